What follows belongs to an exercise in optimizing a design on an open flow for small area, a short achievable clock period and few clock cycles; a production flow would make more cautious choices.
In this exercise RTL edits were held to simulation tests only and were not proved equivalent to the original.
Order is by start time. A run may have started before the one above it ended, and the first run may already hold edits.
Not every run is shown, and edits may drop behaviour that the tests do not exercise.

## design/flow/design.v

```verilog
module cellular_automaton_engine (
    input  wire        clk,
    input  wire        rst,         
    input  wire        req_valid,
    output wire        req_ready,
    input  wire [63:0] req_data,
    output wire        rsp_valid,
    input  wire        rsp_ready,
    output wire [63:0] rsp_data
);
    localparam N = 9;
    localparam [7:0] OP_LOAD_STATE = 8'h01,
                     OP_READ_STATE = 8'h02,
                     OP_NEXT_U32   = 8'h03,
                     OP_NEXT_U64   = 8'h04,
                     OP_FILL_BYTES = 8'h05,
                     OP_SEED_U64   = 8'h06,
                     OP_SEED_BYTES = 8'h07,
                     OP_STEP       = 8'h08;
    localparam [7:0] ST_OK             = 8'h00,
                     ST_INVALID_LENGTH = 8'h01,
                     ST_ILLEGAL_CMD    = 8'h02,
                     ST_NOT_SEEDED     = 8'h03;
    localparam [63:0] PCG_MUL = 64'd6364136223846793005,
                      PCG_INC = 64'd11634580027462260723;
    localparam [3:0] S_IDLE  = 4'd0,
                     S_LOAD  = 4'd1,    
                     S_SEEDB = 4'd2,    
                     S_SEEDU = 4'd3,    
                     S_PCG   = 4'd4,    
                     S_STEP  = 4'd5,    
                     S_GEN   = 4'd6,    
                     S_HDR   = 4'd7,    
                     S_DATA  = 4'd8,    
                     S_READ  = 4'd9;    
    function [31:0] rule30w(input [31:0] x);
        rule30w = (x >> 1) ^ (x | (x << 1));
    endfunction
    function [32*N-1:0] r30p_align(input [32*N-1:0] x);
        integer k;
        begin
            for (k = 0; k < N; k = k + 1) begin
                r30p_align[32*k +: 32] = {1'b0,
                                          x[32*((k + 1) % N) + 1],
                                          x[32*k + 1 +: 29],
                                          x[32*((k + N - 1) % N) + 29]};
            end
        end
    endfunction
    function [32*N-1:0] r30p_step(input [32*N-1:0] x);
        reg [32*N-1:0] a;
        reg [32*N-1:0] t;
        integer k;
        begin
            a = r30p_align(x);
            for (k = 0; k < N; k = k + 1)
                t[32*k +: 32] = rule30w(a[32*k +: 32]) & 32'h3FFF_FFFE;
            r30p_step = r30p_align(t);
        end
    endfunction
    function [31:0] gather(input [31:0] acc, input [32*N-1:0] x);
        reg [31:0] r;
        integer k;
        begin
            r = acc;
            for (k = 0; k < N; k = k + 1)
                r = {r[30:0], r[31]} | {31'd0, x[32*k + 1]};
            gather = r;
        end
    endfunction
    reg [32*N-1:0] s;           
    reg            seeded;
    reg [3:0]  state;
    reg [3:0]  after_hdr;       
    reg [63:0] hdr;             
    reg [7:0]  opc;
    reg [31:0] arg;
    reg [31:0] cnt;             
    reg [3:0]  idx;             
    reg [1:0]  round;           
    reg        half;            
    reg [31:0] acc;
    reg [31:0] lo_word;
    reg [63:0] beat;
    reg [63:0] pcg;
    wire [7:0]  h_opc = req_data[7:0];
    wire [31:0] h_arg = req_data[63:32];
    wire [32*N-1:0] s_next = r30p_step(s);
    wire [31:0]     acc_next = gather(acc, s);
    wire [63:0] pcg_next = pcg * PCG_MUL + PCG_INC;
    wire [31:0] pcg_xs   = ((pcg_next >> 18) ^ pcg_next) >> 27;
    wire [4:0]  pcg_rot  = pcg_next[63:59];
    wire [31:0] pcg_out  = (pcg_xs >> pcg_rot) | (pcg_xs << ((6'd32 - {1'b0, pcg_rot}) & 6'd31));
    wire [3:0]  beat_bytes = (cnt >= 32'd8) ? 4'd8 : cnt[3:0];
    function [63:0] byte_mask(input [3:0] nbytes);
        integer b;
        begin
            for (b = 0; b < 8; b = b + 1)
                byte_mask[8*b +: 8] = (b < nbytes) ? 8'hFF : 8'h00;
        end
    endfunction
    function [63:0] mk_hdr(input [7:0] status, input [7:0] ropc, input [31:0] info);
        mk_hdr = {info, 16'd0, ropc, status};
    endfunction
    wire req_fire = req_valid && req_ready;
    wire rsp_fire = rsp_valid && rsp_ready;
    assign req_ready = (state == S_IDLE) || (state == S_LOAD) ||
                       (state == S_SEEDB) || (state == S_SEEDU);
    assign rsp_valid = (state == S_HDR) || (state == S_DATA) || (state == S_READ);
    assign rsp_data  = (state == S_HDR)  ? hdr :
                       (state == S_DATA) ? beat :
                       (state == S_READ) ? {32'd0, s[32*idx +: 32]} : 64'd0;
    always @(posedge clk) begin
        if (rst) begin
            state  <= S_IDLE;
            seeded <= 1'b0;
        end else begin
            case (state)
                S_IDLE: if (req_fire) begin
                    opc <= h_opc;
                    arg <= h_arg;
                    idx <= 4'd0;
                    case (h_opc)
                        OP_LOAD_STATE: begin
                            cnt <= h_arg;
                            if (h_arg == 32'd0) begin
                                hdr       <= mk_hdr(ST_INVALID_LENGTH, h_opc, N);
                                after_hdr <= S_IDLE;
                                state     <= S_HDR;
                            end else begin
                                state <= S_LOAD;
                            end
                        end
                        OP_SEED_BYTES: state <= S_SEEDB;
                        OP_SEED_U64:   state <= S_SEEDU;
                        OP_READ_STATE, OP_NEXT_U32, OP_NEXT_U64, OP_FILL_BYTES, OP_STEP: begin
                            after_hdr <= S_IDLE;
                            state     <= S_HDR;
                            if (!seeded) begin
                                hdr <= mk_hdr(ST_NOT_SEEDED, h_opc, 32'd0);
                            end else begin
                                case (h_opc)
                                    OP_READ_STATE: begin
                                        hdr       <= mk_hdr(ST_OK, h_opc, N);
                                        after_hdr <= S_READ;
                                    end
                                    OP_NEXT_U32, OP_NEXT_U64: begin
                                        hdr       <= mk_hdr(ST_OK, h_opc, 32'd1);
                                        cnt       <= (h_opc == OP_NEXT_U32) ? 32'd4 : 32'd8;
                                        after_hdr <= S_GEN;
                                    end
                                    OP_FILL_BYTES: begin
                                        hdr <= mk_hdr(ST_OK, h_opc,
                                                      ({1'b0, h_arg} + 33'd7) >> 3);
                                        cnt <= h_arg;
                                        if (h_arg != 32'd0)
                                            after_hdr <= S_GEN;
                                    end
                                    default: begin  
                                        hdr <= mk_hdr(ST_OK, h_opc, 32'd0);
                                        cnt <= h_arg;
                                        if (h_arg != 32'd0)
                                            state <= S_STEP;
                                    end
                                endcase
                            end
                            acc   <= 32'd0;
                            round <= 2'd0;
                            half  <= 1'b0;
                        end
                        default: begin
                            hdr       <= mk_hdr(ST_ILLEGAL_CMD, h_opc, 32'd0);
                            after_hdr <= S_IDLE;
                            state     <= S_HDR;
                        end
                    endcase
                end
                S_LOAD: if (req_fire) begin
                    if (arg == N)
                        s[32*idx +: 32] <= req_data[31:0];
                    idx <= idx + 4'd1;
                    cnt <= cnt - 32'd1;
                    if (cnt == 32'd1) begin
                        after_hdr <= S_IDLE;
                        state     <= S_HDR;
                        if (arg == N) begin
                            seeded <= 1'b1;
                            hdr    <= mk_hdr(ST_OK, opc, 32'd0);
                        end else begin
                            hdr    <= mk_hdr(ST_INVALID_LENGTH, opc, N);
                        end
                    end
                end
                S_SEEDB: if (req_fire) begin
                    s[64*idx +: 32] <= req_data[31:0];
                    if (idx != 4'd4)
                        s[64*idx + 32 +: 32] <= req_data[63:32];
                    idx <= idx + 4'd1;
                    if (idx == 4'd4) begin
                        seeded    <= 1'b1;
                        hdr       <= mk_hdr(ST_OK, opc, 32'd0);
                        after_hdr <= S_IDLE;
                        state     <= S_HDR;
                    end
                end
                S_SEEDU: if (req_fire) begin
                    pcg   <= req_data;
                    state <= S_PCG;
                end
                S_PCG: begin
                    pcg             <= pcg_next;
                    s[32*idx +: 32] <= pcg_out;
                    idx             <= idx + 4'd1;
                    if (idx == N - 1) begin
                        seeded    <= 1'b1;
                        hdr       <= mk_hdr(ST_OK, opc, 32'd0);
                        after_hdr <= S_IDLE;
                        state     <= S_HDR;
                    end
                end
                S_STEP: begin
                    s   <= s_next;
                    cnt <= cnt - 32'd1;
                    if (cnt == 32'd1) begin
                        after_hdr <= S_IDLE;
                        state     <= S_HDR;
                    end
                end
                S_GEN: begin
                    s     <= s_next;
                    acc   <= acc_next;
                    round <= round + 2'd1;
                    if (round == 2'd3) begin
                        acc <= 32'd0;
                        if (!half && cnt > 32'd4) begin
                            lo_word <= acc_next;
                            half    <= 1'b1;
                        end else begin
                            if (half)
                                beat <= {acc_next, lo_word} & byte_mask(beat_bytes);
                            else
                                beat <= {32'd0, acc_next} & byte_mask(beat_bytes);
                            half  <= 1'b0;
                            state <= S_DATA;
                        end
                    end
                end
                S_HDR: if (rsp_fire) begin
                    state <= after_hdr;
                end
                S_DATA: if (rsp_fire) begin
                    cnt   <= cnt - {28'd0, beat_bytes};
                    state <= (cnt <= 32'd8) ? S_IDLE : S_GEN;
                end
                S_READ: if (rsp_fire) begin
                    idx <= idx + 4'd1;
                    if (idx == N - 1)
                        state <= S_IDLE;
                end
                default: state <= S_IDLE;
            endcase
        end
    end
endmodule
```

## design/flow/run.sh

```bash
#!/bin/bash
# synth_recipe.tcl (not shown) runs the flow's synth.tcl, then flattens the netlist and writes it again
# the make line also repeats each setting of config.mk as NAME=value (left out here)
make -C /OpenROAD-flow-scripts/flow DESIGN_CONFIG=/design/flow/config.mk WORK_HOME=/design/flow/orfs CLKGATE_MAP_FILE= SYNTH_SCRIPT=/design/flow/synth_recipe.tcl finish
```

## design/flow/config.mk

```make
export PLATFORM = sky130hd
export DESIGN_NAME = cellular_automaton_engine
export DESIGN_NICKNAME = cellular_automaton_engine
export VERILOG_FILES = /design/flow/design.v
export SDC_FILE = /design/flow/constraint.sdc
export NUM_CORES = 4
export LEC_CHECK = 0
export CAP_MARGIN = 20
export CORE_MARGIN = 2
export CORE_UTILIZATION = 25
export PLACE_DENSITY = 0.35
export SLEW_MARGIN = 20
```

## design/flow/constraint.sdc

```tcl
create_clock -name core_clock -period 14.0 [get_ports {clk}]
set_input_delay 2.8000 -clock core_clock [delete_from_list [all_inputs] [get_ports {clk}]]
set_output_delay 2.8000 -clock core_clock [all_outputs]
set_load 0.01 [all_outputs]
```

==> summary.txt, run 1 <==
die area=310,300 um2; I/O Buffers=133; commonest cells in the netlist=inv_1 (1,331), fa_1 (950), nor2_1 (606); Post-synth EDFFs=601; fmax=0.07505 GHz; via/cell ratio=5.314; CP Launch Point=pcg[18]; count leader, synth=inv_1; cell count after synthesis=7,802; Worst Tran Pin Value=1332 ps; final hold vios=0; Worst Clk Skew=47.15 ps; largest net degree at the start of global routing=151; area grow syn2layout=13.42%; Mapped Avg Cell Area=9.801 um2; CP Buf/Inv Count=12; Die X=557.1 um; fin. max-slew vios=0; fraction of layout cells with a size suffix above 1=7.487%; final worst-path cycle share=95.17%; Detail Placement HPWL=322,100 um; initial antenna violation count=34; clk buf depth=3; global-route wire length before repair=558,100 um; Critical Path AT=13,790 ps; Worst path slowest cell=xor2_1; Netlist cell types=104; HP Class=flip-flop to flip-flop; area of the multi-input gates=52,120 um2; clk latency of the worst-skew pair=750 ps; share of the synthesized area in the top cell type=24.87%; row cnt=203; drt initial violations=8,175; Worst Path Required=14,470 ps; Vias=64,140; Worst Setup Path Type=flip-flop to flip-flop; Slew HR=10.57%; Seq. cell area=18,150 um2; final setup fails=0; hold path startpoint=acc[15]; RR Startpoint=pcg[18]; clock period minus worst slack=13,320 ps; asr flop ratio synth=0%; Critical Path Fanout Max=17; Hold-fix buffers, CTS=0; Startpoint Class=flip-flop; leading area contributor after synthesis=fa_1; CP peak stage delay=770 ps; post-route ant nets=0; total iterations of the first detailed-routing run=10; Placer Congestion=0.9478; critical path's top delay family=adder cells; clock-pin slew on the worst setup and hold paths=80 ps; wire per inst=33.75 um; Fin Hold WS=501.5 ps; num ports=134; CTS H-tree depth=3; setup TNS=0 ps; #FFs+latches synth=606; Area contributors post-synth=fa_1 (25%), edfxtp_1 (24%), ha_1 (9.7%), inv_1 (6.5%), xnor2_1 (3.5%); Core Area=305,000 um2; Worst R2R Setup Slack=680 ps; unrepaired setup endpoints after global routing=no; CTS buffer count=84; Post-CTS Setup Bufs=0; die height=557.1 um; clk sinks=606; Netlist Area Pre-Place=76,470 um2; Total Wirelength=407,400 um; CTS tree=built; Root Buffer=clkbuf_16; vias in the first global route=64,410; Filler Cell Count=32,320; GR Overflow Total=0; crit path capture type=flip-flop; residual DRC count=0; MaxCap Viol Count=0; synth warn=1; ys flop type=edfxtp_1; status=complete, no violations; Tot GR Track Use=25.94%; Post-layout nets=9,502; sequential area share after synthesis=23.73%; PostCTS Resize Cnt=0; Initial Utilization=25.07%
logic make-up after synthesis:
kind of cell / after synthesis / synth area share [%]
AND/OR/NAND/NOR: 1579 / 9.130
buffers and inverters: 1731 / 8.614
AO/OA/AOI/OAI: 1665 / 14.83
adder cells (fa/ha/maj): 1543 / 34.57
flip-flops: 606 / 23.73
other: 1 / 0.004904
multiplexers: 264 / 4.167
XOR/XNOR: 413 / 4.946
path summary, 6_finish.rpt:
| kind | endpoint | cells after the start |
|---|---|---|
| worst min register to register | lo_word[24] | 0 |
| worst max register to register | s[213] | 37 |
| worst max-delay path | s[213] | 37 |
| worst min-delay path | lo_word[24] | 0 |
routing by layer:
metal	global-route usage [%]	part of all wire, %	wire length (um)	up-vias
met4	7.049	3.0	12160	18
met3	4.476	7.3	29760	461
met1	37.75	46	188400	33680
met5	0	0.036	147	-
met2	39.22	43	177000	2925
li1	-	-	-	27060
state kept, by name, summed over array words and instances, names as in the netlist, 2 cells and up:
| name | count |
|---|---|
| s | 288 |
| beat | 64 |
| pcg | 64 |
| hdr | 40 |
| acc | 32 |
| arg | 32 |
| cnt | 32 |
| lo_word | 32 |
| opc | 8 |
| idx | 4 |
| state | 4 |
| after_hdr | 2 |
| round | 2 |
area by class of cell:
| type | instances | share of cell area (%) |
|---|---|---|
| diodes | 11 | 0.03174 |
| well taps | 4100 | 5.915 |
| multi-input cells | 5465 | 60.09 |
| inverters | 1332 | 5.765 |
| clock buffers | 96 | 2.500 |
| repair buffers | 402 | 3.966 |
| flip-flops and latches | 606 | 20.92 |
| clock inverters | 59 | 0.8136 |
cell usage in the layout (no fill, tap or decap), drive strengths merged, types with 130 or more instances in the layout:
| master | count |
|---|---|
| clkdlybuf4s50 | 130 |
| nand2 | 522 |
| ha | 593 |
| nor2 | 606 |
| fa | 950 |
| inv | 1332 |
| o21ai | 546 |
| edfxtp | 601 |
| buf | 272 |
| mux2i | 183 |
| a21oi | 290 |
| xnor2 | 310 |
| a222oi | 183 |
per-stage QoR:
step	setup slack (ps)	util, %	instance area, um2	std cells
2_1_floorplan	3193	-	76480	7802
3_3_place_gp	675.2	27.45	83730	11900
3_5_place_dp	924.4	27.48	83820	11910
4_1_cts	887.8	28.42	86690	12060
5_1_grt	249.9	28.43	86710	12060
6_report	675.7	28.43	86730	12070
Testbench counts, summed over its fixed seeds: cycles 6,631.
Power of run 1 is left out: the tool's default activity adds up to more than one toggle a clock period on the data nets, which glitch-free logic cannot reach.
==> run 2: too many edits to list; what changed since run 1 <==
design/flow/design.v: 264 -> 3453 lines; modules unchanged: 0
  cellular_automaton_engine: edited, 264 -> 3453 lines, shown in part
==> module cellular_automaton_engine, changes in run 2, first 46 of 3624 lines <==
@@ -10,4 +10,5 @@
 );
     localparam N = 9;
+    localparam C = 261;
     localparam [7:0] OP_LOAD_STATE = 8'h01,
                      OP_READ_STATE = 8'h02,
@@ -22,241 +23,3429 @@
                      ST_ILLEGAL_CMD    = 8'h02,
                      ST_NOT_SEEDED     = 8'h03;
-    localparam [63:0] PCG_MUL = 64'd6364136223846793005,
-                      PCG_INC = 64'd11634580027462260723;
     localparam [3:0] S_IDLE  = 4'd0,
                      S_LOAD  = 4'd1,    
-                     S_SEEDB = 4'd2,    
-                     S_SEEDU = 4'd3,    
-                     S_PCG   = 4'd4,    
-                     S_STEP  = 4'd5,    
+                     S_SBA   = 4'd2,    
+                     S_SBB   = 4'd3,    
+                     S_SEEDU = 4'd4,    
+                     S_PCG   = 4'd5,    
                      S_GEN   = 4'd6,    
-                     S_HDR   = 4'd7,    
-                     S_DATA  = 4'd8,    
-                     S_READ  = 4'd9;    
-    function [31:0] rule30w(input [31:0] x);
-        rule30w = (x >> 1) ^ (x | (x << 1));
-    endfunction
-    function [32*N-1:0] r30p_align(input [32*N-1:0] x);
-        integer k;
-        begin
-            for (k = 0; k < N; k = k + 1) begin
-                r30p_align[32*k +: 32] = {1'b0,
-                                          x[32*((k + 1) % N) + 1],
-                                          x[32*k + 1 +: 29],
-                                          x[32*((k + N - 1) % N) + 29]};
-            end
-        end
-    endfunction
-    function [32*N-1:0] r30p_step(input [32*N-1:0] x);
-        reg [32*N-1:0] a;
-        reg [32*N-1:0] t;
-        integer k;
-        begin
-            a = r30p_align(x);
-            for (k = 0; k < N; k = k + 1)
==> run 2 against run 1 <==
Compared with the run above:
- still clean on timing, DRC and antenna
- core utilization barely moved
- final cell count fell by 13%
- setup slack better by 5100 ps
==> summary.txt, run 2 <==
status=complete, no violations; Slew HR=21.29% (+11 points); clock period minus worst slack=8175 ps (-5149 ps); fraction of the mapped netlist area in adder cells=22.87% (-12 points); Placer Congestion=0.9079 (-4.2%); synth warn=2 (+1); commonest non-fill, non-tap cells in the layout=nor2_1 (1,033), xnor2_1 (796), inv_1 (738); Worst path slowest cell=buf_4; share of the synthesized area in the top cell type=27.67% (+2.8 points); CTS buffer count=92 (+9.5%); sequential area share after synthesis=28.15% (+4.4 points); Seq. cell area=18,640 um2 (+2.7%); Root Buffer=clkbuf_16; via/cell ratio=4.865 (-8.5%); CTS tree=built; RR Startpoint=rem[18]; met2 usage=34.70% (-4.5 points); initial antenna violation count=24 (-29%); fmax=0.1223 GHz (+63%); Mapped Avg Cell Area=9.536 um2 (-2.7%); post-route ant nets=0 (unchanged); unrepaired setup endpoints after global routing=no; FF-to-FF path depth=18 (-51%); Worst R2R Setup Slack=7490 ps (+6810 ps); leading area contributor after synthesis=edfxtp_1; Core Area=263,000 um2 (-14%); commonest cells in the netlist=nor2_1 (1,038), xnor2_1 (797), inv_1 (739); max reg flops=288 (unchanged); Netlist cell types=88 (-15%); Worst Clk Skew=56.57 ps (+9.421 ps); Worst Tran Pin Value=1151 ps (-181.6 ps); Initial Utilization=25.17% (+0.11 points); grt peak-use layer=met2; Hold Crit Depth=2 (+2); Filler Cell Count=28,120 (-13%); final setup fails=0 (unchanged); largest net degree at the start of global routing=126 (-17%); Netlist Area Pre-Place=66,200 um2 (-13%); setup TNS=0 ps (unchanged); final hold vios=0 (unchanged); clock-pin slew on the worst setup and hold paths=50 ps (-30 ps); fraction of synthesized area in multiplexers=2.236% (-1.9 points); clk buf depth=3 (unchanged); Critical Path AT=8550 ps (-5240 ps); asr flop ratio synth=0% (unchanged); GR Overflow Total=0 (unchanged); clk sinks=626 (+3.3%); ys flop type=edfxtp_1; num ports=134 (unchanged); crit path cell chain=clkdlybuf4s50_1 > or4_1 > nor2_1 > nand3_1 > nor2_1 > nor2_1 > o211ai_4 > buf_4 > or3_4 > buf_4 > buf_4; CTS H-tree depth=3 (unchanged); Worst Hold Endpoint=s[2][31]; drt initial violations=4,480 (-45%); crit path capture type=flip-flop; wire per inst=27.71 um (-18%); row cnt=188 (-7.4%); area of the multi-input gates=43,590 um2 (-16%); Post-synth EDFFs=610 (+1.5%); cell count after synthesis=6,942 (-11%); fin area=74,720 um2 (-14%); Area contributors post-synth=edfxtp_1 (28%), fa_1 (19%), xnor2_1 (11%), xor2_1 (7.0%), nor2_1 (5.9%); die area=268,900 um2 (-13%); Total Wirelength=292,400 um (-28%); Worst Setup Path Type=input pin to flip-flop; CP Buf/Inv Count=4 (-8); Worst Path Required=14,380 ps (-90 ps); critical path's top delay family=buffers and inverters; Startpoint Class=input pin; commonest non-fill, non-tap cell in the layout=nor2_1; clk latency of the worst-skew pair=790 ps (+40 ps); CP peak stage delay=890 ps (+120 ps); Hold-fix buffers, CTS=0 (unchanged); fraction of layout cells with a size suffix above 1=4.593% (-2.9 points); compound-cell area share of the yosys netlist=12.60% (-2.2 points); #FFs+latches synth=626 (+3.3%); Die X=518.6 um (-6.9%); Critical Path Fanout Max=64 (+47); largest family of logic cells by synthesized area=adder cells; Cell Area, Placed=71,640 um2 (-15%); HP Class=flip-flop to flip-flop; hold path startpoint=s[2][31]; residual DRC count=0 (unchanged); I/O Buffers=133 (unchanged); Post-layout nets=7,854 (-17%); final worst-path cycle share=58.39% (-37 points); PostCTS Resize Cnt=0 (unchanged); Vias=51,340 (-20%); xor/xnor share of the synthesized area=17.52% (+13 points); die height=518.6 um (-6.9%); vias in the first global route=52,170 (-19%); Tot GR Track Use=21.42% (-4.5 points); count leader, synth=nor2_1; fin. max-slew vios=0 (unchanged); grt met3 use=3.204% (-1.3 points); RR Endpoint=rem[31]; area grow syn2layout=12.87%; Post-CTS Setup Bufs=0 (unchanged); MaxCap Viol Count=0 (unchanged); met1 Track Usage GR=29.19% (-8.6 points); Detail Placement HPWL=228,000 um (-29%); total iterations of the first detailed-routing run=7 (-3); post-synthesis simple-gate area fraction=10.44% (+1.3 points); global-route wire length before repair=413,500 um (-26%); Top reg by flops=s
[run 2: cell families after synthesis]
| family | count (synthesis) |
|---|---|
| AO/OA/AOI/OAI | 1306 |
| buffers and inverters | 1066 |
| XOR/XNOR | 1324 |
| AND/OR/NAND/NOR | 1657 |
| flip-flops | 626 |
| adder cells (fa/ha/maj) | 826 |
| multiplexers | 137 |
[run 2: final cells by class]
class                   instances  share of cell area [%]
diodes                          5                 0.01675
clock buffers                 110                   3.213
clock inverters                57                  0.8959
inverters                     742                   3.731
multi-input cells            5250                   58.34
flip-flops and latches        626                   24.95
well taps                    3515                   5.886
repair buffers                248                   2.971
[run 2: worst max-delay path by stage]
stage | from | to | depth (start not counted)
floorplan | rst | cs_c[10] | 3
finish | req_data[7] | s[3][14] | 11
CTS | req_data[6] | s[3][14] | 11
global route | req_data[7] | s[4][15] | 11
detailed placement | req_data[6] | s[5][13] | 11
global placement | req_data[7] | s[5][15] | 11
[run 2: stage by stage]
step	worst slack (ps)	hold slack [ps]	utilization [%]	cells
6_report	5825	498.8	28.41	10550
4_1_cts	5858	502.7	28.41	10550
3_5_place_dp	5020	483.8	27.24	10380
3_3_place_gp	5051	481.8	27.24	10380
5_1_grt	5576	527.2	28.41	10550
2_1_floorplan	1528	460.1	-	6942
[run 2: layer usage]
metal / share of wire [%] / up-vias
met5: 0.038 / -
met3: 5.0 / 306
met4: 3.6 / 18
met1: 45 / 26370
met2: 46 / 1427
li1: - / 23220
[run 2: worst reg2reg max path: stages, from the launching register on]
cell and delay [ps]:
edfxtp_1 560, or4_4 640, nor4_2 520, or4b_4 580, nor2_1 220, nand2_4 450
inv_4 310, ha_1 250, o21ai_0 90, a21oi_1 460, o211ai_1 230, a21oi_1 440
a2111oi_0 300, o41ai_1 500, a21oi_1 200, xnor2_1 200, nor2_1 60, a21oi_1 150
a31oi_1 100
Testbench counts for the RTL of run 2, summed over its fixed seeds: cycles 3,342.
Power of run 2 is not shown: the default activity estimate is doubtful for this run.
==> run 3: too many edits to list; what changed since run 2 <==
design/flow/design.v: 3453 -> 3890 lines; modules unchanged: 0
  cellular_automaton_engine: edited, 3453 -> 3862 lines, shown in part
  r30cell: new, 8 lines
  ceil8: new, 6 lines
  subsm: new, 7 lines
  add16c: new, 7 lines
==> module cellular_automaton_engine, changes in run 3, first 41 of 6997 lines <==
@@ -28,9 +28,9 @@
                      S_SBB   = 4'd3,    
                      S_SEEDU = 4'd4,    
-                     S_PCG   = 4'd5,    
                      S_GEN   = 4'd6,    
                      S_READ  = 4'd7,    
                      S_STEP  = 4'd8,    
-                     S_LAST  = 4'd9;    
+                     S_LAST  = 4'd9,    
+                     S_CATCH = 4'd10;   
     reg [31:0] s [0:N-1];
     reg        seeded;
@@ -46,12 +46,14 @@
     reg        ok9;             
     reg [2:0]  sbi;             
-    reg [63:0] st;              
-    reg [63:0] cs_s, cs_c;      
-    reg        ph;              
-    reg [3:0]  pidx;            
+    reg        sh_lo, sh_hi;    
+    reg [15:0] q0, q1, q2, q3;  
+    reg [4:0]  q1d1, q1d2;      
+    reg [15:0] q2d;             
+    reg [3:0]  pcnt;            
+    reg        pbusy;           
     assign req_ready = req_ready_r;
     assign rsp_valid = rsp_valid_r;
     assign rsp_data  = rsp_r;
-    wire [C-1:0] c0, c1, c2, c3, c4;
+    wire [C-1:0] c0, c1, c2, c3, c4, c5, c6, c7;
     genvar gk, gc;
     generate
@@ -60,8 +62,20 @@
         end
         for (gc = 0; gc < C; gc = gc + 1) begin : g_rule
-            assign c1[gc] = c0[(gc + 1) % C] ^ (c0[gc] | c0[(gc + C - 1) % C]);
-            assign c2[gc] = c1[(gc + 1) % C] ^ (c1[gc] | c1[(gc + C - 1) % C]);
-            assign c3[gc] = c2[(gc + 1) % C] ^ (c2[gc] | c2[(gc + C - 1) % C]);
-            assign c4[gc] = c3[(gc + 1) % C] ^ (c3[gc] | c3[(gc + C - 1) % C]);
+            r30cell u1 (.l(c0[(gc + C - 1) % C]), .m(c0[gc]), .r(c0[(gc + 1) % C]), .y(c1[gc]));
+            r30cell u2 (.l(c1[(gc + C - 1) % C]), .m(c1[gc]), .r(c1[(gc + 1) % C]), .y(c2[gc]));
==> module r30cell as of run 3 <==
module r30cell (
    input  wire l,
    input  wire m,
    input  wire r,
    output wire y
);
    assign y = r ^ (m | l);
endmodule
==> module ceil8 as of run 3 <==
module ceil8 (
    input  wire [31:0] x,
    output wire [31:0] y
);
    assign y = {3'd0, x[31:3]} + {31'd0, |x[2:0]};
endmodule
==> module subsm as of run 3 <==
module subsm (
    input  wire [31:0] x,
    input  wire [3:0]  d,
    output wire [31:0] y
);
    assign y = x - {28'd0, d};
endmodule
==> module add16c as of run 3 <==
module add16c (
    input  wire [15:0] a,
    input  wire [15:0] b,
    output wire [16:0] s
);
    assign s = {1'b0, a} + {1'b0, b};
endmodule
removed: design/flow/run.sh
==> design/flow/flow/run.sh (new file) <==
#!/bin/bash
# The standard ORFS layout (standard.sh: standard synthesis, floorplan,
# placement, CTS, routing, finish), with the setup repair asked to keep a
# larger margin under the design's clock period so that it works on the
# design's real critical paths. The SDC, clock period and I/O delays are
# the standard flow's, unchanged. make's full output goes to flow_make.log here; ORFS's
# per-step logs stay under orfs/logs/.
set -euo pipefail
cd "$(dirname "$0")/.."
bash standard.sh SETUP_SLACK_MARGIN=10 TNS_END_PERCENT=100 finish > flow_make.log 2>&1
==> design/flow/standard.sh (new file) <==
#!/bin/bash
# synth_recipe.tcl (not shown) runs the flow's synth.tcl, then flattens the netlist and writes it again
# the make line also repeats each setting of config.mk as NAME=value (left out here)
make -C /OpenROAD-flow-scripts/flow DESIGN_CONFIG=/design/flow/config.mk WORK_HOME=/design/flow/orfs CLKGATE_MAP_FILE= SYNTH_SCRIPT=/design/flow/synth_recipe.tcl "${@:-finish}"
--- a/design/flow/config.mk
+++ b/design/flow/config.mk
@@ -8,5 +8,7 @@
 export CAP_MARGIN = 20
 export CORE_MARGIN = 2
-export CORE_UTILIZATION = 25
-export PLACE_DENSITY = 0.35
+export CORE_UTILIZATION = 50
+export PLACE_DENSITY = 0.6
 export SLEW_MARGIN = 20
+export SYNTH_HIERARCHICAL = 1
+export SYNTH_MINIMUM_KEEP_SIZE = 0
==> run 3 against run 2 <==
Compared with the run above:
- clock skew fell by 4.9 ps
- worst hold slack lost 170 ps
- sequential share of layout area shrank 2.4 points
- via count rose by 12%
==> summary.txt, run 3 <==
via/cell ratio=5.726 (+18%); CP peak stage delay=340 ps (-550 ps); Mapped Avg Cell Area=9.494 um2 (-0.44%); Initial Utilization=50.19% (+25 points); Die X=383.1 um (-26%); vias in the first global route=55,600 (+6.6%); area grow syn2layout=23.36%; commonest non-fill, non-tap cells in the layout=nor2_2 (1,099), nand2_1 (928), xnor2_1 (884); residual DRC count=0 (unchanged); Detail Placement HPWL=188,600 um (-17%); fmax=0.2228 GHz (+82%); commonest non-fill, non-tap cell in the layout=nor2_2; Total Wirelength=259,300 um (-11%); Critical Path AT=4940 ps (-3610 ps); Worst Path Required=14,450 ps (+70 ps); Worst Hold Endpoint=q1d2[4]; Worst Setup Path Type=input pin to flip-flop; Fin Hold WS=333.4 ps (-165.4 ps); Worst Tran Pin Value=1122 ps (-28.94 ps); wire per inst=25.78 um (-7.0%); Vias=57,600 (+12%); Cell Count, Final, Fillers Out=10,060 (-4.7%); row cnt=139 (-26%); Post-layout nets=9,001 (+15%); status=complete, no violations; final setup fails=0 (unchanged); Core Area=143,100 um2 (-46%); CP Buf/Inv Count=6 (+2); largest net degree at the start of global routing=103 (-18%); die height=383.1 um (-26%); synth warn=8 (+6); CTS tree=built; MaxCap Viol Count=0 (unchanged); fraction of layout cells with a size suffix above 1=32.51% (+28 points); crit path cell chain=buf_2 > nor4_4 > nand2_2 > nor4b_4 > buf_6 > nor2_4 > nor2_2 > o21ai_2 > a2111oi_4 > buf_6 > buf_12 > buf_12 > clkbuf_16; Critical Path Fanout Max=8 (-88%); total iterations of the first detailed-routing run=6 (-1); Worst path slowest cell=nor4_4; final setup margin=9511 ps (+3686 ps); Startpoint Class=input pin; num ports=134 (unchanged); Seq. cell area=19,990 um2 (+7.2%); Inst Count DP=9,455 (-8.9%); Hold Crit Depth=0 (-2); Top reg by flops=s; clk latency of the worst-skew pair=750 ps (-40 ps); largest registers=s (288), rsp_r (64); crit path capture type=flip-flop; RR Endpoint=q1[15]; Filler Cell Count=11,840 (-58%); die area=146,700 um2 (-45%); fin. max-slew vios=0 (unchanged); cell count after synthesis=7,567 (+9.0%); post-route ant nets=0 (unchanged); RR Startpoint=q1[9]; clock-pin slew on the worst setup and hold paths=60 ps (about the same); Root Buffer=clkbuf_16; GR Overflow Total=0 (unchanged); hold path startpoint=q1d1[4]; I/O Buffers=133 (unchanged); area of the multi-input gates=54,540 um2 (+25%); final hold vios=0 (unchanged); max reg flops=288 (unchanged); Netlist Area Pre-Place=71,840 um2 (+8.5%); Slew HR=24.93% (+3.6 points); setup TNS=0 ps (unchanged); FF-to-FF path depth=16 (-2); HP Class=flip-flop to flip-flop; CTS buffer count=96 (+4.3%); clk sinks=758 (+21%); Worst Clk Skew=51.63 ps (-4.942 ps); critical path's top delay family=buffers and inverters; Worst R2R Setup Slack=9560 ps (+2070 ps); Placer Congestion=1.001 (+10%); drt initial violations=5,911 (+32%); initial antenna violation count=38 (+58%); Hold-fix buffers, CTS=0 (unchanged); Tot GR Track Use=34.40% (+13 points); DP Worst Slack=7057 ps (+2036 ps); clock period minus worst slack=4489 ps (-3686 ps); unrepaired setup endpoints after global routing=yes; global-route wire length before repair=374,100 um (-9.5%); clk buf depth=3 (unchanged); CTS H-tree depth=3 (unchanged); final worst-path cycle share=32.06% (-26 points)
## run 3: what timing repair did
item,CTS,global route
pin swaps,142,209
endpoints found under the hold margin,0,0
gates resized for setup,1104,435
setup buffers,198,196
gates cloned,18,1
endpoints found under the setup margin,1022,355
## run 3: how the worst max path moves through the flow
| stage | end | depth (start not counted) | startpoint | slack (ps) |
|---|---|---|---|---|
| after floorplan | s[0][0] | 5 | rsp_ready | 5750 |
| after global placement | rsp_r[22] | 9 | req_data[50] | 7040 |
| after detailed placement | rsp_r[30] | 9 | req_data[50] | 7060 |
| after CTS | rsp_r[13] | 12 | req_data[63] | 9370 |
| after global routing | rsp_r[28] | 14 | req_data[56] | 9460 |
| final | rsp_r[28] | 13 | req_data[51] | 9510 |
## run 3: layout make-up
type | instances | area share, %
multi-input cells | 5862 | 61.54
flip-flops and latches | 758 | 22.55
repair buffers | 618 | 6.350
inverters | 728 | 3.230
clock buffers | 118 | 2.908
well taps | 1903 | 2.687
clock inverters | 59 | 0.7017
diodes | 13 | 0.03671
## run 3: metal layers
metal	track usage, %	part of all wire, %
met1	50.14	43
met2	50.26	43
met3	7.601	10
met4	11.91	4.0
met5	0	0.052
## run 3: metrics by stage
| stage | util, % | cell area (um2) |
|---|---|---|
| floorplan | - | 72380 |
| finish | 61.92 | 88630 |
| detailed placement | 52.87 | 75680 |
| global placement | 52.87 | 75670 |
| CTS | 58.85 | 84240 |
| global route | 61.90 | 88600 |
Testbench counts for the RTL of run 3, summed over its fixed seeds: cycles 2,958.
Power of run 3 is left out: the tool's default activity adds up to more than one toggle a clock period on the data nets, which glitch-free logic cannot reach.
==> run 4, diff against run 3 <==
--- a/design/flow/design.v
+++ b/design/flow/design.v
@@ -26,5 +26,4 @@
                      S_LOAD  = 4'd1,    
                      S_SBA   = 4'd2,    
-                     S_SBB   = 4'd3,    
                      S_SEEDU = 4'd4,    
                      S_GEN   = 4'd6,    
@@ -46,5 +45,6 @@
     reg        ok9;             
     reg [2:0]  sbi;             
-    reg        sh_lo, sh_hi;    
+    reg        sh_lo;           
+    reg        sh_two;          
     reg [15:0] q0, q1, q2, q3;  
     reg [4:0]  q1d1, q1d2;      
@@ -67,13 +67,13 @@
             r30cell u4 (.l(c3[(gc + C - 1) % C]), .m(c3[gc]), .r(c3[(gc + 1) % C]), .y(c4[gc]));
             if ((gc % 29) <= 2 || (gc % 29) >= 27)
-                r30cell u5 (.l(c4[(gc + C - 1) % C]), .m(c4[gc]), .r(c4[(gc + 1) % C]), .y(c5[gc]));
+                assign c5[gc] = c4[(gc + 1) % C] ^ (c4[gc] | c4[(gc + C - 1) % C]);
             else
                 assign c5[gc] = 1'b0;
             if ((gc % 29) <= 1 || (gc % 29) >= 28)
-                r30cell u6 (.l(c5[(gc + C - 1) % C]), .m(c5[gc]), .r(c5[(gc + 1) % C]), .y(c6[gc]));
+                assign c6[gc] = c5[(gc + 1) % C] ^ (c5[gc] | c5[(gc + C - 1) % C]);
             else
                 assign c6[gc] = 1'b0;
             if ((gc % 29) == 0)
-                r30cell u7 (.l(c6[(gc + C - 1) % C]), .m(c6[gc]), .r(c6[(gc + 1) % C]), .y(c7[gc]));
+                assign c7[gc] = c6[(gc + 1) % C] ^ (c6[gc] | c6[(gc + C - 1) % C]);
             else
                 assign c7[gc] = 1'b0;
@@ -3632,8 +3632,8 @@
     always @* begin
         s_t1 = step1;
-        s_sh = sh_lo | sh_hi | pcg_sh | st_read;
+        s_sh = sh_lo | pcg_sh | st_read;
         s_en = (gen_one & rsp_free) | (gen_lo & (~g_l4 | rsp_free)) | (state == S_CATCH) |
-               step4 | step1 | sh_lo | sh_hi | pcg_sh | (st_read & rsp_free);
-        s_in = sh_lo ? lo : sh_hi ? rem : pcg_sh ? pcg_out : s[0];
+               step4 | step1 | sh_lo | sh_two | pcg_sh | (st_read & rsp_free);
+        s_in = sh_lo ? lo : pcg_sh ? pcg_out : s[0];
     end
     always @(posedge clk) begin
@@ -3657,5 +3657,6 @@
         for (i = 0; i < N; i = i + 1) begin
             if (s_en)
-                s[i] <= s_sh ? ((i == N - 1) ? s_in : s[(i + 1) % N]) :
+                s[i] <= sh_two ? ((i == N - 1) ? rem : (i == N - 2) ? lo : s[(i + 2) % N]) :
+                        s_sh ? ((i == N - 1) ? s_in : s[(i + 1) % N]) :
                         s_t1 ? pack(c1, i) : pack(c4, i);
         end
@@ -3664,4 +3665,57 @@
         hdr = {info, 16'd0, opc, status};
     endfunction
+    wire        h_ok_cmd = (h_opc == OP_READ_STATE) | (h_opc == OP_NEXT_U32) | (h_opc == OP_NEXT_U64) |
+                           (h_opc == OP_FILL_BYTES) | (h_opc == OP_STEP);
+    wire [7:0]  h_status = (h_opc == OP_LOAD_STATE) ? ST_INVALID_LENGTH :
+                           h_ok_cmd ? (seeded ? ST_OK : ST_NOT_SEEDED) : ST_ILLEGAL_CMD;
+    wire [31:0] h_infov  = (h_opc == OP_LOAD_STATE) ? N :
+                           (~seeded | ~h_ok_cmd) ? 32'd0 :
+                           (h_opc == OP_READ_STATE) ? N :
+                           (h_opc == OP_FILL_BYTES) ? h_info :
+                           (h_opc == OP_STEP) ? 32'd0 : 32'd1;
+    wire [31:0] h_rem    = (h_opc == OP_READ_STATE) ? 32'd8 : h_n;
+    reg         rsp_en;
+    reg  [63:0] rsp_d;
+    always @* begin
+        rsp_en = 1'b0;
+        rsp_d  = {32'd0, s[0]};
+        case (state)
+            S_IDLE: begin
+                rsp_en = 1'b1;
+                rsp_d  = hdr(h_status, h_opc, h_infov);
+            end
+            S_LOAD: begin
+                rsp_en = req_valid & (rem == 32'd1);
+                rsp_d  = ok9 ? hdr(ST_OK, OP_LOAD_STATE, 32'd0) : hdr(ST_INVALID_LENGTH, OP_LOAD_STATE, N);
+            end
+            S_SBA: begin
+                rsp_en = req_valid & (sbi == 3'd4);
+                rsp_d  = hdr(ST_OK, OP_SEED_BYTES, 32'd0);
+            end
+            S_SEEDU: begin
+                rsp_en = req_valid;
+                rsp_d  = hdr(ST_OK, OP_SEED_U64, 32'd0);
+            end
+            S_GEN: begin
+                rsp_en = ready_s & rsp_free & (first | have_lo | g_l4);
+                if (first)
+                    rsp_d = g_l4 ? ({32'd0, word} & g_mask) :
+                            g_l8 ? ({hiword, word} & g_mask) : {hiword, word};
+                else if (!have_lo)
+                    rsp_d = {32'd0, hiword} & g_mask;
+                else
+                    rsp_d = g_l4 ? ({hiword, lo} & g_mask) : {hiword, lo};
+            end
+            S_READ: begin
+                rsp_en = ready_s & rsp_free;
+                rsp_d  = {32'd0, s[0]};
+            end
+            default: ;
+        endcase
+    end
+    wire [63:0] rsp_nx;
+    holdmux #(.W(64)) u_rsp (.en(rsp_en), .d(rsp_d), .q(rsp_r), .y(rsp_nx));
+    always @(posedge clk)
+        rsp_r <= rsp_nx;
     wire       fin_wait = rsp_valid_r & ~rsp_ready;
     always @(posedge clk) begin
@@ -3673,8 +3727,8 @@
             pbusy       <= 1'b0;
             sh_lo       <= 1'b0;
-            sh_hi       <= 1'b0;
+            sh_two      <= 1'b0;
         end else begin
             sh_lo <= 1'b0;
-            sh_hi <= 1'b0;
+            sh_two <= 1'b0;
             if (pbusy) begin
                 pcnt <= pcnt + 4'd1;
@@ -3686,66 +3740,45 @@
             case (state)
                 S_IDLE: begin
+                    rem     <= h_rem;
+                    nb3     <= h_n[2:0];
+                    ok9     <= (h_arg == 32'd9);
+                    first   <= 1'b1;
+                    have_lo <= 1'b0;
+                    sbi     <= 3'd0;
                     if (req_valid) begin
-                    rem <= h_arg;
-                    case (h_opc)
-                        OP_LOAD_STATE: begin
-                            ok9 <= (h_arg == 32'd9);
-                            if (h_arg == 32'd9)
+                        case (h_opc)
+                            OP_LOAD_STATE: begin
+                                if (h_arg == 32'd9)
+                                    pbusy <= 1'b0;
+                                if (h_arg == 32'd0) begin
+                                    rsp_valid_r <= 1'b1;
+                                    req_ready_r <= 1'b0;
+                                    state       <= S_LAST;
+                                end else begin
+                                    state <= S_LOAD;
+                                end
+                            end
+                            OP_SEED_BYTES: begin
                                 pbusy <= 1'b0;
-                            if (h_arg == 32'd0) begin
-                                rsp_r       <= hdr(ST_INVALID_LENGTH, h_opc, N);
+                                state <= S_SBA;
+                            end
+                            OP_SEED_U64: begin
+                                pbusy <= 1'b0;
+                                state <= S_SEEDU;
+                            end
+                            default: begin
                                 rsp_valid_r <= 1'b1;
-                                state       <= S_LAST;
                                 req_ready_r <= 1'b0;
-                            end else begin
-                                state <= S_LOAD;
-                            end
-                        end
-                        OP_SEED_BYTES: begin
-                            pbusy <= 1'b0;
-                            sbi   <= 3'd0;
-                            state <= S_SBA;
-                        end
-                        OP_SEED_U64: begin
-                            pbusy <= 1'b0;
-                            state <= S_SEEDU;
-                        end
-                        OP_READ_STATE, OP_NEXT_U32, OP_NEXT_U64, OP_FILL_BYTES, OP_STEP: begin
-                            rsp_valid_r <= 1'b1;
-                            req_ready_r <= 1'b0;
-                            state       <= S_LAST;
-                            if (!seeded) begin
-                                rsp_r <= hdr(ST_NOT_SEEDED, h_opc, 32'd0);
-                            end else begin
-                                case (h_opc)
-                                    OP_READ_STATE: begin
-                                        rsp_r <= hdr(ST_OK, h_opc, N);
-                                        rem   <= 32'd8;
+                                state       <= S_LAST;
+                                if (seeded) begin
+                                    if (h_opc == OP_READ_STATE)
                                         state <= S_READ;
-                                    end
-                                    OP_STEP: begin
-                                        rsp_r <= hdr(ST_OK, h_opc, 32'd0);
-                                        if (h_arg != 32'd0)
-                                            state <= S_STEP;
-                                    end
-                                    default: begin
-                                        rsp_r   <= hdr(ST_OK, h_opc, (h_opc == OP_FILL_BYTES) ? h_info : 32'd1);
-                                        rem     <= h_n;
-                                        nb3     <= h_n[2:0];
-                                        first   <= 1'b1;
-                                        have_lo <= 1'b0;
-                                        if (h_gen)
-                                            state <= S_GEN;
-                                    end
-                                endcase
+                                    if (h_opc == OP_STEP && h_arg != 32'd0)
+                                        state <= S_STEP;
+                                    if (h_gen)
+                                        state <= S_GEN;
+                                end
                             end
-                        end
-                        default: begin
-                            rsp_r       <= hdr(ST_ILLEGAL_CMD, h_opc, 32'd0);
-                            rsp_valid_r <= 1'b1;
-                            req_ready_r <= 1'b0;
-                            state       <= S_LAST;
-                        end
-                    endcase
+                        endcase
                     end
                 end
@@ -3755,6 +3788,4 @@
                     rem   <= rem_dec;
                     if (rem == 32'd1) begin
-                        rsp_r       <= ok9 ? hdr(ST_OK, OP_LOAD_STATE, 32'd0)
-                                           : hdr(ST_INVALID_LENGTH, OP_LOAD_STATE, N);
                         rsp_valid_r <= 1'b1;
                         req_ready_r <= 1'b0;
@@ -3765,9 +3796,9 @@
                 end
                 S_SBA: if (req_valid) begin
-                    lo    <= req_data[31:0];
-                    rem   <= req_data[63:32];
-                    sh_lo <= 1'b1;
+                    lo  <= req_data[31:0];
+                    rem <= req_data[63:32];
+                    sbi <= sbi + 3'd1;
                     if (sbi == 3'd4) begin
-                        rsp_r       <= hdr(ST_OK, OP_SEED_BYTES, 32'd0);
+                        sh_lo       <= 1'b1;
                         rsp_valid_r <= 1'b1;
                         req_ready_r <= 1'b0;
@@ -3775,18 +3806,10 @@
                         state       <= S_LAST;
                     end else begin
-                        req_ready_r <= 1'b0;
-                        state       <= S_SBB;
+                        sh_two <= 1'b1;
                     end
                 end
-                S_SBB: begin
-                    sh_hi       <= 1'b1;
-                    sbi         <= sbi + 3'd1;
-                    req_ready_r <= 1'b1;
-                    state       <= S_SBA;
-                end
                 S_SEEDU: if (req_valid) begin
                     pcnt        <= 4'd0;
                     pbusy       <= 1'b1;
-                    rsp_r       <= hdr(ST_OK, OP_SEED_U64, 32'd0);
                     rsp_valid_r <= 1'b1;
                     req_ready_r <= 1'b0;
@@ -3800,8 +3823,6 @@
                             rsp_valid_r <= 1'b1;
                             if (g_l4) begin
-                                rsp_r <= {32'd0, word} & g_mask;
                                 state <= S_LAST;
                             end else begin
-                                rsp_r <= g_l8 ? ({hiword, word} & g_mask) : {hiword, word};
                                 rem   <= rem_dec;
                                 if (g_l8)
@@ -3812,5 +3833,4 @@
                         if (g_l4) begin
                             if (rsp_free) begin
-                                rsp_r       <= {32'd0, hiword} & g_mask;
                                 rsp_valid_r <= 1'b1;
                                 state       <= S_CATCH;
@@ -3822,5 +3842,4 @@
                         end
                     end else if (rsp_free) begin
-                        rsp_r       <= g_l4 ? ({hiword, lo} & g_mask) : {hiword, lo};
                         rsp_valid_r <= 1'b1;
                         have_lo     <= 1'b0;
@@ -3835,5 +3854,4 @@
                 end
                 S_READ: if (rsp_free & ready_s) begin
-                    rsp_r       <= {32'd0, s[0]};
                     rsp_valid_r <= 1'b1;
                     rem         <= rem_dec;
@@ -3867,5 +3885,21 @@
     output wire y
 );
-    assign y = r ^ (m | l);
+    wire n;
+    r30nor  u_n (.a(m), .b(l), .y(n));
+    r30xnor u_x (.a(r), .b(n), .y(y));
+endmodule
+module r30nor (
+    input  wire a,
+    input  wire b,
+    output wire y
+);
+    assign y = ~(a | b);
+endmodule
+module r30xnor (
+    input  wire a,
+    input  wire b,
+    output wire y
+);
+    assign y = ~(a ^ b);
 endmodule
 module ceil8 (
@@ -3889,2 +3923,10 @@
     assign s = {1'b0, a} + {1'b0, b};
 endmodule
+module holdmux #(parameter W = 1) (
+    input  wire         en,
+    input  wire [W-1:0] d,
+    input  wire [W-1:0] q,
+    output wire [W-1:0] y
+);
+    assign y = en ? d : q;
+endmodule
==> run 4 against run 3 <==
Compared with the run above:
- synthesized area fell by 0.82%
- fmax increased by 4.0%
- critical path type is now flip-flop to flip-flop
- final area decreased by 2.1%
==> summary.txt, run 4 <==
initial antenna violation count=10 (-74%); FF-to-FF path depth=13 (-3); RR Endpoint=q1[12]; critical path capture point=q1[12]; die area=145,600 um2 (-0.81%); max reg flops=288 (unchanged); unrepaired setup endpoints after global routing=yes; synth warn=8 (unchanged); status=complete, no violations; wire per inst=27.70 um (+7.4%); CTS buffer count=92 (-4.2%); row cnt=138 (-0.72%); clock-pin slew on the worst setup and hold paths=60 ps (about the same); post-route ant nets=0 (unchanged); Root Buffer=clkbuf_16; Filler Cell Count=11,980 (+1.2%); die height=381.5 um (-0.40%); Vias=59,950 (+4.1%); Mapped Avg Cell Area=9.560 um2 (+0.69%); crit path capture type=flip-flop; via/cell ratio=6.020 (+5.1%); fin. max-slew vios=0 (unchanged); largest net degree at the start of global routing=82 (-20%); fin area=86,730 um2 (-2.1%); Cell Area, Placed=74,590 um2 (-1.4%); Worst Setup Path Type=flip-flop to flip-flop; Top reg by flops=s; num ports=134 (unchanged); global-route wire length before repair=396,600 um (+6.0%); vias in the first global route=58,070 (+4.4%); I/O Buffers=133 (unchanged); total iterations of the first detailed-routing run=6 (unchanged); commonest non-fill, non-tap cells in the layout=nor2_1 (1,150), xnor2_1 (882), inv_1 (679); residual DRC count=0 (unchanged); fmax=0.2317 GHz (+4.0%); final setup fails=0 (unchanged); RR Startpoint=q1[7]; clk latency of the worst-skew pair=770 ps (+20 ps); CP Launch Point=q1[7]; Core Area=141,600 um2 (-1.1%); area grow syn2layout=21.72%; Placer Congestion=1.019 (+1.8%); drt initial violations=6,748 (+14%); HP Class=flip-flop to flip-flop; Detail Placement HPWL=203,200 um (+7.7%); Critical Path AT=4820 ps (-120 ps); Slew HR=13.57% (-11 points); Worst Tran Pin Value=1288 ps (+165.9 ps); Die X=381.5 um (-0.40%); CTS H-tree depth=3 (unchanged); fraction of layout cells with a size suffix above 1=21.93% (-11 points); Worst Path Required=14,500 ps (+50 ps); Netlist Area Pre-Place=71,260 um2 (-0.82%); clk buf depth=3 (unchanged); commonest non-fill, non-tap cell in the layout=nor2_1; MaxCap Viol Count=0 (unchanged); final hold vios=0 (unchanged); Fin Hold WS=329.6 ps (-3.770 ps); Total Wirelength=275,800 um (+6.4%); setup TNS=0 ps (unchanged); Initial Utilization=50.33% (+0.13 points); largest registers=s (288), rsp_r (64); clk sinks=758 (unchanged); Startpoint Class=flip-flop; Critical Path Fanout Max=6 (-2); Worst Clk Skew=51.98 ps (+0.3511 ps); clock period minus worst slack=4317 ps (-172.2 ps); Worst R2R Setup Slack=9680 ps (+120 ps); GR Overflow Total=0 (unchanged); Tot GR Track Use=36.93% (+2.5 points); final worst-path cycle share=30.83% (-1.2 points); cell count after synthesis=7,454 (-1.5%); CTS tree=built; Post-layout nets=8,925 (-0.84%)
[run 4: layer usage]
metal	share of wire (%)	GRT usage, %	routed length, um
met1	39	47.90	106900
met2	46	58.11	126100
met3	8.4	7.168	23080
met4	7.1	20.55	19680
met5	0.026	0	73
[run 4: per-stage QoR]
stage / setup slack [ps] / utilization [%] / cells
floorplan: -1207 / - / 7459
global placement: 7912 / 52.68 / 9267
detailed placement: 7856 / 52.68 / 9267
CTS: 9739 / 58.82 / 9739
global route: 9608 / 61.25 / 9955
finish: 9683 / 61.26 / 9958
[run 4: worst min path at each step]
stage	startpoint	endpoint	slack, ps	depth (start not counted)
after floorplan	q1d1[0]	q1d2[0]	310	0
after global placement	q1d1[4]	q1d2[4]	310	0
after detailed placement	q1d1[4]	q1d2[4]	320	0
after CTS	q1d1[4]	q1d2[4]	330	0
after global routing	q1d1[4]	q1d2[4]	330	0
final	q1d1[4]	q1d2[4]	330	0
[run 4: what timing repair did]
item                        CTS  global route
gates cloned                 13             1
setup buffers               288           215
resized for setup          1096           389
setup endpoints to repair   874           386
hold buffers                  0             0
pin swaps                   147           193
[run 4: final cells by class]
cell class	instances	area [um2]	area share, %
antenna	3	7.507	0.008655
clock buffer	124	2534	2.921
clock inverter	47	496.7	0.5727
inverter	739	2947	3.397
multi-input combinational	5671	52380	60.39
sequential	758	19510	22.50
tap	1890	2365	2.726
timing repair buffer	725	6486	7.478
timing repair inverter	1	5.005	0.005770
[run 4: critical path: stages (launching register included)]
cell and delay, ps:
edfxtp_1 450, buf_6 180, fa_2 610, fa_2 480, fa_1 470, fa_1 550
ha_4 240, a21o_4 230, a221oi_4 300, o21ai_4 120, a21oi_2 190, xnor2_1 110
nand2_1 80, nand2_1 50
Testbench counts for the RTL of run 4, summed over its fixed seeds: cycles 2,882.
Power of run 4 is left out for the same reason.
==> run 5, diff against run 4 <==
--- a/design/flow/design.v
+++ b/design/flow/design.v
@@ -3637,4 +3637,8 @@
         s_in = sh_lo ? lo : pcg_sh ? pcg_out : s[0];
     end
+    wire [15:0] q1_hold, q2_hold, q3_hold;
+    holdmux #(.W(16)) u_q1 (.en(pcnt >= 4'd1), .d(q1_next), .q(q1), .y(q1_hold));
+    holdmux #(.W(16)) u_q2 (.en(pcnt >= 4'd2), .d(q2_next), .q(q2), .y(q2_hold));
+    holdmux #(.W(16)) u_q3 (.en(pcnt >= 4'd3), .d(q3_next), .q(q3), .y(q3_hold));
     always @(posedge clk) begin
         q1d1 <= q1[15:11];
@@ -3648,18 +3652,28 @@
         end else begin
             q0 <= q0_next;
-            if (pcnt >= 4'd1) q1 <= q1_next;
-            if (pcnt >= 4'd2) q2 <= q2_next;
-            if (pcnt >= 4'd3) q3 <= q3_next;
+            q1 <= q1_hold;
+            q2 <= q2_hold;
+            q3 <= q3_hold;
         end
     end
-    integer i;
-    always @(posedge clk) begin
-        for (i = 0; i < N; i = i + 1) begin
-            if (s_en)
-                s[i] <= sh_two ? ((i == N - 1) ? rem : (i == N - 2) ? lo : s[(i + 2) % N]) :
-                        s_sh ? ((i == N - 1) ? s_in : s[(i + 1) % N]) :
-                        s_t1 ? pack(c1, i) : pack(c4, i);
-        end
+    reg [32*N-1:0] s_d;
+    wire [32*N-1:0] s_q, s_nx;
+    integer i, si;
+    always @* begin
+        for (si = 0; si < N; si = si + 1)
+            s_d[32*si +: 32] = sh_two ? ((si == N - 1) ? rem : (si == N - 2) ? lo : s[(si + 2) % N]) :
+                               s_sh ? ((si == N - 1) ? s_in : s[(si + 1) % N]) :
+                               s_t1 ? pack(c1, si) : pack(c4, si);
     end
+    genvar gq;
+    generate
+        for (gq = 0; gq < N; gq = gq + 1) begin : g_sq
+            assign s_q[32*gq +: 32] = s[gq];
+        end
+    endgenerate
+    holdmux #(.W(32*N)) u_s (.en(s_en), .d(s_d), .q(s_q), .y(s_nx));
+    always @(posedge clk)
+        for (i = 0; i < N; i = i + 1)
+            s[i] <= s_nx[32*i +: 32];
     function [63:0] hdr(input [7:0] status, input [7:0] opc, input [31:0] info);
         hdr = {info, 16'd0, opc, status};
==> run 5 against run 4 <==
Compared with the run above:
- still clean
- worst hold slack got worse by 2.5 ps
- critical path depth rose by 4
- synthesized area rose by 3.8%
- critical path type unchanged
- critical endpoint is now q2[12]
- largest cell class unchanged
- highest routed layer unchanged
==> summary.txt, run 5 <==
unrepaired setup endpoints after global routing=yes; Top reg by flops=s; Cell Count, Final, Fillers Out=10,490 (+5.3%); Critical Path Fanout Max=3 (-3); wire per inst=27.55 um (-0.53%); initial antenna violation count=8 (-2); Core Area=147,300 um2 (+4.0%); Netlist Area Pre-Place=73,990 um2 (+3.8%); Worst Setup Path Type=flip-flop to flip-flop; vias in the first global route=60,650 (+4.4%); largest net degree at the start of global routing=192 (+130%); CTS H-tree depth=3 (unchanged); total iterations of the first detailed-routing run=6 (unchanged); cell count after synthesis=8,081 (+8.4%); final setup fails=0 (unchanged); clk latency of the worst-skew pair=740 ps (-30 ps); Mapped Avg Cell Area=9.156 um2 (-4.2%); FF-to-FF path depth=17 (+4); crit path capture type=flip-flop; RR Endpoint=q2[12]; residual DRC count=0 (unchanged); fraction of layout cells with a size suffix above 1=24.08% (+2.1 points); fmax=0.2328 GHz (+0.49%); Slew HR=27.00% (+13 points); final hold vios=0 (unchanged); Hold-fix buffers, CTS=0 (unchanged); commonest non-fill, non-tap cell in the layout=nor2_1; Detail Placement HPWL=213,100 um (+4.9%); max reg flops=288 (unchanged); Worst Path Required=14,630 ps (+130 ps); HP Class=flip-flop to flip-flop; Total Wirelength=288,900 um (+4.8%); Critical Path AT=4930 ps (+110 ps); largest registers=s (288), rsp_r (64); num ports=134 (unchanged); Tot GR Track Use=37.28% (+0.34 points); post-route ant nets=0 (unchanged); final worst-path cycle share=30.69% (-0.15 points); GR Overflow Total=0 (unchanged); Hold Crit Depth=0 (unchanged); Placer Congestion=1.013 (-0.55%); Post-layout nets=9,407 (+5.4%); row cnt=141 (+2.2%); Die X=388.7 um (+1.9%); Worst Hold Endpoint=q1d2[4]; Worst R2R Setup Slack=9700 ps (+20 ps); global-route wire length before repair=415,300 um (+4.7%); Startpoint Class=flip-flop; Worst Clk Skew=39.70 ps (-12.28 ps); final core occ=59.97% (-1.3 points); die area=151,100 um2 (+3.8%); CTS buffer count=96 (+4.3%); clk sinks=758 (unchanged); MaxCap Viol Count=0 (unchanged); via/cell ratio=5.887 (-2.2%); area grow syn2layout=19.41%; Root Buffer=clkbuf_16; die height=388.7 um (+1.9%); CTS tree=built; I/O Buffers=133 (unchanged); setup TNS=0 ps (unchanged); Initial Utilization=50.23% (-0.10 points); commonest non-fill, non-tap cells in the layout=nor2_1 (1,406), xnor2_1 (894), inv_1 (659); Vias=61,730 (+3.0%); Worst Tran Pin Value=1081 ps (-206.5 ps); synth warn=8 (unchanged); clk buf depth=3 (unchanged); Inst Count DP=9,889 (+6.7%); RR Startpoint=acc_2_1_b[0]; status=complete, no violations; fin. max-slew vios=0 (unchanged); clock-pin slew on the worst setup and hold paths=70 ps (about the same); hold path startpoint=q1d1[4]; clock period minus worst slack=4296 ps (-20.87 ps); drt initial violations=5,689 (-16%)
## run 5: per-stage QoR
step | area (um2) | hold WS [ps] | worst slack, ps
global route | 88340 | 333.9 | 9594
CTS | 85270 | 325.4 | 9777
global placement | 76830 | 313.8 | 7735
finish | 88350 | 327.0 | 9704
floorplan | 74650 | 309.6 | 9599
detailed placement | 76830 | 312.1 | 7733
## run 5: what timing repair did
item                       4_1_cts  5_1_grt
resized for setup             1204      387
cloned                          16        3
pin swaps                      135      224
setup buffers                  213      181
setup endpoints to repair      632      362
## run 5: how the worst max path moves through the flow
stage                            start   endpoint  slack [ps]  depth (start not counted)
after global routing      acc_2_1_b[0]     q2[12]        9590                         18
after floorplan           req_data[34]  rsp_r[42]        9600                         10
final                     acc_2_1_b[0]     q2[12]        9700                         17
after CTS                 acc_2_1_a[0]     q2[12]        9780                         16
after global placement       rsp_ready   s[1][17]        7730                          8
after detailed placement     rsp_ready   s[1][22]        7730                          8
## run 5: layer usage
| layer | vias to the layer above | track usage (%) | share of wire [%] |
|---|---|---|---|
| met5 | - | 0 | 0.0031 |
| met4 | 2 | 21.77 | 7.2 |
| met3 | 719 | 7.235 | 8.3 |
| met2 | 2745 | 58.20 | 45 |
| met1 | 30780 | 48.12 | 40 |
| li1 | 27490 | - | - |
## run 5: cell type report
cell class / instances / area [um2]
Inverter: 708 / 2791
Clock inverter: 50 / 658.1
Tap cell: 1930 / 2415
Fill cell: 12840 / 58960
Timing Repair Buffer: 626 / 6006
Clock buffer: 129 / 2758
Antenna cell: 5 / 12.51
Multi-Input combinational cell: 6281 / 57360
Sequential cell: 758 / 16350
## run 5: critical path, stage by stage (launching register included)
cell      delay, ps
dfxtp_2         340
ha_4            260
inv_2            30
fa_1            490
inv_2            50
fa_1            550
ha_4            150
fa_2            490
fa_2            420
a21o_4          240
a311oi_4        220
buf_4           170
o31ai_4          80
a21oi_2         220
xnor2_2         100
mux2_4          270
nand2_2          50
nand2_1          50
Testbench counts for the RTL of run 5, summed over its fixed seeds: cycles 2,882.
Power of run 5 is left out for the same reason.
==> run 6, diff against run 5 <==
--- a/design/flow/design.v
+++ b/design/flow/design.v
@@ -3657,23 +3657,13 @@
         end
     end
-    reg [32*N-1:0] s_d;
-    wire [32*N-1:0] s_q, s_nx;
-    integer i, si;
-    always @* begin
-        for (si = 0; si < N; si = si + 1)
-            s_d[32*si +: 32] = sh_two ? ((si == N - 1) ? rem : (si == N - 2) ? lo : s[(si + 2) % N]) :
-                               s_sh ? ((si == N - 1) ? s_in : s[(si + 1) % N]) :
-                               s_t1 ? pack(c1, si) : pack(c4, si);
-    end
-    genvar gq;
-    generate
-        for (gq = 0; gq < N; gq = gq + 1) begin : g_sq
-            assign s_q[32*gq +: 32] = s[gq];
+    integer i;
+    always @(posedge clk) begin
+        for (i = 0; i < N; i = i + 1) begin
+            if (s_en)
+                s[i] <= sh_two ? ((i == N - 1) ? rem : (i == N - 2) ? lo : s[(i + 2) % N]) :
+                        s_sh ? ((i == N - 1) ? s_in : s[(i + 1) % N]) :
+                        s_t1 ? pack(c1, i) : pack(c4, i);
         end
-    endgenerate
-    holdmux #(.W(32*N)) u_s (.en(s_en), .d(s_d), .q(s_q), .y(s_nx));
-    always @(posedge clk)
-        for (i = 0; i < N; i = i + 1)
-            s[i] <= s_nx[32*i +: 32];
+    end
     function [63:0] hdr(input [7:0] status, input [7:0] opc, input [31:0] info);
         hdr = {info, 16'd0, opc, status};
==> run 6 against run 5 <==
Compared with the run above:
- still clean on timing, DRC and antenna
- global-route usage decreased by 0.51 points
- die area decreased by 1.3%
- final cell count decreased by 3.6%
- flip-flop and latch count unchanged
- synthesized cell count decreased by 4.7%
- first-iteration DRC count increased by 12%
- clock skew decreased by 7.2 ps
- sequential share of layout area increased by 3.4 points
- synthesized area decreased by 1.3%
- core utilization increased by 0.14 points
- via count decreased by 1.7%
- critical path type unchanged
- critical endpoint is now q1[14]
==> summary.txt, run 6 <==
final hold vios=0 (unchanged); via/cell ratio=5.999 (+1.9%); die height=386.1 um (-0.65%); Detail Placement HPWL=203,600 um (-4.5%); CTS tree=built; final setup fails=0 (unchanged); Tot GR Track Use=36.76% (-0.51 points); Slew HR=16.56% (-10 points); Netlist Area Pre-Place=73,020 um2 (-1.3%); vias in the first global route=59,120 (-2.5%); commonest non-fill, non-tap cell in the layout=nor2_1; cell count after synthesis=7,701 (-4.7%); Post-layout nets=9,051 (-3.8%); Startpoint Class=flip-flop; commonest non-fill, non-tap cells in the layout=nor2_1 (1,363), xnor2_1 (887), inv_1 (685); fmax=0.2312 GHz (-0.67%); area grow syn2layout=19.70%; Top reg by flops=s; crit path capture type=flip-flop; MaxCap Viol Count=0 (unchanged); CP Buf/Inv Count=4 (+1); crit path cell chain=inv_8 > fa_2 > clkinvlp_4 > fa_1 > inv_1 > fa_1 > fa_1 > ha_4 > buf_4 > nand2b_4 > nor3_1 > a2111oi_4 > o311ai_2 > mux2_4 > nand2_2 > nand2_2; drt initial violations=6,354 (+12%); Worst path slowest cell=fa_2; CP most frequent cell=fa_1; largest registers=s (288), rsp_r (64); Worst Path Required=14,620 ps (about the same); global-route wire length before repair=400,200 um (-3.6%); final worst-path cycle share=30.89% (+0.21 points); Core Area=145,400 um2 (-1.3%); HP Class=flip-flop to flip-flop; Worst Clk Skew=32.55 ps (-7.151 ps); Worst Setup Path Type=flip-flop to flip-flop; Mapped Avg Cell Area=9.481 um2 (+3.6%); clk latency of the worst-skew pair=750 ps (about the same); clock period minus worst slack=4325 ps (+28.85 ps); Placer Congestion=1.028 (+1.5%); max reg flops=288 (unchanged); Die X=386.1 um (-0.65%); num ports=134 (unchanged); Worst Tran Pin Value=1252 ps (+170.4 ps); initial antenna violation count=24 (+16); I/O Buffers=133 (unchanged); clock-pin slew on the worst setup and hold paths=70 ps (about the same); Critical Path AT=4940 ps (about the same); clk buf depth=3 (unchanged); post-route ant nets=0 (unchanged); row cnt=140 (-0.71%); residual DRC count=0 (unchanged); CTS H-tree depth=3 (unchanged); status=complete, no violations; CP peak stage delay=610 ps (+60 ps); clk sinks=758 (unchanged); Hold-fix buffers, CTS=0 (unchanged); Critical Path Fanout Max=6 (+3); die area=149,100 um2 (-1.3%); fin. max-slew vios=0 (unchanged); Vias=60,660 (-1.7%); Total Wirelength=279,600 um (-3.2%); total iterations of the first detailed-routing run=8 (+2); Initial Utilization=50.22% (about the same); unrepaired setup endpoints after global routing=yes; largest net degree at the start of global routing=220 (+15%); setup TNS=0 ps (unchanged); Root Buffer=clkbuf_16; CTS buffer count=92 (-4.2%); wire per inst=27.65 um (+0.37%); fraction of layout cells with a size suffix above 1=20.78% (-3.3 points); GR Overflow Total=0 (unchanged); critical path's top delay family=adder cells; synth warn=8 (unchanged)
==> run 6: path summary, 6_finish.rpt <==
kind	start	slack, ps	depth (start not counted)	endpoint
worst max-delay path	q1[7]	9680	16	q1[14]
worst min-delay path	q1d1[1]	320	0	q1d2[1]
worst max register to register	q1[7]	9680	16	q1[14]
worst min register to register	q1d1[1]	320	0	q1d2[1]
==> run 6: layout make-up <==
type,count,area [um2]
diodes,5,12.51
clock buffers,136,2681
clock inverters,34,496.7
fillers,12460,57990
inverters,742,2925
multi-input cells,5887,53930
flip-flops and latches,758,19120
well taps,1917,2399
repair buffers,633,5844
==> run 6: routing by layer <==
layer	up-vias	part of all wire [%]	track usage (%)
li1	26570	-	-
met1	30130	38	46.68
met2	3110	45	57.25
met3	818	9.7	9.331
met4	36	7.0	20.49
met5	-	0.10	0
==> run 6: timing repair <==
action / in CTS / in global routing
gates resized for setup: 1032 / 348
gates cloned: 13 / 5
setup buffers: 220 / 186
setup endpoints to repair: 874 / 596
pin swaps: 125 / 183
==> run 6: stage by stage <==
stage	hold WS, ps	area [um2]	std cells	setup WS [ps]	utilization (%)
after floorplan	309.6	73590	7706	-3477	-
after global placement	312.7	76200	9510	7395	52.41
after detailed placement	313.6	76200	9510	7419	52.41
after CTS	322.8	84190	9913	9733	57.91
after global routing	332.7	87390	10110	9601	60.11
final	322.8	87400	10110	9675	60.12
Testbench counts for the RTL of run 6, summed over its fixed seeds: cycles 2,882.
Power of run 6 is left out for the same reason.
==> run 7, diff against run 6 <==
--- a/design/flow/config.mk
+++ b/design/flow/config.mk
@@ -8,6 +8,6 @@
 export CAP_MARGIN = 20
 export CORE_MARGIN = 2
-export CORE_UTILIZATION = 50
-export PLACE_DENSITY = 0.6
+export CORE_UTILIZATION = 60
+export PLACE_DENSITY = 0.7
 export SLEW_MARGIN = 20
 export SYNTH_HIERARCHICAL = 1
==> run 7 against run 6 <==
Compared with the run above:
- still clean on timing, DRC and antenna
- worst hold slack better by 100 ps
- non-clock buffer count rose by 32
- routed wire length down 0.58%
- register-to-register slack worse by 20 ps
- highest routed layer unchanged
- largest cell class unchanged
- synthesized cell count unchanged
- global-route usage rose by 6.4 points
- die area down 17%
- clock-buffer cell count decreased by 24
- final cell count is 2.7% lower
==> summary.txt, run 7 <==
status=complete, no violations; Worst Clk Skew=47.36 ps (+14.81 ps); Tot GR Track Use=43.17% (+6.4 points); Slew HR=25.02% (+8.5 points); Critical Path AT=4970 ps (+30 ps); final hold vios=0 (unchanged); critical path's top delay family=adder cells; Netlist Area Pre-Place=73,020 um2 (unchanged); commonest non-fill, non-tap cells in the layout=nor2_1 (1,356), xnor2_1 (885), inv_1 (692); MaxCap Viol Count=0 (unchanged); final setup fails=0 (unchanged); Initial Utilization=60.70% (+10 points); Placer Congestion=1.051 (+2.2%); unrepaired setup endpoints after global routing=yes; CP peak stage delay=640 ps (+30 ps); I/O Buffers=133 (unchanged); Total Wirelength=278,000 um (-0.58%); die height=352.8 um (-8.6%); CTS buffer count=90 (-2.2%); Top reg by flops=s; crit path capture type=flip-flop; drt initial violations=7,782 (+22%); clock-pin slew on the worst setup and hold paths=60 ps (about the same); via/cell ratio=6.276 (+4.6%); global-route wire length before repair=397,100 um (-0.77%); CTS H-tree depth=3 (unchanged); clk sinks=758 (unchanged); CTS tree=built; vias in the first global route=59,470 (+0.58%); Hold-fix buffers, CTS=0 (unchanged); CP Buf/Inv Count=3 (-1); Worst Setup Path Type=flip-flop to flip-flop; Filler Cell Count=8,795 (-29%); fmax=0.2299 GHz (-0.57%); fraction of layout cells with a size suffix above 1=21.54% (+0.76 points); Worst Path Required=14,620 ps (about the same); DP Worst Slack=7020 ps (-398.7 ps); row cnt=127 (-9.3%); Worst Tran Pin Value=1125 ps (-127.0 ps); die area=124,500 um2 (-17%); fin. max-slew vios=0 (unchanged); HP Class=flip-flop to flip-flop; largest registers=s (288), rsp_r (64); commonest non-fill, non-tap cell in the layout=nor2_1; final setup margin=9650 ps (-24.93 ps); total iterations of the first detailed-routing run=11 (+3); post-route ant nets=0 (unchanged); Worst path slowest cell=fa_2; clk buf depth=3 (unchanged); Mapped Avg Cell Area=9.481 um2 (unchanged); wire per inst=28.25 um (+2.2%); GR Overflow Total=0 (unchanged); max reg flops=288 (unchanged); clk latency of the worst-skew pair=750 ps (about the same); largest net degree at the start of global routing=210 (-4.5%); CP most frequent cell=fa_1; Seq. cell area=19,090 um2 (-0.14%); Core Area=120,300 um2 (-17%); initial antenna violation count=24 (unchanged); residual DRC count=0 (unchanged); final worst-path cycle share=31.07% (+0.18 points); cell count after synthesis=7,701 (unchanged); Die X=352.8 um (-8.6%); Vias=61,760 (+1.8%); synth warn=8 (unchanged); crit path cell chain=inv_4 > fa_2 > clkinvlp_4 > fa_1 > inv_1 > fa_1 > fa_1 > ha_4 > a211o_1 > o221ai_1 > o211ai_1 > xor2_1 > mux2_4 > nand2_1 > nand2_1; num ports=134 (unchanged); Startpoint Class=flip-flop; area of the multi-input gates=54,100 um2 (+0.32%); Root Buffer=clkbuf_16; Critical Path Fanout Max=7 (+1); Post-layout nets=9,079 (+0.31%); Detail Placement HPWL=200,600 um (-1.5%); clock period minus worst slack=4350 ps (+24.93 ps); area grow syn2layout=19.53%
==> run 7: what timing repair did <==
item,CTS,global route
resized for setup,1034,381
cloned,15,2
endpoints found under the setup margin,885,533
pin swaps,119,182
setup buffers,226,204
==> run 7: through the flow <==
stage	TNS, ps	hold slack, ps	utilization [%]	cell area [um2]	cells
after detailed placement	0	388.5	63.06	75860	9213
after global placement	0	387.6	63.06	75850	9213
after global routing	0	418.0	72.54	87260	9832
after floorplan	-1001500	309.6	-	73590	7706
after CTS	0	417.1	69.78	83940	9621
final	0	423.7	72.56	87280	9840
==> run 7: worst paths after layout <==
path              slack [ps]      end  cells past startpoint  startpoint
hold / removal           420  q1d2[1]                      0     q1d1[1]
setup / recovery        9650   q1[15]                     15       q1[9]
hold reg to reg          420  q1d2[1]                      0     q1d1[1]
setup reg to reg        9650   q1[15]                     15       q1[9]
==> run 7: metal layers <==
metal  GRT usage (%)  wire, um
met3           11.66     30900
met2           66.44    123700
met1           53.77     99510
met5               0       184
met4           27.85     23680
==> run 7: final cells by class <==
| type | count | area share, % |
|---|---|---|
| Multi-Input combinational cell | 5885 | 61.99 |
| Sequential cell | 758 | 21.87 |
| Timing Repair Buffer | 665 | 6.850 |
| Inverter | 742 | 3.326 |
| Clock buffer | 112 | 2.828 |
| Tap cell | 1612 | 2.311 |
| Clock inverter | 55 | 0.7942 |
| Antenna cell | 11 | 0.03154 |
Power of run 7 is left out for the same reason.
==> run 8, diff against run 7 <==
--- a/design/flow/design.v
+++ b/design/flow/design.v
@@ -3637,8 +3637,4 @@
         s_in = sh_lo ? lo : pcg_sh ? pcg_out : s[0];
     end
-    wire [15:0] q1_hold, q2_hold, q3_hold;
-    holdmux #(.W(16)) u_q1 (.en(pcnt >= 4'd1), .d(q1_next), .q(q1), .y(q1_hold));
-    holdmux #(.W(16)) u_q2 (.en(pcnt >= 4'd2), .d(q2_next), .q(q2), .y(q2_hold));
-    holdmux #(.W(16)) u_q3 (.en(pcnt >= 4'd3), .d(q3_next), .q(q3), .y(q3_hold));
     always @(posedge clk) begin
         q1d1 <= q1[15:11];
@@ -3652,7 +3648,7 @@
         end else begin
             q0 <= q0_next;
-            q1 <= q1_hold;
-            q2 <= q2_hold;
-            q3 <= q3_hold;
+            if (pcnt >= 4'd1) q1 <= q1_next;
+            if (pcnt >= 4'd2) q2 <= q2_next;
+            if (pcnt >= 4'd3) q3 <= q3_next;
         end
     end
--- a/design/flow/flow/run.sh
+++ b/design/flow/flow/run.sh
@@ -8,3 +8,3 @@
 set -euo pipefail
 cd "$(dirname "$0")/.."
-bash standard.sh SETUP_SLACK_MARGIN=10 TNS_END_PERCENT=100 finish > flow_make.log 2>&1
+bash standard.sh SETUP_SLACK_MARGIN=10 TNS_END_PERCENT=5 finish > flow_make.log 2>&1
--- a/design/flow/config.mk
+++ b/design/flow/config.mk
@@ -8,6 +8,6 @@
 export CAP_MARGIN = 20
 export CORE_MARGIN = 2
-export CORE_UTILIZATION = 60
-export PLACE_DENSITY = 0.7
+export CORE_UTILIZATION = 50
+export PLACE_DENSITY = 0.6
 export SLEW_MARGIN = 20
 export SYNTH_HIERARCHICAL = 1
==> run 8 against run 7 <==
Compared with the run above:
- final area decreased by 3.8%
- global-route usage down 6.0 points
- setup slack got worse by 74 ps
- sequential share of layout area up 1.2 points
- still clean on timing, DRC and antenna
==> summary.txt, run 8 <==
die height=381.5 um (+8.1%); Worst Clk Skew=37.85 ps (-9.509 ps); Die X=381.5 um (+8.1%); residual DRC count=0 (unchanged); crit path cell chain=clkinvlp_4 > fa_2 > clkinvlp_4 > fa_1 > inv_2 > fa_2 > fa_1 > ha_4 > nor2b_4 > a2111oi_4 > o311ai_2 > nand2_1 > nand2_1; critical path's top delay family=adder cells; commonest non-fill, non-tap cell in the layout=nor2_1; GR Overflow Total=0 (unchanged); clock-pin slew on the worst setup and hold paths=60 ps (about the same); Hold-fix buffers, CTS=0 (unchanged); post-route ant nets=0 (unchanged); Vias=59,270 (-4.0%); largest registers=s (288), rsp_r (64); Worst Tran Pin Value=1247 ps (+122.0 ps); final hold vios=0 (unchanged); drt initial violations=6,904 (-11%); cell count after synthesis=7,454 (-3.2%); MaxCap Viol Count=0 (unchanged); FF-to-FF path depth=13 (-2); Detail Placement HPWL=204,400 um (+1.9%); Worst path slowest cell=fa_2; vias in the first global route=58,380 (-1.8%); RR Endpoint=q1[14]; Worst R2R Setup Slack=9580 ps (-70 ps); Fin Hold WS=326.4 ps (-97.34 ps); area grow syn2layout=17.81%; Cell Count, Final, Fillers Out=9,797 (-0.44%); Worst Path Required=14,480 ps (-140 ps); status=complete, no violations; critical path depth in cells=13 (-2); Critical Path AT=4900 ps (-70 ps); Worst Setup Path Type=flip-flop to flip-flop; fmax=0.2260 GHz (-1.7%); max reg flops=288 (unchanged); I/O Buffers=133 (unchanged); Filler Cell Count=12,310 (+40%); Critical Path Fanout Max=6 (-1); RR Startpoint=q1[9]; clk latency of the worst-skew pair=740 ps (about the same); wire per inst=28.16 um (-0.32%); Mapped Avg Cell Area=9.560 um2 (+0.82%); clk sinks=758 (unchanged); Slew HR=14.74% (-10 points); largest net degree at the start of global routing=86 (-59%); Inst Count DP=9,270 (+0.62%); critical path capture point=q1[14]; Placer Congestion=1.039 (-1.1%); commonest non-fill, non-tap cells in the layout=nor2_1 (1,191), xnor2_1 (934), inv_1 (701); clk buf depth=3 (unchanged); final worst-path cycle share=31.60% (+0.53 points); CTS tree=built; via/cell ratio=6.050 (-3.6%); CP Launch Point=q1[9]; die area=145,600 um2 (+17%); crit path capture type=flip-flop; total iterations of the first detailed-routing run=12 (+1); synth warn=8 (unchanged); fin area=83,950 um2 (-3.8%); Cell Area, Placed=74,350 um2 (-2.0%); fin. max-slew vios=0 (unchanged); CTS H-tree depth=3 (unchanged); row cnt=138 (+8.7%); HP Class=flip-flop to flip-flop; fraction of layout cells with a size suffix above 1=16.26% (-5.3 points); unrepaired setup endpoints after global routing=yes; final setup fails=0 (unchanged); Top reg by flops=s; CP peak stage delay=620 ps (-20 ps); Netlist Area Pre-Place=71,260 um2 (-2.4%); CTS buffer count=94 (+4.4%); Initial Utilization=50.33% (-10 points); Startpoint Class=flip-flop; Post-layout nets=8,758 (-3.5%); CP Buf/Inv Count=3 (unchanged); Total Wirelength=275,900 um (-0.75%); global-route wire length before repair=398,000 um (+0.22%); Root Buffer=clkbuf_16; clock period minus worst slack=4424 ps (+74.39 ps); Core Area=141,600 um2 (+18%); initial antenna violation count=24 (unchanged); num ports=134 (unchanged); Tot GR Track Use=37.20% (-6.0 points)
[run 8: metal layers]
| metal | wire length, um | vias to the layer above | track usage [%] |
|---|---|---|---|
| met5 | 206 | - | 0 |
| met4 | 21370 | 26 | 23.26 |
| met3 | 27000 | 751 | 8.854 |
| met2 | 122500 | 3221 | 56.44 |
| met1 | 104800 | 29560 | 47.97 |
| li1 | - | 25710 | - |
[run 8: cell type report]
cell class	instances	area, um2	share of cell area [%]
diodes	6	15.01	0.01789
clock inverters	48	516.7	0.6155
well taps	1890	2365	2.817
repair buffers	557	5157	6.144
flip-flops and latches	758	19400	23.11
clock buffers	128	2768	3.297
multi-input cells	5671	50870	60.60
inverters	739	2856	3.403
[run 8: metrics by stage]
stage	TNS (ps)	setup slack, ps	util [%]
global placement	0	8152	52.48
floorplan	-347550	-1207	-
CTS	0	9651	57.60
global route	0	9548	59.29
detailed placement	0	8125	52.51
finish	0	9576	59.29
[run 8: worst min-delay path by stage]
| stage | startpoint | depth (start not counted) | end | slack, ps |
|---|---|---|---|---|
| after detailed placement | q1d1[3] | 0 | q1d2[3] | 310 |
| final | q1d1[3] | 0 | q1d2[3] | 330 |
| after CTS | q1d1[3] | 0 | q1d2[3] | 330 |
| after global placement | q1d1[4] | 0 | q1d2[4] | 310 |
| after global routing | q1d1[1] | 0 | q1d2[1] | 340 |
| after floorplan | q1d1[0] | 0 | q1d2[0] | 310 |
[run 8: repair_timing]
action	4_1_cts	5_1_grt
endpoints found under the setup margin	852	690
setup buffers	193	131
gates cloned	9	11
endpoints found under the hold margin	0	0
resized for setup	615	233
pin swaps	80	123
Testbench counts for the RTL of run 8, summed over its fixed seeds: cycles 2,882.
Power of run 8 is left out for the same reason.
==> run 9, diff against run 8 <==
--- a/design/flow/flow/run.sh
+++ b/design/flow/flow/run.sh
@@ -8,3 +8,3 @@
 set -euo pipefail
 cd "$(dirname "$0")/.."
-bash standard.sh SETUP_SLACK_MARGIN=10 TNS_END_PERCENT=5 finish > flow_make.log 2>&1
+bash standard.sh SETUP_SLACK_MARGIN=10 TNS_END_PERCENT=10 finish > flow_make.log 2>&1
==> run 9 against run 8 <==
Compared with the run above:
- global-route usage up 0.13 points
- clock-buffer cell count unchanged
- highest routed layer unchanged
- routed wire length grew 0.28%
==> summary.txt, run 9 <==
Critical Path AT=4900 ps (about the same); grt peak-use layer=met2; RR Endpoint=q1[14]; row cnt=138 (unchanged); crit path capture type=flip-flop; clk sinks=758 (unchanged); residual DRC count=0 (unchanged); critical path's top delay family=adder cells; MaxCap Viol Count=0 (unchanged); clk latency of the worst-skew pair=730 ps (about the same); status=complete, no violations; num ports=134 (unchanged); global-route wire length before repair=398,900 um (+0.24%); Top reg by flops=s; final setup fails=0 (unchanged); Vias=59,190 (-0.13%); synth warn=8 (unchanged); largest net degree at the start of global routing=86 (unchanged); Cell Area, Placed=74,350 um2 (unchanged); GR Overflow Total=0 (unchanged); Startpoint Class=flip-flop; Root Buffer=clkbuf_16; Post-layout nets=8,764 (+0.069%); Mapped Avg Cell Area=9.560 um2 (unchanged); final hold vios=0 (unchanged); CTS buffer count=94 (unchanged); CP peak stage delay=650 ps (+30 ps); vias in the first global route=58,530 (+0.27%); Worst Clk Skew=29.17 ps (-8.681 ps); fraction of layout cells with a size suffix above 1=16.83% (+0.57 points); I/O Buffers=133 (unchanged); Slew HR=15.03% (+0.28 points); hold path startpoint=q1d1[3]; Die X=381.5 um (unchanged); final setup margin=9585 ps (+9.600 ps); Cell Count, Final, Fillers Out=9,807 (+0.10%); Tot GR Track Use=37.33% (+0.13 points); CTS tree=built; Worst path slowest cell=fa_2; die area=145,600 um2 (unchanged); Hold-fix buffers, CTS=0 (unchanged); Worst Hold Endpoint=q1d2[3]; Total Wirelength=276,700 um (+0.28%); max reg flops=288 (unchanged); fin. max-slew vios=0 (unchanged); Netlist Area Pre-Place=71,260 um2 (unchanged); Placer Congestion=1.039 (unchanged); largest registers=s (288), rsp_r (64); initial antenna violation count=23 (-4.2%); met1 Track Usage GR=48.22% (+0.25 points); drt initial violations=6,832 (-1.0%); Core Area=141,600 um2 (unchanged); RR Startpoint=q1[7]; met2 usage=56.78% (+0.35 points); unrepaired setup endpoints after global routing=yes; DP Worst Slack=8125 ps (unchanged); cell count after synthesis=7,454 (unchanged); Filler Cell Count=12,290 (-0.18%); Worst R2R Setup Slack=9590 ps (about the same); total iterations of the first detailed-routing run=6 (-6); Worst Setup Path Type=flip-flop to flip-flop; Critical Path Fanout Max=6 (unchanged); via/cell ratio=6.036 (-0.23%); CP Buf/Inv Count=4 (+1); grt met3 use=8.779% (-0.075 points); Worst Path Required=14,480 ps (about the same); CTS H-tree depth=3 (unchanged); post-route ant nets=0 (unchanged); FF-to-FF path depth=14 (+1); crit path cell chain=buf_6 > clkinvlp_4 > fa_2 > clkinvlp_4 > fa_1 > inv_2 > fa_2 > fa_1 > ha_4 > nor2b_4 > a2111oi_4 > o311ai_2 > nand2_1 > nand2_1; Worst Tran Pin Value=1242 ps (-4.163 ps); Detail Placement HPWL=204,400 um (unchanged); commonest non-fill, non-tap cell in the layout=nor2_1; die height=381.5 um (unchanged); commonest non-fill, non-tap cells in the layout=nor2_1 (1,189), xnor2_1 (932), inv_1 (698); fin area=84,170 um2 (+0.26%); area grow syn2layout=18.12%; HP Class=flip-flop to flip-flop; wire per inst=28.21 um (+0.17%); clock period minus worst slack=4415 ps (-9.600 ps); setup TNS=0 ps (unchanged); final worst-path cycle share=31.53% (-0.069 points); Hold Crit Depth=0 (unchanged); Initial Utilization=50.33% (unchanged); clk buf depth=3 (unchanged); clock-pin slew on the worst setup and hold paths=70 ps (about the same); fmax=0.2265 GHz (+0.22%); Inst Count DP=9,270 (unchanged)
[run 9: cell types whose count changed in the layout (fill, tap and decap cells not counted), moves of 4 or more]
cell / change
fa_1: -6
fa_2: +6
buf_4: +5
xnor2_2: +5
buf_8: +4
diode_2: +4
ha_1: -4
ha_4: +4
nor4_1: -4
o21ai_0: -4
[run 9: metrics by stage]
stage	hold WS, ps	utilization [%]
finish	326.1	59.45
global placement	313.3	52.48
global route	335.9	59.43
detailed placement	314.4	52.51
CTS	331.0	57.77
floorplan	309.6	-
[run 9: worst max path at each step]
stage,start,endpoint,slack [ps],cells after the start
after CTS,q1[8],q1[14],9650,14
after floorplan,state[2],s[0][0],-1210,4
final,q1[7],q1[14],9590,14
after detailed placement,req_valid,rsp_r[63],8120,8
after global routing,q1[7],q1[14],9550,14
after global placement,req_valid,rsp_r[63],8150,8
[run 9: metal layers]
layer  part of all wire [%]  wire, um  up-vias
met5                  0.050       137        -
met4                    7.5     20810       22
met3                    9.8     27000      758
met2                     45    123200     3136
met1                     38    105500    29570
li1                       -         -    25710
[run 9: area by class of cell]
cell class	count	area, um2	area share (%)
antenna	10	25.02	0.02973
clock buffer	128	2768	3.288
clock inverter	48	516.7	0.6140
inverter	739	2856	3.394
multi-input combinational	5671	51050	60.65
sequential	758	19400	23.05
tap	1890	2365	2.810
timing repair buffer	563	5190	6.166
[run 9: repair_timing]
item / CTS / global route
resized for setup: 639 / 281
pin swaps: 93 / 141
setup buffers: 206 / 125
endpoints found under the setup margin: 852 / 720
gates cloned: 12 / 8
Power of run 9 is left out for the same reason.
==> run 10, diff against run 9 <==
--- a/design/flow/design.v
+++ b/design/flow/design.v
@@ -3637,4 +3637,8 @@
         s_in = sh_lo ? lo : pcg_sh ? pcg_out : s[0];
     end
+    wire [15:0] q1_hold, q2_hold, q3_hold;
+    holdmux #(.W(16)) u_q1 (.en(pcnt >= 4'd1), .d(q1_next), .q(q1), .y(q1_hold));
+    holdmux #(.W(16)) u_q2 (.en(pcnt >= 4'd2), .d(q2_next), .q(q2), .y(q2_hold));
+    holdmux #(.W(16)) u_q3 (.en(pcnt >= 4'd3), .d(q3_next), .q(q3), .y(q3_hold));
     always @(posedge clk) begin
         q1d1 <= q1[15:11];
@@ -3648,7 +3652,7 @@
         end else begin
             q0 <= q0_next;
-            if (pcnt >= 4'd1) q1 <= q1_next;
-            if (pcnt >= 4'd2) q2 <= q2_next;
-            if (pcnt >= 4'd3) q3 <= q3_next;
+            q1 <= q1_hold;
+            q2 <= q2_hold;
+            q3 <= q3_hold;
         end
     end
--- a/design/flow/flow/run.sh
+++ b/design/flow/flow/run.sh
@@ -8,3 +8,3 @@
 set -euo pipefail
 cd "$(dirname "$0")/.."
-bash standard.sh SETUP_SLACK_MARGIN=10 TNS_END_PERCENT=10 finish > flow_make.log 2>&1
+bash standard.sh SETUP_SLACK_MARGIN=10 TNS_END_PERCENT=20 finish > flow_make.log 2>&1
==> run 10 against run 9 <==
Compared with the run above:
- clock-buffer cell count unchanged
- global-route usage decreased by 0.68 points
- register-to-register slack improved by 70 ps
- clock skew increased by 1.8 ps
==> summary.txt, run 10 <==
status=complete, no violations; max reg flops=288 (unchanged); clock-pin slew on the worst setup and hold paths=60 ps (about the same); Root Buffer=clkbuf_16; HP Class=flip-flop to flip-flop; die height=386.1 um (+1.2%); initial antenna violation count=19 (-17%); Worst Clk Skew=30.93 ps (+1.761 ps); FF-to-FF path depth=16 (+2); Die X=386.1 um (+1.2%); post-route ant nets=0 (unchanged); Slew HR=16.69% (+1.7 points); crit path cell chain=clkinvlp_4 > buf_4 > fa_2 > inv_2 > fa_1 > inv_1 > fa_1 > fa_1 > ha_4 > a211o_1 > o221ai_1 > o211ai_1 > xor2_1 > mux2_4 > nand2_2 > nand2_1; CP most frequent cell=fa_1; CTS H-tree depth=3 (unchanged); RR Startpoint=q1[7]; Critical Path Fanout Max=6 (unchanged); hold path startpoint=q1d1[3]; residual DRC count=0 (unchanged); clk latency of the worst-skew pair=730 ps (about the same); synth warn=8 (unchanged); I/O Buffers=133 (unchanged); fmax=0.2301 GHz (+1.6%); Fin Hold WS=329.9 ps (+3.785 ps); CP peak stage delay=590 ps (-60 ps); commonest non-fill, non-tap cell in the layout=nor2_1; CTS buffer count=95 (+1.1%); vias in the first global route=58,200 (-0.57%); Startpoint Class=flip-flop; final hold vios=0 (unchanged); Post-layout nets=9,105 (+3.9%); crit path capture type=flip-flop; drt initial violations=6,126 (-10%); cell count after synthesis=7,701 (+3.3%); final worst-path cycle share=31.04% (-0.49 points); CTS tree=built; Vias=60,350 (+1.9%); Worst Path Required=14,610 ps (+130 ps); Filler Cell Count=12,630 (+2.8%); Detail Placement HPWL=207,800 um (+1.6%); num ports=134 (unchanged); final setup fails=0 (unchanged); Netlist Area Pre-Place=73,020 um2 (+2.5%); Worst Setup Path Type=flip-flop to flip-flop; Worst Hold Endpoint=q1d2[3]; via/cell ratio=5.934 (-1.7%); Worst Tran Pin Value=1241 ps (-1.077 ps); die area=149,100 um2 (+2.4%); Top reg by flops=s; Placer Congestion=0.9899 (-4.7%); CP Launch Point=q1[7]; DP Worst Slack=6900 ps (-1225 ps); Initial Utilization=50.22% (-0.11 points); unrepaired setup endpoints after global routing=yes; clk buf depth=3 (unchanged); fraction of layout cells with a size suffix above 1=19.85% (+3.0 points); area grow syn2layout=19.59%; wire per inst=27.52 um (-2.4%); Worst R2R Setup Slack=9650 ps (+70 ps); fin. max-slew vios=0 (unchanged); RR Endpoint=q1[15]; Worst path slowest cell=fa_2; Core Area=145,400 um2 (+2.7%); final core occ=60.06% (+0.62 points); final setup margin=9655 ps (+69.20 ps); fin area=87,320 um2 (+3.8%); MaxCap Viol Count=0 (unchanged); clock period minus worst slack=4345 ps (-69.20 ps); GR Overflow Total=0 (unchanged); largest net degree at the start of global routing=220 (+160%); row cnt=140 (+1.4%); Mapped Avg Cell Area=9.481 um2 (-0.82%); largest registers=s (288), rsp_r (64); Hold Crit Depth=0 (unchanged); Cell Area, Placed=75,930 um2 (+2.1%); Total Wirelength=279,900 um (+1.2%); Hold-fix buffers, CTS=0 (unchanged); commonest non-fill, non-tap cells in the layout=nor2_1 (1,365), xnor2_1 (896), inv_1 (691); Critical Path AT=4960 ps (+60 ps); total iterations of the first detailed-routing run=7 (+1); Tot GR Track Use=36.65% (-0.68 points); global-route wire length before repair=398,700 um (about the same); clk sinks=758 (unchanged)
## run 10: changes by cell type in the layout (fill, tap and decap cells not counted), moves of 48 or more
cell / previous run / this run
edfxtp_1: 413 / 365
a211oi_1: 37 / 241
a21o_1: 37 / 263
buf_4: 356 / 472
a22oi_1: 250 / 32
nor2_1: 1189 / 1365
o21ai_0: 365 / 122
## run 10: how the worst max path moves through the flow
stage,end,depth (start not counted),slack (ps)
2_1_floorplan,s[0][0],4,-3480
3_3_place_gp,s[0][4],8,6910
3_5_place_dp,s[3][14],8,6900
4_1_cts,q3[10],17,9640
5_1_grt,q1[12],15,9550
6_report,q1[15],16,9650
## run 10: what timing repair did
| item | CTS | global route |
|---|---|---|
| setup endpoints to repair | 837 | 747 |
| gates cloned | 15 | 3 |
| setup buffers | 119 | 321 |
| gates resized for setup | 496 | 717 |
| pin swaps | 51 | 245 |
## run 10: final cells by class
type / instances / area, um2 / share of cell area (%)
Tap cell: 1917 / 2399 / 2.747
Sequential cell: 758 / 19020 / 21.78
Timing Repair Buffer: 686 / 6167 / 7.062
Multi-Input combinational cell: 5885 / 53760 / 61.56
Antenna cell: 6 / 15.01 / 0.01719
Inverter: 742 / 2892 / 3.311
Clock buffer: 128 / 2645 / 3.029
Clock inverter: 47 / 432.9 / 0.4958
## run 10: metal layers
layer	global-route usage [%]	share of wire, %	routed length (um)	vias to the layer above
li1	-	-	-	26660
met1	47.17	39	108500	30210
met2	58.03	46	128400	2769
met3	7.809	8.8	24580	680
met4	19.19	6.5	18250	22
met5	0	0.047	131	-
## run 10: per-stage QoR
stage | instances | setup TNS (ps)
global placement | 9530 | 0
floorplan | 7706 | -1001500
CTS | 9839 | 0
finish | 10170 | 0
detailed placement | 9530 | 0
global route | 10170 | 0
## run 10: worst max-delay path: cells and delay by family (launching register included)
kind,cells,cell delay [ps]
compound gates,3,570
xor+xnor,1,210
fa+ha+maj,5,2250
buf+inv,4,400
flops,1,410
mux,1,280
simple gates,2,100
Testbench counts for the RTL of run 10, summed over its fixed seeds: cycles 2,882.
Power of run 10 is left out for the same reason.

==> what the ideal ports hide <==
The results above use ideal ports. As a check the final layouts listed here were re-extracted and re-timed, cells and wires unchanged. Step 1: set_driving_cell puts a clkbuf_16 on clk and a buf_2 on each other input, an assumption about the parent block. Step 2 moves the port delays by t, midway between the first and last clock arrival at a register: inputs arrive t later, outputs are due t later. That takes back most of the time a late clock gives input paths. Slacks: ideal ports / drivers / drivers and shift; pairs: ideal ports / drivers.
run	t (ns)	setup slack, ns	worst setup path after step 2
run 1	0.833	0.676 / 0.676 / 0.676	register to register
run 2	0.848	5.825 / 5.898 / 5.050	input to register
run 3	0.809	9.511 / 9.496 / 8.687	input to register
run 4	0.819	9.683 / 9.683 / 9.057	input to register
run 5	0.805	9.704 / 9.704 / 9.183	input to register
run 6	0.815	9.675 / 9.675 / 9.127	input to register
run 7	0.802	9.650 / 9.650 / 9.093	input to register
run 8	0.794	9.576 / 9.576 / 9.008	input to register
run 9	0.793	9.585 / 9.585 / 9.007	input to register
run 10	0.799	9.655 / 9.655 / 8.984	input to register
After both steps every run listed still meets setup and hold. For run 3, which loses most, drivers alone change the setup slack by -0.015 ns; drivers and shift together by -0.824 ns.
